From an optimization exercise on the open Yosys and OpenROAD flow, aimed at small area; shortcuts taken in it are not production practice. Where RTL was checked, it was by simulation tests only, not by an equivalence proof against the original. The runs stand in the order in which they began. Some may have run side by side, so a run need not build on the results above it, and the first need not be the original design. Some runs may be left out. An edit can pass the tests and still lose a function that they never use. No functional check of the RTL was part of runs 2 to 7. No activity file was given, so power comes from the tool's default toggle rates.

==> flow/design.v <==
module mac2rk_tfm (
    input  wire        clk,
    input  wire        rst,             
    input  wire        cmd_valid,
    input  wire [1:0]  cmd,
    output wire        cmd_ready,
    input  wire        cfg_fmt,         
    input  wire [31:0] cfg_src_len,
    input  wire [31:0] cfg_load_addr,
    input  wire [31:0] cfg_baud,
    input  wire [7:0]  src_data,
    output wire        src_pop,
    input  wire        tick,
    output reg  [1:0]  sample_sym,
    output reg  [2:0]  state,
    output reg         ill,
    output wire [3:0]  err_code,
    output reg  [16:0] frame_len,
    output reg  [14:0] half_bit
);
    localparam [2:0] S_IDLE = 3'd0, S_READY = 3'd1, S_PLAYING = 3'd2,
                     S_FINISHED = 3'd3, S_ERROR = 3'd4;
    localparam [1:0] C_NOP = 2'd0, C_BUILD = 2'd1, C_START = 2'd2, C_STOP = 2'd3;
    localparam [1:0] SYM_ZERO = 2'd0, SYM_POS = 2'd1, SYM_NEG = 2'd2;
    localparam [7:0]  SYNC = 8'hE6;
    localparam [14:0] DIVIDEND = 15'd24000;    
    reg  [2:0]  err_q;                          
    assign err_code = {1'b0, err_q};
    reg         fmt_q;
    reg         ins_q;
    reg  [15:0] a_q;         
    reg  [15:0] e_q;         
    reg         busy;
    reg  [3:0]  step;
    reg  [16:0] pos;
    reg  [2:0]  bit_pos;
    reg         phase;
    reg  [14:0] hb_cnt;      
    reg         in_pay;
    reg         in_trl;
    reg         c_lo, c_hi;  
    assign cmd_ready = ~busy;
    wire playing  = (state == S_PLAYING);
    wire cmd_go   = cmd_valid & ~busy;
    wire [2:0] k = pos[2:0];
    wire [7:0] sp_byte = (k == 3'd0) ? SYNC :
                         (k == 3'd1) ? a_q[15:8] :
                         (k == 3'd2) ? a_q[7:0] :
                         (k == 3'd3) ? e_q[15:8] :
                         (k == 3'd4) ? e_q[7:0] : 8'h00;
    wire       pad   = ~in_pay & ~in_trl & ~pos[8];
    wire [7:0] frame_byte = in_pay ? src_data : (pad ? 8'h00 : sp_byte);
    wire       cur_bit = frame_byte[bit_pos];
    wire        hb_end   = (hb_cnt == 15'd1);
    wire        bit_end  = hb_end & ~phase;
    wire        byte_end = bit_end & (bit_pos == 3'd0);
    wire        adv      = tick & playing;
    wire [16:0] pos_inc  = pos + 17'd1;
    wire        at_len   = (pos_inc == frame_len);
    assign src_pop = adv & byte_end & in_pay;
    wire       sb    = src_data[~bit_pos];
    wire       sb_hi = sb & ~at_len;            
    wire       lo_s  = a_q[0] ^ sb ^ c_lo;
    wire       lo_c  = (a_q[0] & sb) | (a_q[0] & c_lo) | (sb & c_lo);
    wire       hi_s  = a_q[8] ^ sb_hi ^ c_hi;
    wire       hi_c  = (a_q[8] & sb_hi) | (a_q[8] & c_hi) | (sb_hi & c_hi);
    wire pre_to_pay = ~in_pay & ~in_trl &
                      (fmt_q ? (pos[8] & (k == 3'd4))
                             : (ins_q ? pos[8] : (pos[7:0] == 8'hFF)));
    wire frame_done = in_trl ? (pos[3] & pos[1]) : (in_pay & ~fmt_q & at_len);
    wire n_big   = (|cfg_src_len[31:17]) | (cfg_src_len[16] & (|cfg_src_len[15:0]));
    wire n_zero  = ~(|cfg_src_len);
    wire [16:0] last_addr = {1'b0, cfg_load_addr[15:0]} + cfg_src_len[16:0] - 17'd1;
    wire a_bad   = (|cfg_load_addr[31:16]) | last_addr[16];
    wire b_bad   = ~(|cfg_baud) | (cfg_baud > 32'd24000);
    wire [2:0] build_err = n_big ? 3'd2 : n_zero ? 3'd1 :
                           (cfg_fmt & a_bad) ? 3'd3 : b_bad ? 3'd4 : 3'd0;
    wire build_ok = (build_err == 3'd0);
    wire build_ins = (src_data != SYNC);
    wire [16:0] build_len = cfg_src_len[16:0] +
                            (cfg_fmt ? 17'd266 : {16'd128, build_ins});
    wire [15:0] div_x   = {hb_cnt, DIVIDEND[4'd14 - step]};
    wire [16:0] div_d   = {1'b0, div_x} - {2'b00, cfg_baud[14:0]};
    wire        div_q   = ~div_d[16];
    wire [14:0] div_r   = div_q ? div_d[14:0] : div_x[14:0];
    wire        div_last = (step == 4'd14);
    always @(posedge clk) begin
        if (rst) begin
            state      <= S_IDLE;
            ill        <= 1'b0;
            err_q      <= 3'd0;
            frame_len  <= 17'd0;
            half_bit   <= 15'd0;
            sample_sym <= SYM_ZERO;
            busy       <= 1'b0;
        end else begin
            if (busy) begin
                step     <= step + 4'd1;
                hb_cnt   <= div_r;
                half_bit <= {half_bit[13:0], div_q};
                if (div_last) begin
                    busy <= 1'b0;
                    if (!build_ok) begin
                        state     <= S_ERROR;
                        err_q     <= build_err;
                        frame_len <= 17'd0;
                        half_bit  <= 15'd0;
                    end else begin
                        state     <= S_READY;
                        err_q     <= 3'd0;
                        frame_len <= build_len;
                        fmt_q     <= cfg_fmt;
                        ins_q     <= build_ins;
                        a_q       <= cfg_load_addr[15:0];
                        e_q       <= last_addr[15:0];
                    end
                end
            end
            if (tick) begin
                if (!playing) begin
                    sample_sym <= SYM_ZERO;
                end else begin
                    sample_sym <= (cur_bit ^ phase) ? SYM_POS : SYM_NEG;
                    if (hb_end) begin
                        hb_cnt <= half_bit;
                        phase  <= ~phase;
                        if (bit_end) begin
                            bit_pos <= bit_pos - 3'd1;
                            if (in_pay) begin
                                a_q[7:0]  <= {lo_s, a_q[7:1]};
                                a_q[15:8] <= {hi_s, a_q[15:9]};
                                c_lo      <= lo_c;
                                c_hi      <= hi_c;
                            end
                            if (bit_pos == 3'd0) begin
                                pos <= pos_inc;
                                if (in_pay) begin
                                    c_lo <= 1'b0;
                                    c_hi <= lo_c;
                                end
                                if (pre_to_pay) begin
                                    in_pay <= 1'b1;
                                    a_q    <= 16'd0;
                                    c_lo   <= 1'b0;
                                    c_hi   <= 1'b0;
                                    if (fmt_q)
                                        pos[3:0] <= 4'd10;       
                                end
                                if (in_pay & fmt_q & at_len) begin
                                    in_pay <= 1'b0;
                                    in_trl <= 1'b1;
                                    pos    <= 17'd6;
                                end
                                if (frame_done)
                                    state <= S_FINISHED;
                            end
                        end
                    end else begin
                        hb_cnt <= hb_cnt - 15'd1;
                    end
                end
            end
            if (cmd_go) begin
                case (cmd)
                    C_NOP: ;
                    C_BUILD: begin
                        if (playing) begin
                            ill   <= 1'b1;
                            err_q <= 3'd7;
                        end else begin
                            busy     <= 1'b1;
                            step     <= 4'd0;
                            hb_cnt   <= 15'd0;
                        end
                    end
                    C_START: begin
                        if (state != S_READY) begin
                            ill   <= 1'b1;
                            err_q <= 3'd7;
                        end else begin
                            state   <= S_PLAYING;
                            pos     <= 17'd0;
                            bit_pos <= 3'd7;
                            phase   <= 1'b1;
                            hb_cnt  <= half_bit;
                            in_pay  <= 1'b0;
                            in_trl  <= 1'b0;
                        end
                    end
                    C_STOP: begin
                        state     <= S_IDLE;
                        ill       <= 1'b0;
                        err_q     <= 3'd0;
                        frame_len <= 17'd0;
                        half_bit  <= 15'd0;
                    end
                endcase
            end
        end
    end
endmodule
==> flow/run.sh <==
#!/bin/bash
# synth_recipe.tcl (not shown) runs the flow's synth.tcl, then flattens the netlist and writes it again
# the make line also repeats each setting of config.mk as NAME=value (left out here)
make -C /OpenROAD-flow-scripts/flow DESIGN_CONFIG=/design/flow/config.mk WORK_HOME=/design/flow/orfs CLKGATE_MAP_FILE= SYNTH_SCRIPT=/design/flow/synth_recipe.tcl finish
==> flow/config.mk <==
export PLATFORM = sky130hd
export DESIGN_NAME = mac2rk_tfm
export DESIGN_NICKNAME = mac2rk_tfm
export VERILOG_FILES = /design/flow/design.v
export SDC_FILE = /design/flow/constraint.sdc
export NUM_CORES = 4
export LEC_CHECK = 0
export CAP_MARGIN = 20
export CORE_MARGIN = 2
export CORE_UTILIZATION = 40
export SLEW_MARGIN = 20
==> flow/constraint.sdc <==
create_clock -name core_clock -period 32.0 [get_ports {clk}]
set_input_delay 6.4000 -clock core_clock [delete_from_list [all_inputs] [get_ports {clk}]]
set_output_delay 6.4000 -clock core_clock [all_outputs]
set_load 0.01 [all_outputs]
==> reports/summary.txt, run 1 <==
outcome = timing/DRC/antenna clean
first-pass GRT wire length = 45.0 mm
number of flops mapped to enable cells by yosys = 78
Layout Skew = 0.0109 ns
setup violators final = 0
Critical-path top delay cell = clkdlybuf4s50_1
CTS buffer count = 17
GRT Total Usage = 22.1%
max_cap viols = 0
pwr dens = 40.1 nW/um^2
Bufs and invs on worst path = 2
Inst Count DP = 1,559
CP cell instances = clkdlybuf4s50_1 > nand2_1 > nor4_1 > clkdlybuf4s50_1
Req. time, crit path = 25.60 ns
Top delay family on crit path = buffers and inverters
Ys Warns = 1
Net count, final = 1,445
CTS tree = done
Psw = 0.148 mW
Internal = 0.336 mW
Layout area overhead = 25.0%
fin crit share = 46.4%
Cell Rows = 56
die height = 159 um
largest net degree at the start of global routing = 66
vias in the first global route = 8,217
FFs w/ async S/R, synth = 0%
Clk pwr share = 39.0%
DR WL/cell = 17.7 um
synthesized flop and latch total = 120
Port Buffers = 153
most frequent cell after synthesis = nor2_1
Final Hold Viols = 0
via count = 8,748
Overflow after GRT = 0
Initial Utilization = 40.9%
Hold WC Path Type = flip-flop to flip-flop
start-to-end type of the worst setup path = primary input to output port
Longest Clk Path Bufs = 2
die width = 159 um
Flop pwr share = 37.9%
Comb pwr share = 23.1%
fmax = 0.0674 GHz
Tmin final = 14.84 ns
Yosys top cell area share = 24.3%
TNS Setup = 0 ns
slew at the pin closest to its max-slew limit = 1.11 ns
# diodes = 0
net switching fraction of the power = 30.6%
H-tree level count = 4
1st-iter DRT viols = 637
register area share after synthesis = 33.0%
Synth Instances = 1,116
crit path DAT = 8.44 ns
synth unique cells = 87
Post-Syn Nets = 1,301
FF-to-FF Start = step[1]$_DFFE_PN_
clock slew at reported path FFs = 0.06 ns
DP HPWL = 21.9 mm
Die Area = 25,400 um^2
I/O pins = 155
main flop type after synthesis = edfxtp_1
Worst Path Max Fanout = 7
Area contributors post-synth = edfxtp_1 24%, ha_1 9.0%, dfxtp_1 8.7%
CTS Hold Bufs = 0
Final Non-Filler Cells = 1,592
TritonRoute pass-1 iters = 6
vias per cell = 5.49
Setup crit start = tick
Commonest cells post-synth = 131 x nor2_1, 107 x inv_1, 95 x nand2_1
average cell area after synthesis = 8.64 um^2
Mapped Area = 9640 um^2
Skew-Pair Late Insertion Delay = 0.43 ns
crit end category = output port
DRC viols = 0
initial antenna violation count = 0
CTS Root Cell = clkbuf_16
share of cells above drive strength 1 = 5.11%
area leader, netlist = edfxtp_1
CTS sink cnt = 120
Resized cells post-CTS = 0
core area = 23,500 um^2
WL final = 28.1 mm
RD Place Congestion = 0.850
Final ANT Viol Nets = 0
Final Max Tran Viols = 0
Worst path max stage delay = 0.65 ns
CP dominant cell by count = clkdlybuf4s50_1
maximum resistive drop on vdd = 0.0000271 V
RSZ-0062 raised after global routing = no
Post-CTS Setup Bufs = 0
Worst Hold Launch = sample_sym[0]$_SDFFE_PP0P_
Lkg Pwr = 4.57 nW
Startpoint Class = primary input
Slew headroom = 25.6%
-- worst reg2reg max path, stage by stage, from the launching register on --
cell and delay, ns:
edfxtp_1 0.50, ha_1 0.25, xnor2_1 0.22, nor2_1 0.07
a22oi_1 0.34, ha_1 0.25, inv_1 0.06, fa_1 0.40
a21o_1 0.18, a21o_1 0.21, a21oi_1 0.33, nor2_1 0.14
a21boi_1 0.60, mux2_2 0.41, o21ai_0 0.17
-- path summary, 6_finish.rpt --
check	to	slack (ns)	cells past startpoint
max	src_pop	17.16	4
min	sample_sym[0]$_SDFFE_PP0P_	0.48	2
max reg2reg	hb_cnt[0]$_DFFE_PN_	27.72	14
min reg2reg	sample_sym[0]$_SDFFE_PP0P_	0.48	2
-- stage by stage --
step                total power [mW]  area [um^2]  setup WS [ns]  util (%)  hold slack, ns
CTS                            0.486        12000          17.20      51.1           0.481
global route                   0.507        12100          17.10      51.2           0.510
floorplan                      0.259         9640          18.61         -           0.497
detailed placement             0.297        11500          17.23      48.7           0.471
global placement               0.296        11500          17.18      48.7           0.479
finish                         0.483        12100          17.16      51.2           0.480
-- cell usage in the layout (no fill, tap or decap), types with 19 or more instances in the layout --
cell	n
clkdlybuf4s50_1	153
nor2_1	130
inv_1	107
nand2_1	95
edfxtp_1	78
ha_1	69
xnor2_1	60
a21oi_1	47
o21ai_0	47
mux2i_1	47
dfxtp_1	42
nand3_1	30
nor4_1	28
nor3_1	26
xor2_1	21
a22oi_1	19
-- final cells by class --
class,count,area [um^2]
tap,319,399
clock inverter,15,144
fill,2309,11500
multi-input combinational,851,5890
sequential,120,3180
inverter,109,409
timing repair buffer,161,1600
clock buffer,17,425
-- logic make-up after synthesis --
| logic type | Yosys count | share of synthesized area, % |
|---|---|---|
| other | 1 | 0.0389 |
| flip-flops | 120 | 33.0 |
| XOR/XNOR | 81 | 7.36 |
| AO/OA/AOI/OAI | 251 | 17.8 |
| adder cells (fa/ha/maj) | 74 | 9.99 |
| buffers and inverters | 145 | 5.91 |
| AND/OR/NAND/NOR | 389 | 19.6 |
| multiplexers | 55 | 6.32 |
-- power by group through the flow --
stage	clock network, mW	registers, mW	logic, mW
finish	0.189	0.183	0.111
global route	0.197	0.185	0.125
CTS	0.191	0.183	0.112
detailed placement	0	0.186	0.111
global placement	0	0.186	0.109
floorplan	0	0.183	0.0765
-- sequential cells by signal, summed over array words and instances (netlist names), 3 cells and up, named ones only --
| name | cells |
|---|---|
| step | 4 |
| bit_pos | 3 |
| err_q | 3 |
| state | 3 |
| half_bit | 15 |
| e_q | 16 |
| frame_len | 17 |
| pos | 17 |
| hb_cnt | 15 |
| a_q | 16 |
-- per-layer routing --
layer	track usage (%)	wire length (um)	vias up
met5	0	0	-
met4	5.41	409	0
met3	3.72	1530	30
met2	34.3	12700	235
met1	32.0	13500	4138
li1	-	-	4345
==> run 2, diff against run 1 <==
==> flow/design.v (replaced) <==
module mac2rk_tfm (
    input  wire        clk,
    input  wire        rst,             
    input  wire        cmd_valid,
    input  wire [1:0]  cmd,
    output wire        cmd_ready,
    input  wire        cfg_fmt,         
    input  wire [31:0] cfg_src_len,
    input  wire [31:0] cfg_load_addr,
    input  wire [31:0] cfg_baud,
    input  wire [7:0]  src_data,
    output wire        src_pop,
    input  wire        tick,
    output reg  [1:0]  sample_sym,
    output reg  [2:0]  state,
    output reg         ill,
    output wire [3:0]  err_code,
    output reg  [16:0] frame_len,
    output reg  [14:0] half_bit
);
    localparam [2:0] S_IDLE = 3'd0, S_READY = 3'd1, S_PLAYING = 3'd2,
                     S_FINISHED = 3'd3, S_ERROR = 3'd4;
    localparam [1:0] C_NOP = 2'd0, C_BUILD = 2'd1, C_START = 2'd2, C_STOP = 2'd3;
    localparam [1:0] SYM_ZERO = 2'd0, SYM_POS = 2'd1, SYM_NEG = 2'd2;
    localparam [7:0]  SYNC = 8'hE6;
    localparam [15:0] DIVIDEND = 16'd24000;    
    reg  [2:0]  err_q;                          
    assign err_code = {1'b0, err_q};
    reg         fmt_q;
    reg         ins_q;
    reg  [15:0] a_q;         
    reg  [15:0] e_q;         
    reg         busy;        
    reg  [16:0] pos;         
    reg  [2:0]  bit_pos;
    reg         phase;
    reg  [14:0] hb_cnt;      
    reg         in_pay;
    reg         in_trl;      
    reg         c_lo;        
    reg         c_hi;        
    assign cmd_ready = ~busy;
    wire playing  = (state == S_PLAYING);
    wire cmd_go   = cmd_valid & ~busy;
    wire [17:0] pc;                  
    wire [16:0] pos_inc;
    assign pc[0] = 1'b1;
    wire [15:0] hc;                  
    wire [14:0] hb_dec;
    assign hc[0] = 1'b1;
    genvar gi;
    generate
        for (gi = 0; gi < 17; gi = gi + 1) begin : g_inc
            assign pos_inc[gi] = pos[gi] ^ pc[gi];
            assign pc[gi+1]    = pos[gi] & pc[gi];
        end
        for (gi = 0; gi < 15; gi = gi + 1) begin : g_dec
            assign hb_dec[gi] = hb_cnt[gi] ^ hc[gi];
            assign hc[gi+1]   = ~hb_cnt[gi] & hc[gi];
        end
    endgenerate
    wire [2:0] k      = pos[2:0];
    wire       k_a    = ~k[2] & (k[1] ^ k[0]);                   
    wire       k_e    = (~k[2] & k[1] & k[0]) | (k[2] & ~k[1] & ~k[0]);  
    wire       pre    = ~in_pay & ~in_trl;
    wire       sp     = in_trl | (pre & pos[8]);                  
    wire       k_sync = in_trl ? (k == 3'd7) : (k == 3'd0);
    wire       k_aa   = in_trl ? (~k[2] & ~k[1]) : k_a;
    wire       sp_bit = k_sync ? SYNC[bit_pos] :
                        k_aa ? a_q[15] : k_e ? e_q[15] : 1'b0;
    wire       cur_bit = in_pay ? src_data[bit_pos] : (sp & sp_bit);
    wire        hb_end   = (hb_cnt == 15'd1);
    wire        bit_end  = hb_end & ~phase;
    wire        byte_end = bit_end & (bit_pos == 3'd0);
    wire        adv      = tick & playing;
    wire        at_len   = (&pos[16:9]) & ~pos[8] & (&pos[7:4]) &
                           (fmt_q ? (pos[3:0] == 4'b0100)
                                  : (pos[3:0] == (4'b1110 - {3'b000, ins_q})));
    assign src_pop = adv & byte_end & in_pay;
    wire       sb    = src_data[~bit_pos];
    wire       sb_hi = sb & ~at_len;            
    wire       lo_s  = a_q[0] ^ sb ^ c_lo;
    wire       lo_c  = (a_q[0] & sb) | (a_q[0] & c_lo) | (sb & c_lo);
    wire       hi_s  = a_q[8] ^ sb_hi ^ c_hi;
    wire       hi_c  = (a_q[8] & sb_hi) | (a_q[8] & c_hi) | (sb_hi & c_hi);
    wire pre_to_pay = pre & (fmt_q ? (pos[8] & (k == 3'd4))
                                   : (ins_q ? pos[8] : (pos[7:0] == 8'hFF)));
    wire frame_done = in_trl ? (k == 3'd1) : (in_pay & ~fmt_q & at_len);
    wire [3:0] i     = pos[3:0];
    wire       last  = (i == 4'd15);
    wire       n_i   = cfg_src_len[i];
    wire       a_i   = cfg_load_addr[i];
    wire       ins_b = (src_data != SYNC);
    wire       k_i   = (i == 4'd0) ? (~cfg_fmt & ins_b) :
                       (i == 4'd1 || i == 4'd3) ? cfg_fmt : (i == 4'd8);
    wire       l_s   = n_i ^ k_i ^ c_lo;
    wire       l_c   = (n_i & k_i) | (n_i & c_lo) | (k_i & c_lo);
    wire       d_i   = n_i ^ in_trl;            
    wire       d_bw  = in_trl & ~n_i;
    wire       e_s   = a_i ^ d_i ^ c_hi;
    wire       e_c   = (a_i & d_i) | (a_i & c_hi) | (d_i & c_hi);
    wire n_big   = (|cfg_src_len[31:17]) | (cfg_src_len[16] & (|cfg_src_len[15:0]));
    wire n_zero  = ~(|cfg_src_len);
    wire a_bad   = (|cfg_load_addr[31:16]) | e_c;
    wire b_bad   = ~(|cfg_baud) | (cfg_baud > 32'd24000);
    wire [2:0] build_err = n_big ? 3'd2 : n_zero ? 3'd1 :
                           (cfg_fmt & a_bad) ? 3'd3 : b_bad ? 3'd4 : 3'd0;
    wire build_ok = (build_err == 3'd0);
    wire [15:0] div_x = {hb_cnt, DIVIDEND[~i]};
    wire [14:0] div_b = cfg_baud[14:0];
    wire [16:0] dw;                  
    wire [15:0] div_d;
    assign dw[0] = 1'b0;
    generate
        for (gi = 0; gi < 16; gi = gi + 1) begin : g_div
            wire yb = (gi < 15) ? div_b[gi] : 1'b0;
            assign div_d[gi] = div_x[gi] ^ yb ^ dw[gi];
            assign dw[gi+1]  = (~div_x[gi] & yb) | (~(div_x[gi] ^ yb) & dw[gi]);
        end
    endgenerate
    wire        div_q = ~dw[16];
    wire [14:0] div_r = div_q ? div_d[14:0] : div_x[14:0];
    always @(posedge clk) begin
        if (rst) begin
            state      <= S_IDLE;
            ill        <= 1'b0;
            err_q      <= 3'd0;
            frame_len  <= 17'd0;
            half_bit   <= 15'd0;
            sample_sym <= SYM_ZERO;
            busy       <= 1'b0;
        end else begin
            if (busy) begin
                pos            <= pos_inc;
                hb_cnt         <= div_r;
                half_bit       <= {half_bit[13:0], div_q};
                frame_len[15:0] <= {l_s, frame_len[15:1]};
                a_q            <= {a_i, a_q[15:1]};
                e_q            <= {e_s, e_q[15:1]};
                c_lo           <= l_c;
                c_hi           <= e_c;
                in_trl         <= d_bw;
                if (last) begin
                    busy           <= 1'b0;
                    fmt_q          <= cfg_fmt;
                    ins_q          <= ins_b;
                    frame_len[16]  <= cfg_src_len[16] | l_c;
                    if (!build_ok) begin
                        state     <= S_ERROR;
                        err_q     <= build_err;
                        frame_len <= 17'd0;
                        half_bit  <= 15'd0;
                    end else begin
                        state     <= S_READY;
                        err_q     <= 3'd0;
                    end
                end
            end
            if (tick) begin
                if (!playing) begin
                    sample_sym <= SYM_ZERO;
                end else begin
                    sample_sym <= (cur_bit ^ phase) ? SYM_POS : SYM_NEG;
                    if (hb_end) begin
                        hb_cnt <= half_bit;
                        phase  <= ~phase;
                        if (bit_end) begin
                            bit_pos <= bit_pos - 3'd1;
                            if (in_pay) begin
                                a_q[7:0]  <= {lo_s, a_q[7:1]};
                                a_q[15:8] <= {hi_s, a_q[15:9]};
                                c_lo      <= lo_c;
                                c_hi      <= hi_c;
                            end else if (sp & k_aa) begin
                                a_q <= {a_q[14:0], 1'b0};
                            end
                            if (sp & ~in_trl & k_e)
                                e_q <= {e_q[14:0], 1'b0};
                            if (bit_pos == 3'd0) begin
                                pos <= pos_inc;
                                if (in_pay) begin
                                    c_lo <= 1'b0;
                                    c_hi <= lo_c;
                                end
                                if (pre_to_pay) begin
                                    in_pay <= 1'b1;
                                    c_lo   <= 1'b0;
                                    c_hi   <= 1'b0;
                                    pos    <= ~frame_len;
                                end
                                if (in_pay & fmt_q & at_len) begin
                                    in_pay <= 1'b0;
                                    in_trl <= 1'b1;
                                end
                                if (frame_done)
                                    state <= S_FINISHED;
                            end
                        end
                    end else begin
                        hb_cnt <= hb_dec;
                    end
                end
            end
            if (cmd_go) begin
                case (cmd)
                    C_NOP: ;
                    C_BUILD: begin
                        if (playing) begin
                            ill   <= 1'b1;
                            err_q <= 3'd7;
                        end else begin
                            busy   <= 1'b1;
                            pos    <= 17'd0;
                            hb_cnt <= 15'd0;
                            c_lo   <= 1'b0;
                            c_hi   <= 1'b0;
                            in_trl <= 1'b1;
                        end
                    end
                    C_START: begin
                        if (state != S_READY) begin
                            ill   <= 1'b1;
                            err_q <= 3'd7;
                        end else begin
                            state   <= S_PLAYING;
                            pos     <= 17'd0;
                            bit_pos <= 3'd7;
                            phase   <= 1'b1;
                            hb_cnt  <= half_bit;
                            in_pay  <= 1'b0;
                            in_trl  <= 1'b0;
                        end
                    end
                    C_STOP: begin
                        state     <= S_IDLE;
                        ill       <= 1'b0;
                        err_q     <= 3'd0;
                        frame_len <= 17'd0;
                        half_bit  <= 15'd0;
                    end
                endcase
            end
        end
    end
endmodule
==> flow/flow/run.sh (new file) <==
#!/bin/bash
# Standard layout, with two changes to how it is made:
#  - port buffers are the smallest buffer (buf_1) instead of the one
#    buffer_ports picks on its own; every port still gets its buffer;
#  - clock tree synthesis inserts no dummy loads.
# ORFS's own per-step logs stay under orfs/logs; make's output goes to
# make_finish.log and the DEF export's to the same file.
set -euo pipefail
export BUFFER_PORTS_ARGS="-buffer_cell sky130_fd_sc_hd__buf_1"
export CTS_ARGS="-sink_clustering_enable -repair_clock_nets -dont_use_dummy_load"
bash standard.sh finish > make_finish.log 2>&1
==> flow/standard.sh (new file) <==
#!/bin/bash
# synth_recipe.tcl (not shown) runs the flow's synth.tcl, then flattens the netlist and writes it again
# the make line also repeats each setting of config.mk as NAME=value (left out here)
make -C /OpenROAD-flow-scripts/flow DESIGN_CONFIG=/design/flow/config.mk WORK_HOME=/design/flow/orfs CLKGATE_MAP_FILE= SYNTH_SCRIPT=/design/flow/synth_recipe.tcl "${@:-finish}"
removed: flow/run.sh
==> reports/summary.txt, run 2 <==
setup violators final = 0
Synth Instances = 833
Post-Syn Nets = 1,003
register area share after synthesis = 37.8%
average cell area after synthesis = 9.73 um^2
FFs w/ async S/R, synth = 0%
Net count, final = 1,133
die width = 146 um
Port Buffers = 153
Longest Clk Path Bufs = 2
FF-to-FF Start = pos[0]$_DFFE_PN_
die height = 146 um
Final Max Tran Viols = 0
Skew-Pair Late Insertion Delay = 0.42 ns
core area = 20,000 um^2
max_cap viols = 0
most common cell after layout, fill and taps aside = buf_1
Layout Skew = 0.0241 ns
first-pass GRT wire length = 35.1 mm
initial antenna violation count = 1
setup slack, reg-to-reg = 23.41 ns
GRT Total Usage = 20.5%
fmax = 0.0705 GHz
synth unique cells = 69
I/O pins = 155
CTS Hold Bufs = 0
TritonRoute pass-1 iters = 5
Ys Warns = 1
M2 GR Usage = 34.4%
Initial Utilization = 40.5%
Layout area overhead = 14.7%
Critical-path top delay cell = and4bb_2
Top delay family on crit path = simple AND/OR/NAND/NOR gates
largest net degree at the start of global routing = 76
crit end category = output port
Worst path max stage delay = 0.77 ns
CTS buffer count = 17
Resized cells post-CTS = 0
clock slew at reported path FFs = 0.05 ns
worst reg2reg endpoint = hb_cnt[4]$_DFFE_PN_
Area contributors post-synth = edfxtp_1 27%, dfxtp_1 10%, ha_1 6.3%
number of flops mapped to enable cells by yosys = 74
Die Area = 21,400 um^2
met1 Use GR = 27.1%
CTS tree = done
DRC viols = 0
outcome = timing/DRC/antenna clean
CTS Root Cell = clkbuf_16
hold path cells = 2
CP cell instances = buf_1 > and4bb_2 > nand3_1 > nor2_1 > buf_1
worst hold endpoint = sample_sym[0]$_SDFFE_PP0P_
1st-iter DRT viols = 403
Inst Count DP = 1,214
CP dominant cell by count = buf_1
Commonest cells post-synth = 74 x edfxtp_1, 69 x o21ai_0, 66 x nand2_1, 66 x nor2_1, 50 x inv_1
vias per cell = 5.66
share of cells above drive strength 1 = 7.28%
Startpoint Class = primary input
fillers = 1,957
Worst Hold Launch = sample_sym[0]$_SDFFE_PP0P_
H-tree level count = 4
Yosys top cell area share = 27.4%
vias in the first global route = 6,710
grt met3 use = 3.88%
CTS sink cnt = 116
start-to-end type of the worst setup path = primary input to output port
Cell Rows = 52
Mapped Area = 8110 um^2
WL final = 21.6 mm
Req. time, crit path = 25.60 ns
Bufs and invs on worst path = 2
GR peak layer = met2
RSZ-0062 raised after global routing = no
RD Place Congestion = 0.837
fin crit share = 44.3%
via count = 6,962
most frequent cells in the layout = 153 x buf_1, 74 x edfxtp_1, 69 x o21ai_0
Final ANT Viol Nets = 0
Final Hold Viols = 0
Largest regs = frame_len (17), pos (17)
Final Non-Filler Cells = 1,231
most frequent cell after synthesis = edfxtp_1
Tmin final = 14.18 ns
pwr dens = 44.6 nW/um^2
# diodes = 0
main flop type after synthesis = edfxtp_1
DP HPWL = 15.2 mm
TNS Setup = 0 ns
synthesized flop and latch total = 116
Hold WC Path Type = flip-flop to flip-flop
area leader, netlist = edfxtp_1
crit path DAT = 7.78 ns
maximum resistive drop on vdd = 0.0000391 V
slew at the pin closest to its max-slew limit = 1.05 ns
Worst Path Max Fanout = 40
Slew headroom = 29.7%
Overflow after GRT = 0
Post-CTS Setup Bufs = 0
FF-to-FF path depth = 26
DR WL/cell = 17.5 um
Lkg Pwr = 3.39 nW
-- run 2: cell types whose count changed in the layout (fill, tap and decap cells not counted), moves of 21 or more --
cell	change
clkdlybuf4s50_1	-153
nand3_1	-21
nor2_1	-64
ha_1	-28
buf_1	+153
o21ai_0	+22
a22o_1	+30
inv_1	-58
xnor2_1	-57
nand2_1	-29
-- run 2: kinds of logic (layout without fill, tap and decap cells) --
group | Yosys count | after routing | share of synthesized area (%)
AOI/OAI and AO/OA | 242 | 242 | 20.3
and+or+nand+nor | 240 | 240 | 15.0
DFF | 116 | 116 | 37.8
buffers and inverters | 103 | 231 | 5.28
muxes | 67 | 67 | 10.2
adders and majority gates | 60 | 60 | 10.9
xor gates and xnor gates | 4 | 4 | 0.432
other | 1 | 1 | 0.0463
-- run 2: how the worst max path moves through the flow --
stage | start | to | slack [ns] | cells past startpoint
after floorplan | cfg_baud[0] | hb_cnt[10]$_DFFE_PN_ | 18.60 | 22
after global placement | tick | src_pop | 17.81 | 5
after detailed placement | tick | src_pop | 17.79 | 5
after CTS | tick | src_pop | 17.80 | 5
after global routing | tick | src_pop | 17.70 | 5
final | tick | src_pop | 17.82 | 5
-- run 2: layout make-up --
cell class,count,area (um^2),share of cell area (%)
timing repair buffer,164,657,7.06
sequential,116,3060,32.9
clock buffer,17,425,4.57
tap,270,338,3.63
inverter,50,188,2.02
multi-input combinational,614,4630,49.8
-- run 2: per-layer routing --
layer	up-vias	part of all wire (%)
met5	-	0.070
met4	2	1.5
li1	3397	-
met3	24	4.3
met2	183	48
met1	3356	46
-- run 2: report_power, final --
part / internal (mW) / switching (mW)
logic: 0.0370 / 0.0418
clock network: 0.0914 / 0.0595
registers: 0.172 / 0.0133
-- run 2: tightest hold or removal path, cell delays in order, from the launching register on --
cell and delay (ns):
dfxtp_1 0.30, nand2b_1 0.07, o21ai_0 0.06
-- run 2: stage by stage --
stage	area, um^2	util [%]	total power, mW	worst slack, ns	hold slack, ns
after CTS	9300	46.4	0.418	17.80	0.488
after floorplan	8110	-	0.242	18.60	0.491
after detailed placement	8880	44.3	0.267	17.79	0.480
final	9300	46.4	0.415	17.82	0.482
after global routing	9300	46.4	0.438	17.70	0.545
after global placement	8880	44.3	0.266	17.81	0.481
==> run 3, diff against run 2 <==
==> flow/run.sh (new file) <==
#!/bin/bash
# synth_recipe.tcl (not shown) runs the flow's synth.tcl, then flattens the netlist and writes it again
# the make line also repeats each setting of config.mk as NAME=value (left out here)
make -C /OpenROAD-flow-scripts/flow DESIGN_CONFIG=/design/flow/config.mk WORK_HOME=/design/flow/orfs CLKGATE_MAP_FILE= SYNTH_SCRIPT=/design/flow/synth_recipe.tcl finish
removed: flow/flow/run.sh
removed: flow/standard.sh
==> reports/summary.txt, run 3 <==
outcome = timing/DRC/antenna clean
TNS Setup = 0 ns
Power Total = 0.462 mW
Post-Syn Nets = 1,003
register area share after synthesis = 37.8%
first-pass GRT wire length = 36.9 mm
CP dominant cell by count = clkdlybuf4s50_1
Critical-path top delay cell = and4bb_2
Synth Instances = 833
CTS Hold Bufs = 0
fmax = 0.0669 GHz
hold path cells = 2
Multi-input gate area = 4630 um^2
crit path DAT = 8.56 ns
synth unique cells = 69
FF-to-FF Start = pos[0]$_DFFE_PN_
Lkg Pwr = 3.86 nW
FF-to-FF path depth = 26
Tmin final = 14.96 ns
Startpoint Class = primary input
core area = 20,000 um^2
synthesized flop and latch total = 116
Hold WC Path Type = flip-flop to flip-flop
DP Area = 9830 um^2
Yosys top cell area share = 27.4%
CTS sink cnt = 116
Initial Utilization = 40.5%
Post-CTS Setup Bufs = 0
most frequent cells in the layout = 153 x clkdlybuf4s50_1, 74 x edfxtp_1, 69 x o21ai_0
DP HPWL = 15.9 mm
hold slack = 0.481 ns
Worst Path Max Fanout = 40
Overflow after GRT = 0
Longest Clk Path Bufs = 2
DR WL/cell = 18.2 um
I/O pins = 155
area leader, netlist = edfxtp_1
number of flops mapped to enable cells by yosys = 74
initial antenna violation count = 1
Final Hold Viols = 0
largest net degree at the start of global routing = 76
Largest regs = frame_len (17), pos (17)
Resized cells post-CTS = 0
# diodes = 0
most frequent cell after synthesis = edfxtp_1
setup violators final = 0
pwr dens = 44.4 nW/um^2
die width = 146 um
CP cell instances = clkdlybuf4s50_1 > and4bb_2 > nand3_1 > nor2_1 > clkdlybuf4s50_1
fin crit share = 46.7%
final std cell area, no fill = 10,400 um^2
final core occ = 51.9%
worst reg2reg endpoint = hb_cnt[4]$_DFFE_PN_
DRC viols = 0
maximum resistive drop on vdd = 0.0000337 V
slew at the pin closest to its max-slew limit = 1.08 ns
share of cells above drive strength 1 = 8.62%
die height = 146 um
Crit path depth = 5
Skew-Pair Late Insertion Delay = 0.42 ns
setup slack, reg-to-reg = 22.79 ns
Commonest cells post-synth = 74 x edfxtp_1, 69 x o21ai_0, 66 x nand2_1, 66 x nor2_1, 50 x inv_1
max_cap viols = 0
crit end category = output port
CTS buffer count = 17
Top delay family on crit path = simple AND/OR/NAND/NOR gates
Net count, final = 1,132
RSZ-0062 raised after global routing = no
start-to-end type of the worst setup path = primary input to output port
Die Area = 21,400 um^2
Port Buffers = 153
Worst path max stage delay = 0.77 ns
Mapped Area = 8110 um^2
GRT Total Usage = 21.5%
Bufs and invs on worst path = 2
FFs w/ async S/R, synth = 0%
WL final = 22.6 mm
Layout Skew = 0.0107 ns
vias in the first global route = 6,923
1st-iter DRT viols = 399
Final ANT Viol Nets = 0
TritonRoute pass-1 iters = 5
RD Place Congestion = 0.836
average cell area after synthesis = 9.73 um^2
CTS Root Cell = clkbuf_16
Ys Warns = 1
Cell Rows = 52
via count = 7,015
Setup crit start = tick
Final Max Tran Viols = 0
vias per cell = 5.63
Area contributors post-synth = edfxtp_1 27%, dfxtp_1 10%, ha_1 6.3%
Slew headroom = 27.7%
H-tree level count = 4
most common cell after layout, fill and taps aside = clkdlybuf4s50_1
crit path to = src_pop
Req. time, crit path = 25.60 ns
clock slew at reported path FFs = 0.06 ns
CTS tree = done
fillers = 1,873
Layout area overhead = 28.2%
main flop type after synthesis = edfxtp_1
Sequential cell area = 3060 um^2
run 3: cell counts after synthesis:
Identical to the previous run, type by type.
run 3: worst min path at each step:
stage                                from                          to  slack, ns
2_1_floorplan            ill$_SDFFE_PP0P_            ill$_SDFFE_PP0P_       0.49
3_3_place_gp   sample_sym[0]$_SDFFE_PP0P_  sample_sym[0]$_SDFFE_PP0P_       0.47
5_1_grt        sample_sym[0]$_SDFFE_PP0P_  sample_sym[0]$_SDFFE_PP0P_       0.51
3_5_place_dp   sample_sym[0]$_SDFFE_PP0P_  sample_sym[0]$_SDFFE_PP0P_       0.48
6_report       sample_sym[0]$_SDFFE_PP0P_  sample_sym[0]$_SDFFE_PP0P_       0.48
4_1_cts        sample_sym[0]$_SDFFE_PP0P_  sample_sym[0]$_SDFFE_PP0P_       0.49
run 3: logic make-up (layout without fill, tap and decap cells):
kind of cell / count (synthesis) / count (layout) / synth area share [%]
other: 1 / 1 / 0.0463
buffers and inverters: 103 / 245 / 5.28
AO/OA/AOI/OAI: 242 / 242 / 20.3
adder cells (fa/ha/maj): 60 / 60 / 10.9
XOR/XNOR: 4 / 4 / 0.432
multiplexers: 67 / 67 / 10.2
flip-flops: 116 / 116 / 37.8
AND/OR/NAND/NOR: 240 / 240 / 15.0
run 3: layout make-up:
cell class              instances  share of cell area, %
multi-input cells             614                   44.5
flip-flops and latches        116                   29.5
repair buffers                163                   15.5
clock buffers                  17                   4.09
well taps                     270                   3.25
inverters                      50                   1.81
clock inverters                15                   1.38
run 3: layer usage:
metal  global-route usage, %  share of wire [%]
met1                    28.1                 45
met2                    36.5                 49
met5                       0              0.071
met4                    5.97                1.2
met3                    4.25                4.8
run 3: tightest hold or removal path: cells and delay by family (launching register included):
family	cells	cell delay, ns
simple gates	1	0.06
flops	1	0.31
compound gates	1	0.06
run 3: power by group:
part	internal [mW]	switching, mW	leakage (nW)	total, mW
registers	0.172	0.0139	1.06	0.186
clock network	0.109	0.0789	0.282	0.188
logic	0.0464	0.0417	2.52	0.0882
run 3: through the flow:
step | cells | worst slack, ns
6_report | 1245 | 17.04
4_1_cts | 1245 | 17.03
3_5_place_dp | 1213 | 17.02
2_1_floorplan | 833 | 18.60
5_1_grt | 1245 | 16.84
3_3_place_gp | 1213 | 17.06
==> run 4, diff against run 3 <==
--- a/flow/design.v
+++ b/flow/design.v
@@ -19,7 +19,7 @@
     output reg  [14:0] half_bit
 );
     localparam [2:0] S_IDLE = 3'd0, S_READY = 3'd1, S_PLAYING = 3'd2,
-                     S_FINISHED = 3'd3, S_ERROR = 3'd4;
+                     S_FINISHED = 3'd3, S_ERROR = 3'd4, S_BUSY = 3'd5;
     localparam [1:0] C_NOP = 2'd0, C_BUILD = 2'd1, C_START = 2'd2, C_STOP = 2'd3;
     localparam [1:0] SYM_ZERO = 2'd0, SYM_POS = 2'd1, SYM_NEG = 2'd2;
     localparam [7:0]  SYNC = 8'hE6;
@@ -30,7 +30,7 @@
     reg         ins_q;
     reg  [15:0] a_q;         
     reg  [15:0] e_q;         
-    reg         busy;        
+    wire        busy = state[2] & state[0];    
     reg  [16:0] pos;         
     reg  [2:0]  bit_pos;
     reg         phase;
@@ -102,7 +102,8 @@
     wire n_big   = (|cfg_src_len[31:17]) | (cfg_src_len[16] & (|cfg_src_len[15:0]));
     wire n_zero  = ~(|cfg_src_len);
     wire a_bad   = (|cfg_load_addr[31:16]) | e_c;
-    wire b_bad   = ~(|cfg_baud) | (cfg_baud > 32'd24000);
+    wire [14:0] quot = {half_bit[13:0], div_q};
+    wire b_bad   = (|cfg_baud[31:15]) | ~(|quot) | (quot[14] & quot[13]);
     wire [2:0] build_err = n_big ? 3'd2 : n_zero ? 3'd1 :
                            (cfg_fmt & a_bad) ? 3'd3 : b_bad ? 3'd4 : 3'd0;
     wire build_ok = (build_err == 3'd0);
@@ -128,7 +129,6 @@
             frame_len  <= 17'd0;
             half_bit   <= 15'd0;
             sample_sym <= SYM_ZERO;
-            busy       <= 1'b0;
         end else begin
             if (busy) begin
                 pos            <= pos_inc;
@@ -141,7 +141,6 @@
                 c_hi           <= e_c;
                 in_trl         <= d_bw;
                 if (last) begin
-                    busy           <= 1'b0;
                     fmt_q          <= cfg_fmt;
                     ins_q          <= ins_b;
                     frame_len[16]  <= cfg_src_len[16] | l_c;
@@ -209,7 +208,7 @@
                             ill   <= 1'b1;
                             err_q <= 3'd7;
                         end else begin
-                            busy   <= 1'b1;
+                            state  <= S_BUSY;
                             pos    <= 17'd0;
                             hb_cnt <= 15'd0;
                             c_lo   <= 1'b0;
==> flow/flow/run.sh (new file) <==
#!/bin/bash
# Standard layout, with two changes to how it is made:
#  - port buffers are the smallest buffer (buf_1) instead of the one
#    buffer_ports picks on its own; every port still gets its buffer;
#  - clock tree synthesis uses smaller clock buffers over larger sink
#    clusters, and inserts no dummy loads.
# ORFS's own per-step logs stay under orfs/logs; make's output goes to
# make_finish.log.
set -euo pipefail
export BUFFER_PORTS_ARGS="-buffer_cell sky130_fd_sc_hd__buf_1"
export CTS_ARGS="-sink_clustering_enable -repair_clock_nets -dont_use_dummy_load -buf_list sky130_fd_sc_hd__clkbuf_8 -sink_clustering_size 40 -sink_clustering_max_diameter 100"
bash standard.sh finish > make_finish.log 2>&1
==> flow/standard.sh (new file) <==
#!/bin/bash
# synth_recipe.tcl (not shown) runs the flow's synth.tcl, then flattens the netlist and writes it again
# the make line also repeats each setting of config.mk as NAME=value (left out here)
make -C /OpenROAD-flow-scripts/flow DESIGN_CONFIG=/design/flow/config.mk WORK_HOME=/design/flow/orfs CLKGATE_MAP_FILE= SYNTH_SCRIPT=/design/flow/synth_recipe.tcl "${@:-finish}"
--- a/flow/config.mk
+++ b/flow/config.mk
@@ -7,5 +7,5 @@
 export LEC_CHECK = 0
 export CAP_MARGIN = 20
 export CORE_MARGIN = 2
-export CORE_UTILIZATION = 40
+export CORE_UTILIZATION = 60
 export SLEW_MARGIN = 20
removed: flow/run.sh
==> reports/summary.txt, run 4 <==
outcome = timing/DRC/antenna clean
core area = 12,600 um^2
Clk pwr share = 29.6%
initial antenna violation count = 0
Final Max Tran Viols = 0
Skew-Pair Late Insertion Delay = 0.45 ns
Synth Instances = 791
TritonRoute pass-1 iters = 5
I/O pins = 155
crit end category = output port
1st-iter DRT viols = 463
Resized cells post-CTS = 0
Flop pwr share = 53.8%
maximum resistive drop on vdd = 0.0000344 V
# diodes = 0
Overflow after GRT = 0
TNS Setup = 0 ns
Final Hold Viols = 0
Hold WC Path Type = flip-flop to flip-flop
via count = 6,783
die width = 118 um
FFs w/ async S/R, synth = 0%
hold slack = 0.491 ns
Tmin final = 13.94 ns
start-to-end type of the worst setup path = primary input to output port
CTS Hold Bufs = 0
Cell Rows = 41
first-pass GRT wire length = 33.2 mm
die height = 118 um
Post-CTS Setup Bufs = 0
Comb pwr share = 16.6%
slew at the pin closest to its max-slew limit = 1.08 ns
final core occ = 68.8%
Final Non-Filler Cells = 1,091
Longest Clk Path Bufs = 2
area leader, netlist = edfxtp_1
number of flops mapped to enable cells by yosys = 74
Worst Path Max Fanout = 21
Setup crit start = tick
CTS sink cnt = 115
clock slew at reported path FFs = 0.05 ns
largest net degree at the start of global routing = 49
Psw = 0.0894 mW
synth unique cells = 71
Layout Skew = 0.0229 ns
Lkg Pwr = 3.39 nW
share of cells above drive strength 1 = 6.09%
most frequent cell after synthesis = edfxtp_1
Startpoint Class = primary input
DR WL/cell = 18.1 um
crit path to = src_pop
Internal = 0.238 mW
vias per cell = 6.22
fin crit share = 43.6%
Commonest cells post-synth = 74 x edfxtp_1, 68 x o21ai_0, 65 x inv_1
vias in the first global route = 6,684
Net count, final = 1,091
Ys Warns = 1
Yosys top cell area share = 28.6%
register area share after synthesis = 39.1%
FF-to-FF Start = pos[1]$_DFFE_PN_
H-tree level count = 4
setup violators final = 0
GRT Total Usage = 29.6%
most frequent cells in the layout = 153 x buf_1, 74 x edfxtp_1, 68 x o21ai_0
Layout area overhead = 11.6%
Initial Utilization = 61.6%
Slew headroom = 27.1%
synthesized flop and latch total = 115
main flop type after synthesis = edfxtp_1
setup slack, reg-to-reg = 23.06 ns
RD Place Congestion = 0.933
CTS Root Cell = clkbuf_8
most common cell after layout, fill and taps aside = buf_1
Die Area = 13,900 um^2
CTS buffer count = 17
max_cap viols = 0
CTS tree = done
Mapped Area = 7770 um^2
Largest regs = frame_len (17), pos (17)
WL final = 19.7 mm
average cell area after synthesis = 9.83 um^2
crit path DAT = 7.54 ns
FF-to-FF path depth = 25
RSZ-0062 raised after global routing = no
DP HPWL = 14.5 mm
Inst Count DP = 1,074
pwr dens = 37.8 nW/um^2
Post-Syn Nets = 961
worst reg2reg endpoint = hb_cnt[0]$_DFFE_PN_
Req. time, crit path = 25.60 ns
DRC viols = 0
fmax = 0.0717 GHz
net switching fraction of the power = 27.3%
Area contributors post-synth = edfxtp_1 29%, dfxtp_1 11%, ha_1 6.6%
Port Buffers = 153
Final ANT Viol Nets = 0
-- run 4: changes by cell type in the layout (fill, tap and decap cells not counted), moves of 9 or more --
cell             previous run  this run
o211ai_1                    8        18
mux2_2                     17         1
mux2i_1                    39        30
inv_1                      49        64
clkbuf_16                  17         0
clkbuf_8                    0        17
o22ai_1                     3        13
clkdlybuf4s50_1           153         0
nor2_1                     66        47
o221ai_1                   16         2
buf_1                       0       153
a22oi_1                    31         2
-- run 4: kinds of logic (layout without fill, tap and decap cells) --
logic type | after synthesis | count (layout) | share of synthesized area (%)
AO/OA/AOI/OAI | 231 | 231 | 20.4
AND/OR/NAND/NOR | 218 | 218 | 14.3
buffers and inverters | 116 | 244 | 6.13
flip-flops | 115 | 115 | 39.1
adder cells (fa/ha/maj) | 61 | 61 | 11.5
multiplexers | 45 | 45 | 8.06
XOR/XNOR | 4 | 4 | 0.451
other | 1 | 1 | 0.0482
-- run 4: through the flow --
step / setup slack [ns] / power (mW) / instance area (um^2)
floorplan: 18.23 / 0.214 / 7770
global route: 17.97 / 0.343 / 8680
detailed placement: 18.07 / 0.233 / 8440
global placement: 18.10 / 0.231 / 8440
CTS: 18.07 / 0.328 / 8670
finish: 18.06 / 0.328 / 8680
-- run 4: area by class of cell --
| cell class | count | area [um^2] |
|---|---|---|
| well taps | 172 | 215 |
| flip-flops and latches | 115 | 3040 |
| clock buffers | 17 | 234 |
| multi-input cells | 560 | 4300 |
| repair buffers | 161 | 634 |
| fillers | 1063 | 3940 |
| inverters | 66 | 248 |
-- run 4: how the worst min path moves through the flow --
| stage | start | endpoint | slack, ns | depth (start not counted) |
|---|---|---|---|---|
| after global routing | sample_sym[0]$_SDFFE_PP0P_ | sample_sym[0]$_SDFFE_PP0P_ | 0.51 | 1 |
| after global placement | sample_sym[1]$_SDFFE_PP0P_ | sample_sym[1]$_SDFFE_PP0P_ | 0.46 | 2 |
| after detailed placement | sample_sym[0]$_SDFFE_PP0P_ | sample_sym[0]$_SDFFE_PP0P_ | 0.48 | 1 |
| after CTS | sample_sym[0]$_SDFFE_PP0P_ | sample_sym[0]$_SDFFE_PP0P_ | 0.50 | 1 |
| after floorplan | sample_sym[1]$_SDFFE_PP0P_ | sample_sym[1]$_SDFFE_PP0P_ | 0.49 | 2 |
| final | sample_sym[0]$_SDFFE_PP0P_ | sample_sym[0]$_SDFFE_PP0P_ | 0.49 | 1 |
-- run 4: critical path: stages --
cell	delay, ns
buf_1	0.14
nor4bb_2	0.22
buf_4	0.28
and3_1	0.21
and2_1	0.14
buf_1	0.15
-- run 4: power groups by stage --
stage	Combinational, mW	Clock, mW	Sequential, mW
2_1_floorplan	0.0395	0	0.175
4_1_cts	0.0542	0.0978	0.176
6_report	0.0544	0.0969	0.177
5_1_grt	0.0618	0.103	0.178
3_5_place_dp	0.0537	0	0.179
3_3_place_gp	0.0517	0	0.179
-- run 4: metal layers --
| layer | GRT usage (%) | share of wire (%) | vias up | routed length [um] |
|---|---|---|---|---|
| met5 | 0 | 0 | - | 0 |
| met4 | 12.0 | 2.4 | 0 | 482 |
| met3 | 5.47 | 7.0 | 39 | 1390 |
| met2 | 45.7 | 46 | 287 | 9070 |
| met1 | 41.4 | 45 | 3241 | 8790 |
| li1 | - | - | 3216 | - |
==> run 5, diff against run 4 <==
==> flow/flow/run.sh (replaced) <==
#!/bin/bash
# Standard layout, with two changes to how it is made:
#  - port buffers are the smallest buffer (buf_1) instead of the one
#    buffer_ports picks on its own; every port still gets its buffer;
#  - clock tree synthesis uses smaller clock buffers and inserts no dummy
#    loads.
# ORFS's own per-step logs stay under orfs/logs; make's output goes to
# make_finish.log.
set -euo pipefail
export BUFFER_PORTS_ARGS="-buffer_cell sky130_fd_sc_hd__buf_1"
export CTS_ARGS="-sink_clustering_enable -repair_clock_nets -dont_use_dummy_load -buf_list \"sky130_fd_sc_hd__clkbuf_4\" -sink_clustering_size 20 -sink_clustering_max_diameter 60"
bash standard.sh finish > make_finish.log 2>&1
--- a/flow/config.mk
+++ b/flow/config.mk
@@ -7,5 +7,5 @@
 export LEC_CHECK = 0
 export CAP_MARGIN = 20
 export CORE_MARGIN = 2
-export CORE_UTILIZATION = 60
+export CORE_UTILIZATION = 65
 export SLEW_MARGIN = 20
==> reports/summary.txt, run 5 <==
post-synthesis mux area share = 8.06%
die width = 113 um
CTS sink cnt = 115
Req. time, crit path = 25.60 ns
worst hold endpoint = sample_sym[1]$_SDFFE_PP0P_
Startpoint Class = primary input
Worst path max stage delay = 0.28 ns
setup violators final = 0
Net count, final = 1,092
synth unique cells = 71
pwr dens = 35.4 nW/um^2
final core occ = 73.8%
area leader, netlist = edfxtp_1
hold path cells = 2
CTS buffer count = 17
RSZ-0062 raised after global routing = no
vias in the first global route = 6,520
Area contributors post-synth = edfxtp_1 29%, dfxtp_1 11%, ha_1 6.6%
WL final = 19.9 mm
# diodes = 0
CTS tree = done
largest family of logic cells by synthesized area = compound AO/OA/AOI/OAI gates
CTS Hold Bufs = 0
Layout area overhead = 9.80%
Initial Utilization = 67.2%
1st-iter DRT viols = 546
maximum resistive drop on vdd = 0.0000328 V
H-tree level count = 4
TritonRoute pass-1 iters = 6
I/O pins = 155
start-to-end type of the worst setup path = primary input to output port
Worst Path Max Fanout = 21
clock slew at reported path FFs = 0.07 ns
Worst Hold Launch = sample_sym[1]$_SDFFE_PP0P_
Resized cells post-CTS = 0
Critical-path top delay cell = buf_4
Final Hold Viols = 0
Hold WC Path Type = flip-flop to flip-flop
Largest regs = frame_len (17), pos (17)
average cell area after synthesis = 9.83 um^2
Skew-Pair Late Insertion Delay = 0.53 ns
FFs w/ async S/R, synth = 0%
Yosys top cell area share = 28.6%
post-synthesis xor/xnor area fraction = 0.451%
initial antenna violation count = 0
most frequent cell after synthesis = edfxtp_1
number of flops mapped to enable cells by yosys = 74
Synth Instances = 791
Compound-Gate Fraction of Synth Area = 20.4%
Adder-Cell Fraction of Synth Area = 11.5%
TNS Setup = 0 ns
first-pass GRT wire length = 32.0 mm
Mapped Area = 7770 um^2
CP cell instances = buf_1 > nor4bb_2 > buf_4 > and3_1 > and2_1 > buf_1
Die Area = 12,900 um^2
Post-Syn Nets = 961
most frequent cells in the layout = 153 x buf_1, 74 x edfxtp_1, 68 x o21ai_0
RD Place Congestion = 0.934
fmax = 0.0715 GHz
Lkg Pwr = 3.34 nW
crit end category = output port
Commonest cells post-synth = 74 x edfxtp_1, 68 x o21ai_0, 65 x inv_1
DR WL/cell = 18.7 um
most common cell after layout, fill and taps aside = buf_1
GRT Total Usage = 31.5%
Post-CTS Setup Bufs = 0
Final Max Tran Viols = 0
max_cap viols = 0
crit path DAT = 7.59 ns
Overflow after GRT = 0
DRC viols = 0
Port Buffers = 153
outcome = timing/DRC/antenna clean
CP dominant cell by count = buf_1
slew at the pin closest to its max-slew limit = 1.16 ns
vias per cell = 6.44
Cell Rows = 39
FF-to-FF path depth = 25
via count = 6,844
Ys Warns = 1
main flop type after synthesis = edfxtp_1
DP HPWL = 14.3 mm
FF-to-FF Start = pos[1]$_DFFE_PN_
share of cells above drive strength 1 = 6.20%
setup slack, reg-to-reg = 23.11 ns
CTS Root Cell = clkbuf_4
Longest Clk Path Bufs = 2
Slew headroom = 22.3%
Final ANT Viol Nets = 0
core area = 11,600 um^2
register area share after synthesis = 39.1%
synthesized flop and latch total = 115
Simple-Gate Fraction of Synth Area = 14.3%
die height = 113 um
fin crit share = 43.7%
worst reg2reg endpoint = hb_cnt[0]$_DFFE_PN_
Layout Skew = 0.0395 ns
largest net degree at the start of global routing = 78
Tmin final = 13.99 ns
==> run 5: final cells by class <==
cell class	count	area (um^2)
Fill cell	895	3030
Tap cell	143	179
Timing Repair Buffer	162	642
Multi-Input combinational cell	560	4300
Inverter	66	248
Sequential cell	115	3040
Clock buffer	17	128
==> run 5: how the worst max path moves through the flow <==
stage                          to  slack [ns]  depth (start not counted)  from
after floorplan           src_pop       18.23                          4  tick
after global placement    src_pop       18.10                          6  tick
after detailed placement  src_pop       18.05                          6  tick
after CTS                 src_pop       18.02                          6  tick
after global routing      src_pop       17.91                          6  tick
final                     src_pop       18.01                          6  tick
==> run 5: worst max-delay path: cells and delay by family <==
kind          cells  cell delay (ns)
buf+inv           3             0.58
simple gates      3             0.62
==> run 5: cells by family (layout without fill, tap and decap cells) <==
logic type / Yosys count / in the layout
simple gates: 218 / 218
xor+xnor: 4 / 4
mux: 45 / 45
flops: 115 / 115
other cells: 1 / 1
buf+inv: 116 / 245
fa+ha+maj: 61 / 61
compound gates: 231 / 231
==> run 5: report_power, final <==
part | internal, mW | total [mW] | switching [mW]
logic | 0.0255 | 0.0546 | 0.0291
clock network | 0.0242 | 0.0710 | 0.0468
registers | 0.166 | 0.176 | 0.00986
==> run 5: layer usage <==
metal	share of wire, %	GRT usage (%)	up-vias	wire length [um]
met5	0	0	-	0
met4	1.7	10.8	0	342
met3	8.1	6.16	42	1600
met2	48	49.6	340	9430
met1	43	43.9	3226	8480
li1	-	-	3236	-
==> run 5: stage by stage <==
| step | std cells | total power [mW] | hold slack [ns] | setup WS (ns) | area [um^2] |
|---|---|---|---|---|---|
| floorplan | 791 | 0.214 | 0.492 | 18.23 | 7770 |
| global placement | 1046 | 0.230 | 0.462 | 18.10 | 8400 |
| global route | 1063 | 0.316 | 0.531 | 17.91 | 8540 |
| CTS | 1063 | 0.302 | 0.481 | 18.02 | 8530 |
| detailed placement | 1046 | 0.233 | 0.469 | 18.05 | 8400 |
| finish | 1063 | 0.302 | 0.482 | 18.01 | 8540 |
==> run 6, diff against run 5 <==
--- a/flow/flow/run.sh
+++ b/flow/flow/run.sh
@@ -8,5 +8,5 @@
 # make_finish.log.
 set -euo pipefail
 export BUFFER_PORTS_ARGS="-buffer_cell sky130_fd_sc_hd__buf_1"
-export CTS_ARGS="-sink_clustering_enable -repair_clock_nets -dont_use_dummy_load -buf_list \"sky130_fd_sc_hd__clkbuf_4\" -sink_clustering_size 20 -sink_clustering_max_diameter 60"
+export CTS_ARGS="-sink_clustering_enable -repair_clock_nets -dont_use_dummy_load -buf_list \"sky130_fd_sc_hd__clkbuf_2 sky130_fd_sc_hd__clkbuf_4\" -sink_clustering_size 20 -sink_clustering_max_diameter 60"
 bash standard.sh finish > make_finish.log 2>&1
==> reports/summary.txt, run 6 <==
vias in the first global route = 6,520
synth unique cells = 71
Longest Clk Path Bufs = 2
GRT Total Usage = 31.5%
FFs w/ async S/R, synth = 0%
Yosys top cell area share = 28.6%
fmax = 0.0715 GHz
M2 GR Usage = 49.6%
Commonest cells post-synth = 74 x edfxtp_1, 68 x o21ai_0, 65 x inv_1
via count = 6,844
Simple-Gate Fraction of Synth Area = 14.3%
crit end category = output port
die width = 113 um
CTS sink cnt = 115
final core occ = 73.8%
Worst path max stage delay = 0.28 ns
Final ANT Viol Nets = 0
DR WL/cell = 18.7 um
DP HPWL = 14.3 mm
start-to-end type of the worst setup path = primary input to output port
Layout area overhead = 9.80%
Tmin final = 13.99 ns
pwr dens = 35.4 nW/um^2
Bufs and invs on worst path = 3
Comb pwr share = 18.1%
Die Area = 12,900 um^2
fillers = 895
grt met3 use = 6.16%
Slew headroom = 22.3%
max_cap viols = 0
most common cell after layout, fill and taps aside = buf_1
Flop pwr share = 58.4%
Critical-path top delay cell = buf_4
setup slack, reg-to-reg = 23.11 ns
I/O pins = 155
setup violators final = 0
CP cell instances = buf_1 > nor4bb_2 > buf_4 > and3_1 > and2_1 > buf_1
Layout Skew = 0.0395 ns
DRC viols = 0
hold slack = 0.482 ns
Req. time, crit path = 25.60 ns
# diodes = 0
first-pass GRT wire length = 32.0 mm
Post-Syn Nets = 961
register area share after synthesis = 39.1%
H-tree level count = 4
fin crit share = 43.7%
Adder-Cell Fraction of Synth Area = 11.5%
TritonRoute pass-1 iters = 6
outcome = timing/DRC/antenna clean
Resized cells post-CTS = 0
clock slew at reported path FFs = 0.07 ns
Port Buffers = 153
Initial Utilization = 67.2%
maximum resistive drop on vdd = 0.0000328 V
Area contributors post-synth = edfxtp_1 29%, dfxtp_1 11%, ha_1 6.6%
main flop type after synthesis = edfxtp_1
RD Place Congestion = 0.934
vias per cell = 6.44
Mapped Area = 7770 um^2
Cell Rows = 39
Largest regs = frame_len (17), pos (17)
Internal = 0.216 mW
Psw = 0.0858 mW
core area = 11,600 um^2
Overflow after GRT = 0
RSZ-0062 raised after global routing = no
largest family of logic cells by synthesized area = compound AO/OA/AOI/OAI gates
Final Hold Viols = 0
crit path DAT = 7.59 ns
CP dominant cell by count = buf_1
WL final = 19.9 mm
final setup margin = 18.01 ns
average cell area after synthesis = 9.83 um^2
1st-iter DRT viols = 546
CTS buffer count = 17
initial antenna violation count = 0
Synth Instances = 791
CTS tree = done
Clk pwr share = 23.5%
Worst Path Max Fanout = 21
Final Max Tran Viols = 0
Ys Warns = 1
Compound-Gate Fraction of Synth Area = 20.4%
most frequent cell after synthesis = edfxtp_1
Lkg Pwr = 3.34 nW
TNS Setup = 0 ns
GR peak layer = met2
Skew-Pair Late Insertion Delay = 0.53 ns
Startpoint Class = primary input
met1 Use GR = 43.9%
post-synthesis xor/xnor area fraction = 0.451%
die height = 113 um
number of flops mapped to enable cells by yosys = 74
slew at the pin closest to its max-slew limit = 1.16 ns
Post-CTS Setup Bufs = 0
area leader, netlist = edfxtp_1
largest net degree at the start of global routing = 78
net switching fraction of the power = 28.4%
share of cells above drive strength 1 = 6.20%
post-synthesis mux area share = 8.06%
Net count, final = 1,092
Hold WC Path Type = flip-flop to flip-flop
CTS Hold Bufs = 0
Placement Setup Slack = 18.05 ns
CTS Root Cell = clkbuf_4
Top delay family on crit path = simple AND/OR/NAND/NOR gates
most frequent cells in the layout = 153 x buf_1, 74 x edfxtp_1, 68 x o21ai_0
synthesized flop and latch total = 115
run 6: cell counts in the layout (fill, tap and decap cells not counted):
No cell type changed its count.
run 6: cell type report:
| class | count | area [um^2] | area share [%] |
|---|---|---|---|
| timing repair buffer | 162 | 642 | 7.52 |
| clock buffer | 17 | 128 | 1.50 |
| tap | 143 | 179 | 2.10 |
| multi-input combinational | 560 | 4300 | 50.3 |
| sequential | 115 | 3040 | 35.6 |
| inverter | 66 | 248 | 2.90 |
run 6: per-layer routing:
layer  vias up  part of all wire (%)  routed length, um
met5         -                     0                  0
met3        42                   8.1               1600
li1       3236                     -                  -
met2       340                    48               9430
met1      3226                    43               8480
met4         0                   1.7                342
run 6: cells by family (layout without fill, tap and decap cells):
| kind of cell | after synthesis | in the layout |
|---|---|---|
| AO/OA/AOI/OAI | 231 | 231 |
| AND/OR/NAND/NOR | 218 | 218 |
| buffers and inverters | 116 | 245 |
| flip-flops | 115 | 115 |
| adder cells (fa/ha/maj) | 61 | 61 |
| multiplexers | 45 | 45 |
| XOR/XNOR | 4 | 4 |
| other | 1 | 1 |
run 6: final timing paths:
check	startpoint	end	cells past startpoint
worst min register to register	sample_sym[1]$_SDFFE_PP0P_	sample_sym[1]$_SDFFE_PP0P_	2
worst max register to register	pos[1]$_DFFE_PN_	hb_cnt[0]$_DFFE_PN_	25
worst max-delay path	tick	src_pop	6
worst min-delay path	sample_sym[1]$_SDFFE_PP0P_	sample_sym[1]$_SDFFE_PP0P_	2
run 6: per-stage QoR:
step / std cells / power [mW] / area [um^2]
after CTS: 1063 / 0.302 / 8530
after global routing: 1063 / 0.316 / 8540
after detailed placement: 1046 / 0.233 / 8400
after floorplan: 791 / 0.214 / 7770
after global placement: 1046 / 0.230 / 8400
final: 1063 / 0.302 / 8540
run 6: tightest hold or removal path, stage by stage, from the launching register on:
cell,delay [ns]
dfxtp_1,0.31
nand2b_1,0.06
o21ai_0,0.06
run 6: power by group through the flow:
stage	clock, mW	sequential (mW)	combinational (mW)
finish	0.0710	0.176	0.0546
global route	0.0780	0.177	0.0610
CTS	0.0721	0.176	0.0542
detailed placement	0	0.179	0.0535
global placement	0	0.179	0.0512
floorplan	0	0.175	0.0395
==> run 7, diff against run 6 <==
==> flow/flow/run.sh (replaced) <==
#!/bin/bash
# The standard layout (standard.sh), with these changes to how it is made:
#  - synthesis is synth_recipe.tcl with an area-oriented ABC mapping script
#    (flow/area_synth.tcl, flow/area.abc); registers are untouched;
#  - port buffers are the smallest buffer (buf_1) instead of the one
#    buffer_ports picks on its own; every port still gets its buffer;
#  - clock tree synthesis uses clkbuf_4 and inserts no dummy loads.
# ORFS's per-step logs stay under orfs/logs; make's output goes to
# make_finish.log in this folder.
set -euo pipefail
here=$(pwd)
export FLOW_WORK="$here"
export AREA_ABC_SCRIPT="$here/flow/area.abc"
export BUFFER_PORTS_ARGS="-buffer_cell sky130_fd_sc_hd__buf_1"
export CTS_ARGS="-sink_clustering_enable -repair_clock_nets -dont_use_dummy_load -buf_list sky130_fd_sc_hd__clkbuf_4 -sink_clustering_size 20 -sink_clustering_max_diameter 60"
sed "s#SYNTH_SCRIPT=[^ ]*#SYNTH_SCRIPT=$here/flow/area_synth.tcl#" standard.sh > area_standard.sh
grep -q "SYNTH_SCRIPT=$here/flow/area_synth.tcl" area_standard.sh
bash area_standard.sh finish > make_finish.log 2>&1
==> flow/flow/area.abc (new file) <==
&get -n
&st
&dch
&nf
&st
&syn2
&if -g -K 6
&synch2
&nf
&st
&syn2
&if -g -K 6
&synch2
&nf -R 1000
&put
==> flow/flow/area_synth.tcl (new file) <==
# The standard flow's synthesis script (synth_recipe.tcl in the work folder), unchanged
# except for ABC's combinational mapping script: flow/area.abc maps for area
# (no buffering or gate sizing for delay; the clock period leaves ample
# slack). Registers, fsm/share handling, flattening and renaming are those
# of synth_recipe.tcl.
proc abc {args} {
  set out {}
  set skip 0
  foreach a $args {
    if {$skip} { set skip 0; continue }
    if {$a eq "-script"} { set skip 1; continue }
    lappend out $a
  }
  yosys abc -script $::env(AREA_ABC_SCRIPT) {*}$out
}
source $::env(FLOW_WORK)/synth_recipe.tcl
==> reports/summary.txt, run 7 <==
FF-to-FF path depth = 30
Layout area overhead = 13.2%
Final Hold Viols = 0
max_cap viols = 0
Hold WC Path Type = flip-flop to flip-flop
register area share after synthesis = 41.3%
start-to-end type of the worst setup path = primary input to output port
Bufs and invs on worst path = 2
Area contributors post-synth = edfxtp_1 30%, dfxtp_1 11%, ha_1 7.0%
via count = 6,974
crit end category = output port
Slew headroom = 32.7%
Ys Warns = 1
vias in the first global route = 6,822
H-tree level count = 4
DRC viols = 0
Initial Utilization = 67.3%
share of cells above drive strength 1 = 4.47%
most frequent cell after synthesis = nor2_1
main flop type after synthesis = edfxtp_1
CTS tree = done
number of flops mapped to enable cells by yosys = 74
worst hold endpoint = frame_len[0]$_SDFF_PP0_
setup slack, reg-to-reg = 22.70 ns
CP cell instances = buf_1 > and2_0 > nand3_1 > nor2_1 > buf_1
GRT Total Usage = 32.3%
area leader, netlist = edfxtp_1
I/O pins = 155
Resized cells post-CTS = 0
Startpoint Class = primary input
Tmin final = 14.22 ns
fillers = 831
# diodes = 0
worst reg2reg endpoint = frame_len[6]$_SDFF_PP0_
slew at the pin closest to its max-slew limit = 1.01 ns
CP dominant cell by count = buf_1
hold path cells = 1
clock slew at reported path FFs = 0.09 ns
RD Place Congestion = 0.959
largest net degree at the start of global routing = 75
maximum resistive drop on vdd = 0.0000277 V
CTS buffer count = 17
die height = 110 um
Yosys top cell area share = 30.2%
Placement Setup Slack = 17.78 ns
Worst path max stage delay = 0.65 ns
Top delay family on crit path = simple AND/OR/NAND/NOR gates
CTS Root Cell = clkbuf_4
FFs w/ async S/R, synth = 0%
Lkg Pwr = 3.08 nW
die width = 110 um
Critical-path top delay cell = and2_0
FF-to-FF Start = pos[0]$_DFFE_PN_
Longest Clk Path Bufs = 2
Commonest cells post-synth = 92 x nor2_1, 78 x nand2_1, 74 x edfxtp_1
first-pass GRT wire length = 32.5 mm
initial antenna violation count = 0
TNS Setup = 0 ns
pwr dens = 36.5 nW/um^2
DR WL/cell = 18.2 um
Die Area = 12,200 um^2
Post-CTS Setup Bufs = 0
synth unique cells = 51
Multi-input gate area = 4110 um^2
CTS sink cnt = 115
Cell Rows = 38
TritonRoute pass-1 iters = 6
core area = 10,900 um^2
fin crit share = 44.4%
most common cell after layout, fill and taps aside = buf_1
crit path DAT = 7.82 ns
average cell area after synthesis = 9.67 um^2
synthesized flop and latch total = 115
Post-Syn Nets = 931
Skew-Pair Late Insertion Delay = 0.51 ns
RSZ-0062 raised after global routing = no
outcome = timing/DRC/antenna clean
DP HPWL = 14.4 mm
Port Buffers = 153
most frequent cells in the layout = 153 x buf_1, 92 x nor2_1, 78 x nand2_1
Largest regs = frame_len (17), pos (17)
Overflow after GRT = 0
final setup margin = 17.78 ns
vias per cell = 6.46
Sequential cell area = 3040 um^2
Req. time, crit path = 25.60 ns
setup violators final = 0
Setup crit start = tick
WL final = 19.7 mm
Worst Hold Launch = frame_len[0]$_SDFF_PP0_
Net count, final = 1,112
Worst Path Max Fanout = 15
Final ANT Viol Nets = 0
Synth Instances = 761
Mapped Area = 7360 um^2
Layout Skew = 0.0281 ns
fmax = 0.0703 GHz
CTS Hold Bufs = 0
Final Max Tran Viols = 0
1st-iter DRT viols = 844
==> run 7: cell types whose count changed in the layout (fill, tap and decap cells not counted), sizes merged, moves of 3 or more <==
cell / delta
nand3: -3
a22o: -4
or4: -5
and2: -5
mux2i: -7
nand3b: -3
a21oi: +10
a221o: -8
clkinv: +56
nand2: +16
inv: -65
o211ai: +3
o22ai: +5
nor2: +44
==> run 7: cell type report <==
type / count / area share [%]
clock buffer: 17 / 1.53
multi-input combinational: 588 / 49.4
sequential: 115 / 36.5
tap: 140 / 2.10
inverter: 57 / 2.57
timing repair buffer: 163 / 7.89
==> run 7: kinds of logic (layout without fill, tap and decap cells) <==
group,count (synthesis),count (layout),share of synthesized area (%)
simple gates,256,256,15.8
compound gates,233,233,20.6
flops,115,115,41.3
fa+ha+maj,59,59,11.9
buf+inv,58,237,3.01
mux,36,36,6.95
xor+xnor,3,3,0.357
other cells,1,1,0.0509
==> run 7: per-stage QoR <==
step           instance area, um^2  std cells  hold WS (ns)  power, mW  utilization (%)
2_1_floorplan                 7360        761         0.508      0.214                -
3_3_place_gp                  8190       1062         0.499      0.231             74.9
3_5_place_dp                  8190       1062         0.508      0.235             74.9
4_1_cts                       8320       1079         0.530      0.303             76.0
5_1_grt                       8330       1080         0.559      0.319             76.2
6_report                      8330       1080         0.528      0.304             76.2
==> run 7: power by group <==
group,switching [mW],internal [mW]
logic,0.0319,0.0252
clock network,0.0467,0.0242
registers,0.00959,0.167
==> run 7: worst max path at each step <==
stage / endpoint / depth (start not counted)
2_1_floorplan: frame_len[0]$_SDFF_PP0_ / 23
3_3_place_gp: src_pop / 5
4_1_cts: src_pop / 5
6_report: src_pop / 5
3_5_place_dp: half_bit[4]$_SDFF_PP0_ / 25
5_1_grt: src_pop / 5
==> run 7: layer usage <==
metal  global-route usage [%]  up-vias  share of wire (%)
li1                         -     3246                  -
met1                     42.7     3294                 41
met2                     53.4      372                 48
met3                     5.71       62                8.0
met4                     12.7        0                2.8
met5                        0        -                  0
==> run 8, diff against run 7 <==
--- a/flow/design.v
+++ b/flow/design.v
@@ -29,7 +29,7 @@
     reg         fmt_q;
     reg         ins_q;
     reg  [15:0] a_q;         
-    reg  [15:0] e_q;         
+    reg  [7:0]  e_q;         
     wire        busy = state[2] & state[0];    
     reg  [16:0] pos;         
     reg  [2:0]  bit_pos;
@@ -67,7 +67,7 @@
     wire       k_sync = in_trl ? (k == 3'd7) : (k == 3'd0);
     wire       k_aa   = in_trl ? (~k[2] & ~k[1]) : k_a;
     wire       sp_bit = k_sync ? SYNC[bit_pos] :
-                        k_aa ? a_q[15] : k_e ? e_q[15] : 1'b0;
+                        k_aa ? a_q[15] : k_e ? pos[16] : 1'b0;
     wire       cur_bit = in_pay ? src_data[bit_pos] : (sp & sp_bit);
     wire        hb_end   = (hb_cnt == 15'd1);
     wire        bit_end  = hb_end & ~phase;
@@ -131,12 +131,13 @@
             sample_sym <= SYM_ZERO;
         end else begin
             if (busy) begin
-                pos            <= pos_inc;
+                pos[8:0]       <= pos_inc[8:0];
+                pos[16:9]      <= {e_s, pos[16:10]};
                 hb_cnt         <= div_r;
                 half_bit       <= {half_bit[13:0], div_q};
                 frame_len[15:0] <= {l_s, frame_len[15:1]};
                 a_q            <= {a_i, a_q[15:1]};
-                e_q            <= {e_s, e_q[15:1]};
+                e_q            <= {pos[9], e_q[7:1]};
                 c_lo           <= l_c;
                 c_hi           <= e_c;
                 in_trl         <= d_bw;
@@ -173,10 +174,14 @@
                             end else if (sp & k_aa) begin
                                 a_q <= {a_q[14:0], 1'b0};
                             end
-                            if (sp & ~in_trl & k_e)
-                                e_q <= {e_q[14:0], 1'b0};
+                            if (bit_pos == 3'd0)
+                                pos[8:0] <= pos_inc[8:0];
+                            if (sp & ~in_trl & k_e) begin
+                                pos[16:9] <= {pos[15:9], e_q[7]};
+                                e_q       <= {e_q[6:0], 1'b0};
+                            end else if (bit_pos == 3'd0)
+                                pos[16:9] <= pos_inc[16:9];
                             if (bit_pos == 3'd0) begin
-                                pos <= pos_inc;
                                 if (in_pay) begin
                                     c_lo <= 1'b0;
                                     c_hi <= lo_c;
@@ -209,7 +214,7 @@
                             err_q <= 3'd7;
                         end else begin
                             state  <= S_BUSY;
-                            pos    <= 17'd0;
+                            pos[8:0] <= 9'd0;
                             hb_cnt <= 15'd0;
                             c_lo   <= 1'b0;
                             c_hi   <= 1'b0;
@@ -222,7 +227,7 @@
                             err_q <= 3'd7;
                         end else begin
                             state   <= S_PLAYING;
-                            pos     <= 17'd0;
+                            pos[8:0] <= 9'd0;
                             bit_pos <= 3'd7;
                             phase   <= 1'b1;
                             hb_cnt  <= half_bit;
==> flow/flow/run.sh (replaced) <==
#!/bin/bash
# The standard layout (standard.sh), with these changes to how it is made:
#  - synthesis is synth_recipe.tcl with an area-oriented ABC mapping script
#    (flow/area_synth.tcl, flow/area.abc), and adders are left to ABC
#    instead of being mapped to full/half-adder cells beforehand
#    (ADDER_MAP_FILE empty); registers are untouched;
#  - port buffers are the smallest buffer (buf_1) instead of the one
#    buffer_ports picks on its own; every port still gets its buffer;
#  - clock tree synthesis uses clkbuf_8 and inserts no dummy loads.
# ORFS's per-step logs stay under orfs/logs; make's output goes to
# make_finish.log in this folder.
set -euo pipefail
here=$(pwd)
export FLOW_WORK="$here"
export AREA_ABC_SCRIPT="$here/flow/area.abc"
export BUFFER_PORTS_ARGS="-buffer_cell sky130_fd_sc_hd__buf_1"
export CTS_ARGS="-sink_clustering_enable -repair_clock_nets -dont_use_dummy_load -buf_list sky130_fd_sc_hd__clkbuf_8 -sink_clustering_size 20 -sink_clustering_max_diameter 60"
sed "s#SYNTH_SCRIPT=[^ ]*#SYNTH_SCRIPT=$here/flow/area_synth.tcl ADDER_MAP_FILE=#" standard.sh > area_standard.sh
grep -q "SYNTH_SCRIPT=$here/flow/area_synth.tcl" area_standard.sh
bash area_standard.sh finish > make_finish.log 2>&1
==> flow/flow/area.abc (replaced) <==
&get -n
&st
&deepsyn -T 60 -S 3
&nf -R 1000 -p
&put
==> reports/summary.txt, run 8 <==
Net count, final = 976
RD Place Congestion = 0.908
WL final = 17.5 mm
Psw = 0.0766 mW
area leader, netlist = edfxtp_1
final std cell area, no fill = 7130 um^2
RSZ-0062 raised after global routing = no
Overflow after GRT = 0
max_cap viols = 0
fillers = 669
Die Area = 10,400 um^2
Inst Count DP = 983
DP HPWL = 12.8 mm
Setup crit start = tick
Longest Clk Path Bufs = 2
Post-CTS Setup Bufs = 0
CP cell instances = buf_1 > nand2_1 > or3b_1 > nor2_1 > and3_1 > buf_1
crit end category = output port
largest net degree at the start of global routing = 68
Flop pwr share = 59.1%
CTS buffer count = 9
DR WL/cell = 17.7 um
1st-iter DRT viols = 574
Final Max Tran Viols = 0
Power Total = 0.275 mW
fin crit share = 44.9%
Port Buffers = 153
Worst Path Max Fanout = 8
die height = 102 um
CTS tree = done
Bufs and invs on worst path = 2
final setup margin = 17.63 ns
Final ANT Viol Nets = 0
Startpoint Class = primary input
slew at the pin closest to its max-slew limit = 1.11 ns
maximum resistive drop on vdd = 0.0000252 V
Hold WC Path Type = flip-flop to flip-flop
FF-to-FF Start = pos[2]$_DFFE_PN_
Yosys top cell area share = 31.8%
Final Hold Viols = 0
Internal = 0.199 mW
Comb pwr share = 16.5%
Tmin final = 14.37 ns
# diodes = 0
Slew headroom = 25.7%
Clk pwr share = 24.4%
average cell area after synthesis = 8.95 um^2
start-to-end type of the worst setup path = primary input to output port
Ys Warns = 1
DP Area = 7010 um^2
GRT Total Usage = 33.6%
pwr dens = 38.6 nW/um^2
Area contributors post-synth = edfxtp_1 32%, dfxtp_1 13%, nor2_1 5.5%
FF-to-FF path depth = 28
most frequent cell after synthesis = nor2_1
core area = 9280 um^2
final core occ = 76.8%
outcome = timing/DRC/antenna clean
Post-Syn Nets = 807
Mapped Area = 6230 um^2
register area share after synthesis = 45.0%
number of flops mapped to enable cells by yosys = 66
synthesized flop and latch total = 107
Critical-path top delay cell = or3b_1
fmax = 0.0696 GHz
vias in the first global route = 5,774
Initial Utilization = 67.1%
Layout Skew = 0.0393 ns
CTS Root Cell = clkbuf_8
clock slew at reported path FFs = 0.07 ns
Synth Instances = 696
die width = 102 um
Crit path depth = 6
setup slack, reg-to-reg = 23.48 ns
via count = 6,433
crit path DAT = 7.97 ns
CTS sink cnt = 107
synth unique cells = 53
vias per cell = 6.48
Req. time, crit path = 25.60 ns
Lkg Pwr = 2.45 nW
FFs w/ async S/R, synth = 0%
Placement Setup Slack = 17.64 ns
crit path to = src_pop
share of cells above drive strength 1 = 2.43%
Worst path max stage delay = 0.48 ns
I/O pins = 155
Layout area overhead = 14.4%
Sequential cell area = 2800 um^2
CTS Hold Bufs = 0
Skew-Pair Late Insertion Delay = 0.38 ns
Largest regs = frame_len (17), pos (17), a_q (16)
DRC viols = 0
Commonest cells post-synth = 91 x nor2_1, 77 x nand2_1, 66 x edfxtp_1
TNS Setup = 0 ns
TritonRoute pass-1 iters = 6
main flop type after synthesis = edfxtp_1
setup violators final = 0
net switching fraction of the power = 27.8%
first-pass GRT wire length = 27.7 mm
Multi-input gate area = 3340 um^2
initial antenna violation count = 0
worst reg2reg endpoint = frame_len[4]$_SDFF_PP0_
Cell Rows = 35
Resized cells post-CTS = 0
hold slack = 0.478 ns
most common cell after layout, fill and taps aside = buf_1
Final Non-Filler Cells = 992
Top delay family on crit path = simple AND/OR/NAND/NOR gates
most frequent cells in the layout = 153 x buf_1, 90 x nor2_1, 77 x nand2_1
CP dominant cell by count = buf_1
H-tree level count = 3
-- run 8: cells by family (layout without fill, tap and decap cells) --
logic type / after synthesis / in the layout / share of synthesized area [%]
and+or+nand+nor: 309 / 309 / 24.0
AOI/OAI and AO/OA: 210 / 210 / 21.9
DFF: 107 / 107 / 45.0
xor gates and xnor gates: 25 / 25 / 3.51
buffers and inverters: 24 / 191 / 1.51
adders and majority gates: 14 / 14 / 2.25
muxes: 6 / 6 / 1.79
other: 1 / 1 / 0.0602
-- run 8: worst min-delay path: stages, from the launching register on --
cell and delay (ns):
dfxtp_1 0.32, nand2_1 0.05, o31ai_1 0.05
-- run 8: how the worst min path moves through the flow --
stage / to / cells past startpoint / start / slack (ns)
4_1_cts: sample_sym[1]$_SDFFE_PP0P_ / 2 / sample_sym[1]$_SDFFE_PP0P_ / 0.48
6_report: sample_sym[1]$_SDFFE_PP0P_ / 2 / sample_sym[1]$_SDFFE_PP0P_ / 0.48
3_3_place_gp: sample_sym[1]$_SDFFE_PP0P_ / 2 / sample_sym[1]$_SDFFE_PP0P_ / 0.45
3_5_place_dp: sample_sym[1]$_SDFFE_PP0P_ / 2 / sample_sym[1]$_SDFFE_PP0P_ / 0.47
2_1_floorplan: sample_sym[1]$_SDFFE_PP0P_ / 2 / sample_sym[1]$_SDFFE_PP0P_ / 0.48
5_1_grt: sample_sym[1]$_SDFFE_PP0P_ / 2 / sample_sym[1]$_SDFFE_PP0P_ / 0.50
-- run 8: final cells by class --
type	count	share of cell area (%)
multi-input combinational	565	46.8
clock buffer	9	1.74
tap	129	2.26
inverter	23	1.21
sequential	107	39.3
timing repair buffer	159	8.69
-- run 8: routing by layer --
layer	GRT usage, %	vias up	routed length (um)	share of wire (%)
li1	-	3004	-	-
met1	45.9	3020	7070	40
met2	54.2	374	8410	48
met3	6.36	35	1700	9.7
met4	11.5	0	341	1.9
met5	0	-	0	0
-- run 8: power by group through the flow --
stage | registers [mW] | logic (mW) | clock network [mW]
final | 0.163 | 0.0455 | 0.0673
after global placement | 0.165 | 0.0427 | 0
after floorplan | 0.163 | 0.0300 | 0
after detailed placement | 0.165 | 0.0446 | 0
after global routing | 0.164 | 0.0500 | 0.0713
after CTS | 0.162 | 0.0448 | 0.0668
==> run 9, diff against run 8 <==
--- a/flow/design.v
+++ b/flow/design.v
@@ -27,7 +27,6 @@
     reg  [2:0]  err_q;                          
     assign err_code = {1'b0, err_q};
     reg         fmt_q;
-    reg         ins_q;
     reg  [15:0] a_q;         
     reg  [7:0]  e_q;         
     wire        busy = state[2] & state[0];    
@@ -64,7 +63,7 @@
     wire       k_e    = (~k[2] & k[1] & k[0]) | (k[2] & ~k[1] & ~k[0]);  
     wire       pre    = ~in_pay & ~in_trl;
     wire       sp     = in_trl | (pre & pos[8]);                  
-    wire       k_sync = in_trl ? (k == 3'd7) : (k == 3'd0);
+    wire       k_sync = in_trl ? (~fmt_q | (k == 3'd7)) : (k == 3'd0);
     wire       k_aa   = in_trl ? (~k[2] & ~k[1]) : k_a;
     wire       sp_bit = k_sync ? SYNC[bit_pos] :
                         k_aa ? a_q[15] : k_e ? pos[16] : 1'b0;
@@ -75,7 +74,7 @@
     wire        adv      = tick & playing;
     wire        at_len   = (&pos[16:9]) & ~pos[8] & (&pos[7:4]) &
                            (fmt_q ? (pos[3:0] == 4'b0100)
-                                  : (pos[3:0] == (4'b1110 - {3'b000, ins_q})));
+                                  : (pos[3:0] == 4'b1110));
     assign src_pop = adv & byte_end & in_pay;
     wire       sb    = src_data[~bit_pos];
     wire       sb_hi = sb & ~at_len;            
@@ -83,13 +82,14 @@
     wire       lo_c  = (a_q[0] & sb) | (a_q[0] & c_lo) | (sb & c_lo);
     wire       hi_s  = a_q[8] ^ sb_hi ^ c_hi;
     wire       hi_c  = (a_q[8] & sb_hi) | (a_q[8] & c_hi) | (sb_hi & c_hi);
-    wire pre_to_pay = pre & (fmt_q ? (pos[8] & (k == 3'd4))
-                                   : (ins_q ? pos[8] : (pos[7:0] == 8'hFF)));
-    wire frame_done = in_trl ? (k == 3'd1) : (in_pay & ~fmt_q & at_len);
+    wire pad_end  = pre & ~fmt_q & ~pos[8] & (pos[7:0] == 8'hFF);
+    wire hdr_end  = pre & fmt_q & pos[8] & (k == 3'd4);
+    wire sync_end = in_trl & ~fmt_q;
+    wire frame_done = in_trl ? (fmt_q & (k == 3'd1)) : (in_pay & ~fmt_q & at_len);
     wire [3:0] i     = pos[3:0];
     wire       last  = (i == 4'd15);
-    wire       n_i   = cfg_src_len[i];
-    wire       a_i   = cfg_load_addr[i];
+    wire       n_i   = frame_len[0];
+    wire       a_i   = a_q[0];
     wire       ins_b = (src_data != SYNC);
     wire       k_i   = (i == 4'd0) ? (~cfg_fmt & ins_b) :
                        (i == 4'd1 || i == 4'd3) ? cfg_fmt : (i == 4'd8);
@@ -143,7 +143,6 @@
                 in_trl         <= d_bw;
                 if (last) begin
                     fmt_q          <= cfg_fmt;
-                    ins_q          <= ins_b;
                     frame_len[16]  <= cfg_src_len[16] | l_c;
                     if (!build_ok) begin
                         state     <= S_ERROR;
@@ -182,16 +181,16 @@
                             end else if (bit_pos == 3'd0)
                                 pos[16:9] <= pos_inc[16:9];
                             if (bit_pos == 3'd0) begin
-                                if (in_pay) begin
-                                    c_lo <= 1'b0;
-                                    c_hi <= lo_c;
-                                end
-                                if (pre_to_pay) begin
+                                c_lo <= 1'b0;
+                                c_hi <= in_pay & lo_c;
+                                if (pad_end | hdr_end)
+                                    pos <= ~frame_len;
+                                if (hdr_end | (pad_end & ~ins_b) | sync_end)
                                     in_pay <= 1'b1;
-                                    c_lo   <= 1'b0;
-                                    c_hi   <= 1'b0;
-                                    pos    <= ~frame_len;
-                                end
+                                if (pad_end & ins_b)
+                                    in_trl <= 1'b1;
+                                if (sync_end)
+                                    in_trl <= 1'b0;
                                 if (in_pay & fmt_q & at_len) begin
                                     in_pay <= 1'b0;
                                     in_trl <= 1'b1;
@@ -214,6 +213,8 @@
                             err_q <= 3'd7;
                         end else begin
                             state  <= S_BUSY;
+                            frame_len[15:0] <= cfg_src_len[15:0];
+                            a_q    <= cfg_load_addr[15:0];
                             pos[8:0] <= 9'd0;
                             hb_cnt <= 15'd0;
                             c_lo   <= 1'b0;
--- a/flow/flow/run.sh
+++ b/flow/flow/run.sh
@@ -1,7 +1,8 @@
 #!/bin/bash
 # The standard layout (standard.sh), with these changes to how it is made:
 #  - synthesis is synth_recipe.tcl with an area-oriented ABC mapping script
-#    (flow/area_synth.tcl, flow/area.abc), and adders are left to ABC
+#    (flow/area_synth.tcl, flow/area.abc; ABC runs with five random seeds
+#    and the smallest mapping is kept), and adders are left to ABC
 #    instead of being mapped to full/half-adder cells beforehand
 #    (ADDER_MAP_FILE empty); registers are untouched;
 #  - port buffers are the smallest buffer (buf_1) instead of the one
@@ -13,6 +14,7 @@
 here=$(pwd)
 export FLOW_WORK="$here"
 export AREA_ABC_SCRIPT="$here/flow/area.abc"
+export AREA_ABC_SEEDS="1 2 3 4 5"
 export BUFFER_PORTS_ARGS="-buffer_cell sky130_fd_sc_hd__buf_1"
 export CTS_ARGS="-sink_clustering_enable -repair_clock_nets -dont_use_dummy_load -buf_list sky130_fd_sc_hd__clkbuf_8 -sink_clustering_size 20 -sink_clustering_max_diameter 60"
 sed "s#SYNTH_SCRIPT=[^ ]*#SYNTH_SCRIPT=$here/flow/area_synth.tcl ADDER_MAP_FILE=#" standard.sh > area_standard.sh
==> flow/flow/area.abc (replaced) <==
&get -n
&st
&deepsyn -T 60 -S @SEED@
&nf -R 1000 -p
&put
==> flow/flow/area_synth.tcl (replaced) <==
# The standard flow's synthesis script (synth_recipe.tcl in the work folder), unchanged
# except for ABC's combinational mapping: flow/area.abc maps for area (no
# buffering or gate sizing for delay; the clock period leaves ample slack).
# ABC runs once for each seed in AREA_ABC_SEEDS (the @SEED@ in area.abc) and
# the mapping with the smallest cell area is kept. Registers, fsm/share
# handling, flattening and renaming are those of synth_recipe.tcl.
proc abc {args} {
  set out {}
  set skip 0
  foreach a $args {
    if {$skip} { set skip 0; continue }
    if {$a eq "-script"} { set skip 1; continue }
    lappend out $a
  }
  set f [open $::env(AREA_ABC_SCRIPT) r]
  set template [read $f]
  close $f
  design -save area_abc_in
  set best -1
  foreach seed $::env(AREA_ABC_SEEDS) {
    design -load area_abc_in
    set scr $::env(RESULTS_DIR)/area_abc_$seed.script
    set f [open $scr w]
    puts -nonewline $f [string map [list @SEED@ $seed] $template]
    close $f
    yosys abc -script $scr {*}$out
    set st [tee -q -s result.string stat {*}$::lib_args]
    regexp {Chip area for module [^:]*:\s*([0-9.]+)} $st -> area
    puts "area_abc: seed $seed area $area"
    if {$best < 0 || $area < $best} {
      set best $area
      design -save area_abc_best
    }
  }
  puts "area_abc: kept area $best"
  design -load area_abc_best
}
source $::env(FLOW_WORK)/synth_recipe.tcl
==> reports/summary.txt, run 9 <==
Post-CTS Setup Bufs = 0
CTS Root Cell = clkbuf_8
FF-to-FF path depth = 40
Psw = 0.0777 mW
number of flops mapped to enable cells by yosys = 65
fmax = 0.0694 GHz
Placement Setup Slack = 17.66 ns
vias per cell = 6.59
H-tree level count = 3
Tmin final = 14.42 ns
WL final = 17.8 mm
Comb pwr share = 16.2%
Layout area overhead = 14.6%
initial antenna violation count = 0
CTS sink cnt = 106
Area contributors post-synth = edfxtp_1 32%, dfxtp_1 13%, nand2_1 4.9%
CTS tree = done
main flop type after synthesis = edfxtp_1
Req. time, crit path = 25.60 ns
Port Buffers = 153
DRC viols = 0
Die Area = 10,300 um^2
Layout Skew = 0.0338 ns
1st-iter DRT viols = 628
DR WL/cell = 18.0 um
Commonest cells post-synth = 80 x nand2_1, 80 x nor2_1, 65 x edfxtp_1
Power Total = 0.276 mW
Slew headroom = 30.6%
register area share after synthesis = 45.0%
Final Non-Filler Cells = 988
core area = 9240 um^2
Final Max Tran Viols = 0
die width = 101 um
synth unique cells = 59
TritonRoute pass-1 iters = 6
die height = 101 um
Compound-Gate Fraction of Synth Area = 25.9%
GRT Total Usage = 34.4%
Overflow after GRT = 0
start-to-end type of the worst setup path = primary input to output port
maximum resistive drop on vdd = 0.0000297 V
Clk pwr share = 24.1%
share of cells above drive strength 1 = 2.21%
via count = 6,510
area leader, netlist = edfxtp_1
fillers = 708
fin crit share = 45.1%
outcome = timing/DRC/antenna clean
Synth Instances = 692
clock slew at reported path FFs = 0.07 ns
crit path DAT = 8.02 ns
Flop pwr share = 59.7%
Inst Count DP = 979
I/O pins = 155
hold path cells = 2
largest net degree at the start of global routing = 66
vias in the first global route = 6,134
Simple-Gate Fraction of Synth Area = 23.5%
final setup margin = 17.58 ns
RD Place Congestion = 0.875
DP HPWL = 13.1 mm
CTS Hold Bufs = 0
post-synthesis mux area share = 0.528%
max_cap viols = 0
synthesized flop and latch total = 106
Lkg Pwr = 2.42 nW
Resized cells post-CTS = 0
RSZ-0062 raised after global routing = no
pwr dens = 39.1 nW/um^2
Post-Syn Nets = 803
Largest regs = frame_len (17), pos (17), a_q (16)
# diodes = 0
Sequential cell area = 2770 um^2
largest family of logic cells by synthesized area = compound AO/OA/AOI/OAI gates
first-pass GRT wire length = 28.1 mm
setup slack, reg-to-reg = 24.07 ns
Cell Rows = 35
Final Hold Viols = 0
Multi-input gate area = 3280 um^2
Net count, final = 972
Yosys top cell area share = 31.7%
TNS Setup = 0 ns
Longest Clk Path Bufs = 2
Mapped Area = 6160 um^2
Startpoint Class = primary input
Initial Utilization = 66.7%
average cell area after synthesis = 8.91 um^2
Worst Path Max Fanout = 6
Final ANT Viol Nets = 0
Skew-Pair Late Insertion Delay = 0.37 ns
Adder-Cell Fraction of Synth Area = 0.162%
most frequent cells in the layout = 153 x buf_1, 80 x nand2_1, 79 x nor2_1
CTS buffer count = 9
setup violators final = 0
net switching fraction of the power = 28.2%
FFs w/ async S/R, synth = 0%
crit end category = output port
Hold WC Path Type = flip-flop to flip-flop
post-synthesis xor/xnor area fraction = 3.13%
Ys Warns = 1
most common cell after layout, fill and taps aside = buf_1
Internal = 0.198 mW
slew at the pin closest to its max-slew limit = 1.04 ns
[run 9: cell types whose count changed in the layout (fill, tap and decap cells not counted), sizes merged, moves of 7 or more]
cell / previous run / this run
nor2: 91 / 80
maj3: 14 / 1
a22oi: 18 / 6
a222oi: 1 / 25
and2: 11 / 4
a22o: 32 / 18
[run 9: logic make-up after synthesis]
group,count (synthesis)
flip-flops,106
other,1
buffers and inverters,27
XOR/XNOR,22
AO/OA/AOI/OAI,235
multiplexers,2
adder cells (fa/ha/maj),1
AND/OR/NAND/NOR,298
[run 9: power groups by stage]
stage               sequential [mW]  combinational [mW]  clock (mW)
finish                        0.165              0.0447      0.0665
global route                  0.166              0.0497      0.0713
CTS                           0.164              0.0441      0.0670
detailed placement            0.167              0.0439           0
global placement              0.167              0.0419           0
floorplan                     0.165              0.0284           0
[run 9: path summary, 6_finish.rpt]
kind,from,end
setup / recovery,tick,src_pop
hold reg to reg,sample_sym[1]$_SDFFE_PP0P_,sample_sym[1]$_SDFFE_PP0P_
hold / removal,sample_sym[1]$_SDFFE_PP0P_,sample_sym[1]$_SDFFE_PP0P_
setup reg to reg,pos[0]$_DFFE_PN_,frame_len[9]$_SDFF_PP0_
[run 9: area by class of cell]
cell class              count  share of cell area [%]
multi-input cells         559                    46.5
flip-flops and latches    106                    39.3
repair buffers            160                    8.88
well taps                 129                    2.29
clock buffers               9                    1.75
inverters                  25                    1.33
[run 9: layer usage]
metal  global-route usage, %  wire length (um)
met5                       0                 0
met4                    12.2               350
met3                    6.63              1720
met2                    59.7              8840
met1                    43.1              6830
[run 9: per-stage QoR]
| step | util, % | hold WS [ns] | instance area [um^2] |
|---|---|---|---|
| 4_1_cts | 76.4 | 0.486 | 7060 |
| 3_3_place_gp | 75.1 | 0.466 | 6940 |
| 6_report | 76.4 | 0.485 | 7060 |
| 2_1_floorplan | - | 0.479 | 6160 |
| 3_5_place_dp | 75.1 | 0.469 | 6940 |
| 5_1_grt | 76.4 | 0.516 | 7060 |
[run 9: critical path: stages]
cell,delay (ns)
buf_1,0.14
nand4_1,0.20
or3_1,0.50
nor2b_1,0.39
nand2_1,0.13
clkinv_1,0.08
buf_1,0.17
==> run 10, diff against run 9 <==
--- a/flow/flow/run.sh
+++ b/flow/flow/run.sh
@@ -1,7 +1,7 @@
 #!/bin/bash
 # The standard layout (standard.sh), with these changes to how it is made:
 #  - synthesis is synth_recipe.tcl with an area-oriented ABC mapping script
-#    (flow/area_synth.tcl, flow/area.abc; ABC runs with five random seeds
+#    (flow/area_synth.tcl, flow/area.abc; ABC runs with ten random seeds
 #    and the smallest mapping is kept), and adders are left to ABC
 #    instead of being mapped to full/half-adder cells beforehand
 #    (ADDER_MAP_FILE empty); registers are untouched;
@@ -14,7 +14,7 @@
 here=$(pwd)
 export FLOW_WORK="$here"
 export AREA_ABC_SCRIPT="$here/flow/area.abc"
-export AREA_ABC_SEEDS="1 2 3 4 5"
+export AREA_ABC_SEEDS="1 2 3 4 5 6 7 8 9 10"
 export BUFFER_PORTS_ARGS="-buffer_cell sky130_fd_sc_hd__buf_1"
 export CTS_ARGS="-sink_clustering_enable -repair_clock_nets -dont_use_dummy_load -buf_list sky130_fd_sc_hd__clkbuf_8 -sink_clustering_size 20 -sink_clustering_max_diameter 60"
 sed "s#SYNTH_SCRIPT=[^ ]*#SYNTH_SCRIPT=$here/flow/area_synth.tcl ADDER_MAP_FILE=#" standard.sh > area_standard.sh
==> reports/summary.txt, run 10 <==
average cell area after synthesis = 8.97 um^2
number of flops mapped to enable cells by yosys = 65
synthesized flop and latch total = 106
Skew-Pair Late Insertion Delay = 0.37 ns
die width = 102 um
Port Buffers = 153
via count = 6,653
crit end category = output port
outcome = timing/DRC/antenna clean
CTS sink cnt = 106
Simple-Gate Fraction of Synth Area = 24.9%
CTS buffer count = 9
TritonRoute pass-1 iters = 8
1st-iter DRT viols = 631
Adder-Cell Fraction of Synth Area = 0.485%
most common cell after layout, fill and taps aside = buf_1
start-to-end type of the worst setup path = primary input to output port
Net count, final = 973
Post-Syn Nets = 801
GRT Total Usage = 35.7%
Commonest cells post-synth = 94 x nor2_1, 80 x nand2_1, 65 x edfxtp_1
Layout area overhead = 15.0%
fmax = 0.0657 GHz
max_cap viols = 0
Yosys top cell area share = 31.5%
RSZ-0062 raised after global routing = no
fin crit share = 47.6%
most frequent cells in the layout = 153 x buf_1, 94 x nor2_1, 80 x nand2_1
Longest Clk Path Bufs = 2
Ys Warns = 1
DRC viols = 0
largest family of logic cells by synthesized area = simple AND/OR/NAND/NOR gates
clock slew at reported path FFs = 0.09 ns
Overflow after GRT = 0
Lkg Pwr = 2.44 nW
post-synthesis xor/xnor area fraction = 3.54%
TNS Setup = 0 ns
Hold WC Path Type = flip-flop to flip-flop
Area contributors post-synth = edfxtp_1 32%, dfxtp_1 13%, nor2_1 5.7%
vias per cell = 6.73
Mapped Area = 6190 um^2
RD Place Congestion = 0.911
post-synthesis mux area share = 0.485%
CTS tree = done
slew at the pin closest to its max-slew limit = 1.18 ns
Largest regs = frame_len (17), pos (17), a_q (16)
Cell Rows = 35
synth unique cells = 52
Tmin final = 15.23 ns
Final Hold Viols = 0
setup violators final = 0
# diodes = 0
first-pass GRT wire length = 29.4 mm
share of cells above drive strength 1 = 2.56%
Layout Skew = 0.0270 ns
H-tree level count = 3
crit path DAT = 8.83 ns
largest net degree at the start of global routing = 66
DR WL/cell = 18.8 um
WL final = 18.6 mm
final std cell area, no fill = 7120 um^2
Worst Path Max Fanout = 11
Post-CTS Setup Bufs = 0
CTS Root Cell = clkbuf_8
vias in the first global route = 6,135
CTS Hold Bufs = 0
core area = 9240 um^2
Die Area = 10,300 um^2
pwr dens = 39.1 nW/um^2
Synth Instances = 690
initial antenna violation count = 0
die height = 102 um
Req. time, crit path = 25.60 ns
I/O pins = 155
Resized cells post-CTS = 0
Startpoint Class = primary input
Final Max Tran Viols = 0
Slew headroom = 20.9%
FFs w/ async S/R, synth = 0%
maximum resistive drop on vdd = 0.0000270 V
Compound-Gate Fraction of Synth Area = 24.6%
DP HPWL = 13.6 mm
DP Area = 7000 um^2
hold slack = 0.477 ns
fillers = 684
Final ANT Viol Nets = 0
most frequent cell after synthesis = nor2_1
area leader, netlist = edfxtp_1
Initial Utilization = 67.0%
register area share after synthesis = 44.8%
main flop type after synthesis = edfxtp_1
run 10: cell types whose count changed in the layout (fill, tap and decap cells not counted), sizes merged, moves of 6 or more:
cell | previous run | this run
o211ai | 5 | 11
nor2 | 80 | 94
a222oi | 25 | 31
o21ai | 53 | 45
a211oi | 10 | 4
o22ai | 21 | 10
a21oi | 52 | 33
nor3 | 16 | 28
clkinv | 24 | 14
run 10: through the flow:
step	total power [mW]	cells	setup WS [ns]	util, %
2_1_floorplan	0.195	690	17.51	-
3_3_place_gp	0.210	980	16.91	75.7
3_5_place_dp	0.213	980	16.88	75.7
4_1_cts	0.277	989	16.86	77.1
5_1_grt	0.289	989	16.54	77.1
6_report	0.278	989	16.77	77.1
run 10: metal layers:
metal / up-vias / global-route usage, % / wire (um)
li1: 3070 / - / -
met1: 3091 / 44.4 / 6970
met2: 438 / 62.5 / 9400
met3: 54 / 5.38 / 1620
met4: 0 / 14.0 / 643
met5: - / 0 / 0
run 10: critical path, cell delays in order:
cell      delay [ns]
buf_1           0.10
nand2_1         0.16
nor3_1          0.54
nand2b_1        0.35
or3_1           0.46
nor2_1          0.37
and2_0          0.25
buf_1           0.19
run 10: path summary, 6_finish.rpt:
path	start	to	slack (ns)	cells past startpoint
setup / recovery	tick	src_pop	16.77	8
hold / removal	sample_sym[1]$_SDFFE_PP0P_	sample_sym[1]$_SDFFE_PP0P_	0.48	2
setup reg to reg	pos[2]$_DFFE_PN_	frame_len[7]$_SDFF_PP0_	23.36	39
hold reg to reg	sample_sym[1]$_SDFFE_PP0P_	sample_sym[1]$_SDFFE_PP0P_	0.48	2
run 10: power by group:
part	internal (mW)	leakage (nW)	total (mW)	switching (mW)
combinational	0.0194	1.40	0.0470	0.0276
clock	0.0254	0.0647	0.0668	0.0414
sequential	0.154	0.974	0.164	0.0101
run 10: logic make-up after synthesis:
group	Yosys count
buffers and inverters	17
other	1
adders and majority gates	3
xor gates and xnor gates	25
and+or+nand+nor	322
DFF	106
muxes	3
AOI/OAI and AO/OA	213
run 10: layout make-up:
cell class / count / area (um^2) / area share (%)
inverters: 15 / 56.3 / 0.791
flip-flops and latches: 106 / 2770 / 38.9
well taps: 129 / 161 / 2.27
multi-input cells: 567 / 3360 / 47.1
clock buffers: 9 / 124 / 1.74
repair buffers: 163 / 649 / 9.12
==> run 11, diff against run 10 <==
--- a/flow/config.mk
+++ b/flow/config.mk
@@ -8,4 +8,5 @@
 export CAP_MARGIN = 20
 export CORE_MARGIN = 2
 export CORE_UTILIZATION = 65
+export GPL_TIMING_DRIVEN = 0
 export SLEW_MARGIN = 20
==> reports/summary.txt, run 11 <==
TritonRoute pass-1 iters = 6
number of flops mapped to enable cells by yosys = 65
area leader, netlist = edfxtp_1
TNS Setup = 0 ns
final core occ = 77.5%
FFs w/ async S/R, synth = 0%
Initial Utilization = 67.0%
core area = 9240 um^2
Simple-Gate Fraction of Synth Area = 24.9%
CTS Hold Bufs = 0
vias per cell = 6.82
Die Area = 10,300 um^2
post-synthesis xor/xnor area fraction = 3.54%
setup violators final = 0
Inst Count DP = 980
register area share after synthesis = 44.8%
post-synthesis mux area share = 0.485%
CTS buffer count = 9
Post-CTS Setup Bufs = 0
die width = 102 um
# diodes = 0
CTS Root Cell = clkbuf_8
Slew headroom = 23.4%
CTS tree = done
Layout area overhead = 15.6%
most frequent cells in the layout = 152 x buf_1, 93 x nor2_1, 80 x nand2_1
Adder-Cell Fraction of Synth Area = 0.485%
Req. time, crit path = 25.60 ns
CTS sink cnt = 106
worst reg2reg endpoint = state[0]$_SDFF_PP0_
Final Hold Viols = 0
Mapped Area = 6190 um^2
RD Place Congestion = 0.939
initial antenna violation count = 0
Cell Rows = 35
DRC viols = 0
Setup crit start = tick
setup slack, reg-to-reg = 23.62 ns
outcome = timing/DRC/antenna clean
via count = 6,745
Skew-Pair Late Insertion Delay = 0.38 ns
main flop type after synthesis = edfxtp_1
first-pass GRT wire length = 29.4 mm
Largest regs = frame_len (17), pos (17), a_q (16)
Post-Syn Nets = 801
clock slew at reported path FFs = 0.09 ns
WL final = 19.1 mm
most common cell after layout, fill and taps aside = buf_1
Yosys top cell area share = 31.5%
Layout Skew = 0.0403 ns
crit path DAT = 9.12 ns
Synth Instances = 690
Startpoint Class = primary input
RSZ-0062 raised after global routing = no
1st-iter DRT viols = 603
crit end category = output port
I/O pins = 155
Net count, final = 973
FF-to-FF path depth = 39
DP Area = 7030 um^2
start-to-end type of the worst setup path = primary input to output port
Final ANT Viol Nets = 0
DP HPWL = 13.8 mm
largest family of logic cells by synthesized area = simple AND/OR/NAND/NOR gates
DR WL/cell = 19.3 um
vias in the first global route = 6,111
most frequent cell after synthesis = nor2_1
GRT Total Usage = 36.2%
Worst Path Max Fanout = 11
pwr dens = 39.1 nW/um^2
fillers = 671
die height = 102 um
fin crit share = 48.5%
Area contributors post-synth = edfxtp_1 32%, dfxtp_1 13%, nor2_1 5.7%
maximum resistive drop on vdd = 0.0000234 V
Final Non-Filler Cells = 989
Power Total = 0.280 mW
max_cap viols = 0
share of cells above drive strength 1 = 3.26%
Resized cells post-CTS = 0
Ys Warns = 1
Sequential cell area = 2770 um^2
Longest Clk Path Bufs = 2
fmax = 0.0644 GHz
Compound-Gate Fraction of Synth Area = 24.6%
Commonest cells post-synth = 94 x nor2_1, 80 x nand2_1, 65 x edfxtp_1
FF-to-FF Start = pos[1]$_DFFE_PN_
Multi-input gate area = 3370 um^2
synth unique cells = 52
final std cell area, no fill = 7160 um^2
largest net degree at the start of global routing = 66
Hold WC Path Type = flip-flop to flip-flop
average cell area after synthesis = 8.97 um^2
Port Buffers = 153
Overflow after GRT = 0
Lkg Pwr = 2.46 nW
slew at the pin closest to its max-slew limit = 1.14 ns
Tmin final = 15.52 ns
H-tree level count = 3
Final Max Tran Viols = 0
crit path to = src_pop
synthesized flop and latch total = 106
-- run 11: logic make-up after synthesis --
| kind of cell | Yosys count |
|---|---|
| flip-flops | 106 |
| AND/OR/NAND/NOR | 322 |
| multiplexers | 3 |
| XOR/XNOR | 25 |
| buffers and inverters | 17 |
| other | 1 |
| AO/OA/AOI/OAI | 213 |
| adder cells (fa/ha/maj) | 3 |
-- run 11: per-layer routing --
metal	track usage [%]	wire, um
met1	44.1	7080
met2	60.9	9430
met3	5.94	1630
met4	20.5	937
met5	0	0
-- run 11: area by class of cell --
type,count,share of cell area [%]
sequential,106,38.7
clock buffer,9,1.73
buffer,2,0.210
multi-input combinational,567,47.1
inverter,15,0.856
tap,129,2.25
timing repair buffer,161,9.07
-- run 11: stage by stage --
stage / hold WS, ns / worst slack [ns]
finish: 0.468 / 16.48
global route: 0.484 / 16.36
CTS: 0.464 / 16.63
detailed placement: 0.443 / 16.67
global placement: 0.440 / 16.75
floorplan: 0.482 / 17.51
-- run 11: report_power, final --
group / total, mW / internal, mW / switching, mW
registers: 0.165 / 0.154 / 0.0104
clock network: 0.0678 / 0.0254 / 0.0423
logic: 0.0476 / 0.0197 / 0.0279
total: 0.280 / 0.199 / 0.0806
-- run 11: worst min path at each step --
stage	cells after the start	from	endpoint
global placement	2	sample_sym[1]$_SDFFE_PP0P_	sample_sym[1]$_SDFFE_PP0P_
global route	2	sample_sym[1]$_SDFFE_PP0P_	sample_sym[1]$_SDFFE_PP0P_
finish	2	sample_sym[1]$_SDFFE_PP0P_	sample_sym[1]$_SDFFE_PP0P_
detailed placement	2	sample_sym[1]$_SDFFE_PP0P_	sample_sym[1]$_SDFFE_PP0P_
floorplan	2	sample_sym[1]$_SDFFE_PP0P_	sample_sym[1]$_SDFFE_PP0P_
CTS	2	sample_sym[1]$_SDFFE_PP0P_	sample_sym[1]$_SDFFE_PP0P_
-- run 11: worst max-delay path, stage by stage --
cell	delay (ns)
buf_1	0.11
nand2_1	0.17
nor3_1	0.66
nand2b_1	0.43
or3_1	0.49
nor2_1	0.44
and2_0	0.24
buf_1	0.19

[static timing again, ports no longer ideal]
How much do the figures lean on ideal ports? The routed layouts below were timed once more, with nothing changed but the port constraints. Step 1 assumes that a clkbuf_16 drives the clock port and a buf_2 every other input. Step 2 moves the port delays by t, midway between the first and last clock arrival at a register: inputs arrive t later, outputs are due t later. That takes back most of the time a late clock gives input paths. Slacks: ideal / step 1 / step 2; pairs: ideal / step 1.
run	t, ns	setup WS [ns]	hold WS [ns]	worst setup path at the end	worst register clock-pin slew, ns
run 1	0.472	17.159 / 17.129 / 17.129	0.480 / 0.480 / 0.480	input to output	0.07 / 0.07
run 2	0.450	17.815 / 17.783 / 17.783	0.482 / 0.482 / 0.482	input to output	0.06 / 0.06
run 3	0.465	17.042 / 17.003 / 17.003	0.481 / 0.481 / 0.481	input to output	0.06 / 0.06
run 4	0.477	18.060 / 18.032 / 18.032	0.491 / 0.491 / 0.491	input to output	0.07 / 0.07
run 5	0.544	18.005 / 17.979 / 17.979	0.482 / 0.482 / 0.482	input to output	0.11 / 0.11
run 6	0.544	18.005 / 17.979 / 17.979	0.482 / 0.482 / 0.482	input to output	0.11 / 0.11
run 7	0.527	17.782 / 17.760 / 17.733	0.528 / 0.528 / 0.528	input to register	0.10 / 0.10
run 8	0.396	17.633 / 17.606 / 17.606	0.478 / 0.478 / 0.478	input to output	0.12 / 0.12
run 9	0.394	17.581 / 17.539 / 17.539	0.485 / 0.485 / 0.485	input to output	0.11 / 0.11
run 10	0.393	16.775 / 16.749 / 16.749	0.477 / 0.477 / 0.477	input to output	0.11 / 0.11
run 11	0.397	16.479 / 16.450 / 16.450	0.468 / 0.468 / 0.468	input to output	0.12 / 0.12
After both steps setup and hold are still met in every run listed. The setup slack of run 7, which loses most, moves by -0.022 ns with the drivers and by -0.049 ns with both steps.
